This is an optimization exercise on Yosys and OpenROAD, whose aim is small area, a short achievable clock period and few clock cycles per item, not a production implementation.
In this exercise RTL edits were held to simulation tests only and were not proved equivalent to the original.
Order is by start time. A run may have started before the one above it ended, and the first run may already hold edits.
The series may have gaps, and a smaller design here may also do less where the tests do not look.

$ cat flow/config.mk
export PLATFORM = sky130hd
export DESIGN_NAME = frame_codec
export DESIGN_NICKNAME = frame_codec
export VERILOG_FILES = /design/flow/design.v
export SDC_FILE = /design/flow/constraint.sdc
export NUM_CORES = 4
export LEC_CHECK = 0
export CAP_MARGIN = 40
export CORE_MARGIN = 2
export CORE_UTILIZATION = 30
export SLEW_MARGIN = 50
$ cat flow/constraint.sdc
create_clock -name core_clock -period 60.0 [get_ports {clk}]
set_input_delay 12.0000 -clock core_clock [delete_from_list [all_inputs] [get_ports {clk}]]
set_output_delay 12.0000 -clock core_clock [all_outputs]
set_load 0.01 [all_outputs]
$ cat flow/design.v
module fc_sat16 (
    input  wire [31:0] b,
    input  wire [1:0]  qty,
    output reg  [15:0] q,
    output reg         sat,
    output reg         nan
);
    localparam [1:0] POS = 2'd0, VEL = 2'd1, ACC = 2'd2, TQE = 2'd3;
    wire        s = b[31];
    wire [7:0]  e = b[30:23];
    wire [22:0] m = b[22:0];
    reg  [7:0]  k;
    reg  [2:0]  p;
    always @* begin
        case (qty)
            POS:     begin k = 8'd250; p = 3'd0; end
            VEL:     begin k = 8'd125; p = 3'd5; end
            ACC:     begin k = 8'd125; p = 3'd3; end
            default: begin k = 8'd25;  p = 3'd3; end
        endcase
    end
    wire [23:0] mant = (e == 8'd0) ? {1'b0, m} : {1'b1, m};
    wire signed [9:0] exp2 = (e == 8'd0) ? -10'sd149 : ($signed({2'b00, e}) - 10'sd150);
    wire signed [9:0] sh = exp2 + $signed({7'd0, p});
    wire [31:0] prod = mant * k;
    reg  [19:0] t;
    reg         big;
    reg  [51:0] wide;
    reg  [9:0]  rs;
    always @* begin
        big  = 1'b0;
        t    = 20'd0;
        wide = 52'd0;
        rs   = 10'd0;
        if (sh >= 0) begin
            if (sh >= 20) begin
                big = (prod != 32'd0);
            end else begin
                wide = {20'd0, prod} << sh[4:0];
                big  = (wide[51:20] != 32'd0);
                t    = wide[19:0];
            end
        end else begin
            rs = -sh;
            if (rs < 10'd32) begin
                wide = {20'd0, prod} >> rs[4:0];
                big  = (wide[51:20] != 32'd0);
                t    = wide[19:0];
            end
        end
    end
    wire [19:0] mag = (qty == POS) ? (t / 20'd9) : t;
    always @* begin
        nan = 1'b0;
        sat = 1'b0;
        q   = 16'd0;
        if (e == 8'hFF && m != 23'd0) begin
            nan = 1'b1;
        end else if (e == 8'hFF || big) begin
            sat = 1'b1;
            q   = s ? ((qty == POS) ? 16'h8001 : 16'h8000) : 16'h7FFF;
        end else if (!s) begin
            if (mag > 20'd32767) begin
                sat = 1'b1;
                q   = 16'h7FFF;
            end else begin
                q   = mag[15:0];
            end
        end else begin
            if (qty == POS && mag > 20'd32767) begin
                sat = 1'b1;
                q   = 16'h8001;
            end else if (mag > 20'd32768) begin
                sat = 1'b1;
                q   = 16'h8000;
            end else begin
                q   = 16'd0 - mag[15:0];
            end
        end
    end
endmodule
module fc_descale (
    input  wire [15:0] qin,
    input  wire [1:0]  qty,
    output reg  [31:0] f
);
    localparam [1:0] POS = 2'd0, VEL = 2'd1, ACC = 2'd2, TQE = 2'd3;
    reg  [3:0] n;
    reg  [6:0] d;
    reg  [2:0] p;
    always @* begin
        case (qty)
            POS:     begin n = 4'd9; d = 7'd125; p = 3'd1; end
            VEL:     begin n = 4'd1; d = 7'd125; p = 3'd5; end
            ACC:     begin n = 4'd1; d = 7'd125; p = 3'd3; end
            default: begin n = 4'd1; d = 7'd25;  p = 3'd3; end
        endcase
    end
    wire        s = qin[15];
    wire [16:0] a = s ? (17'd0 - {1'b1, qin}) : {1'b0, qin};
    wire [18:0] x = a * n;
    reg  [4:0]  lz;
    integer     i;
    always @* begin
        lz = 5'd0;
        for (i = 0; i <= 18; i = i + 1)
            if (x[i]) lz = 5'd18 - i[4:0];
    end
    wire [18:0] xn = x << lz;
    wire [32:0] num = {xn, 14'd0};
    wire [32:0] quo = num / {26'd0, d};
    wire [32:0] rem = num % {26'd0, d};
    reg  [4:0]  msb;
    reg  [23:0] sig;
    reg         guard;
    reg         sticky;
    reg  [24:0] rnd;
    reg  [7:0]  bexp;
    always @* begin
        msb = 5'd25;
        for (i = 25; i <= 28; i = i + 1)
            if (quo[i]) msb = i[4:0];
        sig    = quo[msb -: 24];
        guard  = quo[msb - 5'd24];
        sticky = (rem != 33'd0);
        for (i = 0; i <= 3; i = i + 1)
            if (i < msb - 5'd24) sticky = sticky | quo[i];
        rnd  = {1'b0, sig} + {24'd0, guard & (sticky | sig[0])};
        bexp = 8'd127 + {3'd0, msb} - 8'd14 - {3'd0, lz} - {5'd0, p};
        if (rnd[24]) begin
            bexp = bexp + 8'd1;
            rnd  = rnd >> 1;
        end
        if (a == 17'd0)
            f = 32'd0;
        else
            f = {s, bexp, rnd[22:0]};
    end
endmodule
module frame_codec (
    input  wire        clk,
    input  wire        rst,
    input  wire        bus_valid,
    input  wire        bus_we,
    input  wire [7:0]  bus_addr,
    input  wire [31:0] bus_wdata,
    output wire        bus_ready,
    output reg  [31:0] bus_rdata
);
    localparam [7:0] A_CMD = 8'h00, A_OPA = 8'h04, A_OPB = 8'h08, A_OPC = 8'h0C,
                     A_PIN0 = 8'h10, A_PIN1 = 8'h14, A_PLEN = 8'h18,
                     A_RES0 = 8'h20, A_RES1 = 8'h24, A_RES2 = 8'h28,
                     A_POUT0 = 8'h30, A_POUT1 = 8'h34, A_ARB = 8'h38,
                     A_DLC = 8'h3C, A_STATUS = 8'h40;
    localparam [3:0] OP_SCALE = 4'h1, OP_DESCALE = 4'h2, OP_ENC_STREAM = 4'h3,
                     OP_ENC_MODE = 4'h4, OP_ENC_REGW = 4'h5, OP_ENC_PING = 4'h6,
                     OP_DEC_STREAM = 4'h7, OP_DEC_DISC = 4'h8;
    localparam [3:0] E_NONE = 4'h0, E_ILLEGAL_OP = 4'h1, E_RSV_FIELD = 4'h2,
                     E_BAD_LEN = 4'h3;
    reg  [31:0] cmd, opa, opb, opc, pin0, pin1;
    reg  [3:0]  plen;
    reg  [31:0] res0, res1, res2, pout0, pout1, arb;
    reg  [3:0]  dlc;
    reg  [31:0] status;
    reg         busy;
    assign bus_ready = ~busy;
    wire acc_wr = bus_valid & bus_ready & bus_we;
    wire [3:0] op  = cmd[3:0];
    wire [1:0] qty = cmd[5:4];
    wire       vo  = cmd[6];
    wire       raw = cmd[7];
    wire       ft  = cmd[8];
    wire [7:0] imm = cmd[23:16];
    wire [7:0] mid = cmd[31:24];
    reg [31:0] zmask;
    always @* begin
        case (op)
            OP_SCALE, OP_DESCALE:        zmask = 32'hFFFFFFC0;
            OP_ENC_STREAM:               zmask = 32'hFFFFFE30;
            OP_ENC_MODE, OP_ENC_REGW:    zmask = 32'h0000FFF0;
            OP_ENC_PING:                 zmask = 32'h00FFFFF0;
            default:                     zmask = 32'hFFFFFFF0;
        endcase
    end
    wire illegal = (op == 4'h0) || (op > OP_DEC_DISC);
    wire rsv     = (cmd & zmask) != 32'd0;
    wire badlen  = ((op == OP_DEC_STREAM) || (op == OP_DEC_DISC)) && (plen > 4'd8);
    wire [3:0] err = illegal ? E_ILLEGAL_OP :
                     rsv     ? E_RSV_FIELD  :
                     badlen  ? E_BAD_LEN    : E_NONE;
    wire [15:0] sq0, sq1, sq2;
    wire        ss0, ss1, ss2, sn0, sn1, sn2;
    fc_sat16 u_sat0 (.b(opa), .qty((op == OP_SCALE) ? qty : 2'd0), .q(sq0), .sat(ss0), .nan(sn0));
    fc_sat16 u_sat1 (.b(opb), .qty(2'd1),                           .q(sq1), .sat(ss1), .nan(sn1));
    fc_sat16 u_sat2 (.b(opc), .qty(ft ? 2'd2 : 2'd3),               .q(sq2), .sat(ss2), .nan(sn2));
    wire [31:0] dq;
    fc_descale u_desc (.qin(opa[15:0]), .qty(qty), .f(dq));
    reg [31:0] n_res0, n_res1, n_res2, n_pout0, n_pout1, n_arb;
    reg [3:0]  n_dlc;
    reg [15:0] flags;
    reg [15:0] f0, f1, f2;
    reg        name_v, hw_v;
    always @* begin
        n_res0  = 32'd0;
        n_res1  = 32'd0;
        n_res2  = 32'd0;
        n_pout0 = 32'd0;
        n_pout1 = 32'd0;
        n_arb   = 32'd0;
        n_dlc   = 4'd0;
        flags   = 16'd0;
        f0      = 16'd0;
        f1      = 16'd0;
        f2      = 16'd0;
        name_v  = 1'b0;
        hw_v    = 1'b0;
        case (op)
            OP_SCALE: begin
                n_res0   = {{16{sq0[15]}}, sq0};
                flags[0] = ss0;
                flags[4] = sn0;
            end
            OP_DESCALE: begin
                n_res0 = dq;
            end
            OP_ENC_STREAM: begin
                if (vo) begin
                    f0 = 16'h8000;
                end else if (raw) begin
                    f0 = opa[15:0];
                end else begin
                    f0       = sq0;
                    flags[0] = ss0;
                    flags[4] = sn0;
                end
                if (raw) begin
                    f1 = opb[15:0];
                    f2 = opc[15:0];
                end else begin
                    f1       = sq1;
                    f2       = sq2;
                    flags[1] = ss1;
                    flags[2] = ss2;
                    flags[5] = sn1;
                    flags[6] = sn2;
                end
                flags[8] = (f0 == 16'h8000);
                n_res0   = {{16{f0[15]}}, f0};
                n_res1   = {{16{f1[15]}}, f1};
                n_res2   = {{16{f2[15]}}, f2};
                n_pout0  = {f1, f0};
                n_pout1  = {16'h5050, f2};
                n_arb    = ft ? 32'h000000AD : 32'h00000090;
                n_dlc    = 4'd8;
            end
            OP_ENC_MODE: begin
                n_pout0 = {8'h50, imm, 8'h00, 8'h01};
                n_pout1 = 32'h50505050;
                n_arb   = {24'd0, mid};
                n_dlc   = 4'd8;
            end
            OP_ENC_REGW: begin
                n_pout0 = {opa[15:0], imm, 8'h0D};
                n_pout1 = {16'h5050, opa[31:16]};
                n_arb   = {24'd0, mid};
                n_dlc   = 4'd8;
            end
            OP_ENC_PING: begin
                n_pout0 = 32'h50500011;
                n_pout1 = 32'h50505050;
                n_arb   = {16'h8000, 8'h80, mid};
                n_dlc   = 4'd8;
            end
            OP_DEC_STREAM: begin
                n_res0    = {{16{pin0[15]}}, pin0[15:0]};
                n_res1    = {{16{pin0[31]}}, pin0[31:16]};
                n_res2    = {{16{pin1[15]}}, pin1[15:0]};
                flags[8]  = (pin0[15:0] == 16'h8000);
                flags[9]  = (pin1[31:16] == 16'h5050);
                flags[10] = (plen == 4'd8);
            end
            OP_DEC_DISC: begin
                name_v    = (plen >= 4'd4) && (pin0[7:0] == 8'h51);
                hw_v      = (plen >= 4'd8);
                n_res0    = name_v ? {8'h00, pin0[31:8]} : 32'd0;
                n_res1    = hw_v ? pin1 : 32'd0;
                flags[12] = name_v;
                flags[13] = hw_v;
            end
            default: ;
        endcase
    end
    always @(posedge clk) begin
        if (rst) begin
            cmd    <= 32'd0;
            opa    <= 32'd0;
            opb    <= 32'd0;
            opc    <= 32'd0;
            pin0   <= 32'd0;
            pin1   <= 32'd0;
            plen   <= 4'd0;
            res0   <= 32'd0;
            res1   <= 32'd0;
            res2   <= 32'd0;
            pout0  <= 32'd0;
            pout1  <= 32'd0;
            arb    <= 32'd0;
            dlc    <= 4'd0;
            status <= 32'd0;
            busy   <= 1'b0;
        end else if (busy) begin
            busy <= 1'b0;
            if (err != E_NONE) begin
                status <= {12'h800, err, 16'h0000};
            end else begin
                res0   <= n_res0;
                res1   <= n_res1;
                res2   <= n_res2;
                pout0  <= n_pout0;
                pout1  <= n_pout1;
                arb    <= n_arb;
                dlc    <= n_dlc;
                status <= {16'h8000, flags};
            end
        end else if (acc_wr) begin
            case (bus_addr)
                A_CMD:  begin cmd <= bus_wdata; busy <= 1'b1; end
                A_OPA:  opa  <= bus_wdata;
                A_OPB:  opb  <= bus_wdata;
                A_OPC:  opc  <= bus_wdata;
                A_PIN0: pin0 <= bus_wdata;
                A_PIN1: pin1 <= bus_wdata;
                A_PLEN: plen <= bus_wdata[3:0];
                default: ;
            endcase
        end
    end
    always @* begin
        case (bus_addr)
            A_CMD:    bus_rdata = cmd;
            A_OPA:    bus_rdata = opa;
            A_OPB:    bus_rdata = opb;
            A_OPC:    bus_rdata = opc;
            A_PIN0:   bus_rdata = pin0;
            A_PIN1:   bus_rdata = pin1;
            A_PLEN:   bus_rdata = {28'd0, plen};
            A_RES0:   bus_rdata = res0;
            A_RES1:   bus_rdata = res1;
            A_RES2:   bus_rdata = res2;
            A_POUT0:  bus_rdata = pout0;
            A_POUT1:  bus_rdata = pout1;
            A_ARB:    bus_rdata = arb;
            A_DLC:    bus_rdata = {28'd0, dlc};
            A_STATUS: bus_rdata = status;
            default:  bus_rdata = 32'd0;
        endcase
    end
endmodule
$ cat flow/run.sh
#!/bin/bash
# synth_recipe.tcl (not shown) runs the flow's synth.tcl, then flattens the netlist and writes it again
# the make line also repeats each setting of config.mk as NAME=value (left out here)
make -C /OpenROAD-flow-scripts/flow DESIGN_CONFIG=/design/flow/config.mk WORK_HOME=/design/flow/orfs CLKGATE_MAP_FILE= SYNTH_SCRIPT=/design/flow/synth_recipe.tcl finish
==> results.yml, run 1 <==
outcome:
  status: "no timing/DRC/antenna violations"
timing:
  finalHoldViolations: 0
  setup_violations: 0
  worstMarginPinSlew_ns: 0.939
  fin_skew_ns: 0.0367
  drv_slew: 0
  whs_ns: 0.457
  finalCritPeriodShare_pct: 94.1
  period_minus_slack_ns: 56.49
  maxSlewHeadroom_pct: 37.4
  fmax_mhz: 17.7
  tns_ns: 0
clock_tree:
  hold_buffers: 0
  cts_buffer_depth: 3
  insertion_delay_ns: 0.57
  clock_sinks: 350
  clk_pin_slew_ns: 0.06
  root_buffer: "clkbuf_16"
  htreeDepth: 2
  cts_made_buffers: 40
  cts_tree: "built"
synth:
  avgSynthCellArea_um2: 6.95
  synth.distinct_cells: 147
  async_reset_ff_share_pct: 0
  syn-instance-count: 9983
  ys.flop_type: "dfxtp_1"
  synth-edff-count: 0
  seq_area_frac_synth_pct: 10.1
  ys_warn_count: 3
  ys_seq_elements: 350
  syn-cell-area_um2: 69400
cells_and_area:
  final_cell_mix: "nand2_1 (1,347), a21oi_1 (1,034), nor2_1 (942), inv_1 (589), o21ai_0 (400)"
  final_util_pct: 33.4
  seq_area_um2: 7020
  area_delta_synth_final_pct: 10.6
  layout_commonest_cell: "nand2_1"
  fillCellCount: 24900
  multi_input_area_um2: 59100
  drive_gt1_share_pct: 9.09
  final_cell_count_no_fill: 12900
  layout.nets: 10600
routing:
  wl_per_cell_um: 22.2
  drc_errors: 0
  via_per_inst: 5.95
  drt_iter0_drc: 8733
  drt-total-wl_um: 287000
  ant_nets: 0
  dr_total_vias: 77100
  drt-pass1-iter-count: 9
floorplan:
  start_util_pct: 30.2
  die_w_um: 485
  core_um2: 230000
  ios: 77
  die_h_um: 485
  dieArea_um2: 235000
  rows: 176
setup_path:
  crit_path_top_delay_cell: "and3_1"
  endpoint_kind: "flop"
  critical_path_class: "flop to flop"
  worst_path_most_repeated_cell: "ha_1"
  crit_fanout: 30
  worstPathRequired_ns: 60.41
  arrival_ns: 56.90
  worstSetupStartpointType: "flop"
  slowest_delay_ns: 0.64
placement:
  gp_congestion: 1.04
  hpwl_um: 221000
  port_buffers: 76
  post-place-cells: 12800
job:
  max_cap_viol_count: 0
global_route:
  grt_pass1_vias: 71000
  grt_use_total_pct: 23.0
  gr-total-overflow: 0
  grt_pass1_wl_um: 436000
  grt_max_degree: 105
  antenna_found_initial: 7
min_path:
  hp-class: "flop to flop"
==> layout make-up <==
cell class | count | share of cell area (%)
Sequential cell | 350 | 9.15
Tap cell | 3026 | 4.93
Inverter | 613 | 3.01
Clock inverter | 10 | 0.0880
Multi-Input combinational cell | 8475 | 77.0
Timing Repair Buffer | 414 | 4.32
Antenna cell | 3 | 0.00978
Clock buffer | 58 | 1.50
==> per-layer routing <==
layer | global-route usage (%) | wire length (um)
met1 | 31.0 | 121000
met5 | 0 | 44
met2 | 35.8 | 124000
met4 | 10.9 | 16500
met3 | 3.76 | 26100
==> path summary, 6_finish.rpt <==
| check | end | from | cells after the start | slack (ns) |
|---|---|---|---|---|
| min reg2reg | pout1[6] | pout1[6] | 2 | 0.46 |
| max | res0[20] | opa[1] | 263 | 3.51 |
| max reg2reg | res0[20] | opa[1] | 263 | 3.51 |
| min | pout1[6] | pout1[6] | 2 | 0.46 |
==> flip-flops by register name, summed over array words and instances, names as in the netlist, 17 cells and up <==
register	count
cmd	32
opa	32
opb	32
opc	32
pin0	32
pin1	32
pout0	32
res0	32
res1	32
pout1	17
==> metrics by stage <==
step | cell area (um^2) | setup slack (ns)
finish | 76800 | 3.51
global route | 76700 | -0.255
CTS | 75600 | 0.0448
detailed placement | 74400 | -0.692
global placement | 74000 | 0.0929
floorplan | 69500 | 0.00944
==> cells by family (layout without fill, tap and decap cells) <==
group / count (synthesis) / in the layout / synth area share, %
adders and majority gates: 715 / 715 / 16.2
other: 2 / 7 / 0.0108
and+or+nand+nor: 3877 / 3879 / 26.8
muxes: 303 / 303 / 4.63
buffers and inverters: 1163 / 1095 / 6.53
xor gates and xnor gates: 502 / 502 / 6.34
DFF: 350 / 350 / 10.1
AOI/OAI and AO/OA: 3071 / 3072 / 29.4
==> synth_stat cells (99+ instances only) <==
cell	number	area (um^2)
nand2_1	1357	5090
a21oi_1	1046	5240
nor2_1	973	3650
inv_1	594	2230
o21ai_0	410	2050
clkbuf_1	407	1530
ha_1	398	4980
xnor2_1	355	3110
dfxtp_1	350	7010
fa_1	310	6210
nor3_1	258	1290
nand3_1	257	1290
mux2i_1	230	2300
and2_1	151	945
xor2_1	146	1280
a211oi_1	144	1080
a22oi_1	126	946
nand4_1	125	782
a31oi_1	122	763
nor4_1	100	626
and3_1	99	619
==> worst max-delay path: cells and delay by family, from the launching register on <==
kind	cells	cell delay, ns
and+or+nand+nor	108	21.16
AOI/OAI and AO/OA	72	15.51
adders and majority gates	30	9.92
buffers and inverters	24	3.38
xor gates and xnor gates	18	3.17
muxes	11	2.70
DFF	1	0.31
==> what timing repair did <==
action	in CTS	in global routing
setup buffers	3	48
pin swaps	2	31
cloned	1	2
setup endpoints to repair	31	31
gates resized for setup	8	116
Testbench counts, summed over its fixed seeds: cycles 36,793, commands 4,800.
Power of run 1 is left out: the tool's default activity adds up to more than one toggle a clock period on the data nets, which glitch-free logic cannot reach.
==> run 2: changes to the inputs <==
==> flow/design.v (replaced) <==
module fc_sat16 (
    input  wire [31:0] b,
    input  wire [1:0]  qty,
    output wire [15:0] q,
    output wire        sat,
    output wire        nan
);
    wire        s   = b[31];
    wire [7:0]  e   = b[30:23];
    wire        enz = |e;
    wire        emx = &e;
    wire        mnz = |b[22:0];
    wire        pos = (qty == 2'd0);
    wire        tqe = (qty == 2'd3);
    assign nan = emx & mnz;
    wire [23:0] mant = {enz, b[22:0]};
    wire [30:0] p1 = tqe ? ({7'd0, mant} << 4) + ({7'd0, mant} << 3) + {7'd0, mant}
                         : ({7'd0, mant} << 7) - ({7'd0, mant} << 1) - {7'd0, mant};
    wire [2:0]  pp = pos ? 3'd1 : (qty == 2'd1) ? 3'd5 : 3'd3;
    wire [8:0]  ep = {1'b0, e} + {6'd0, pp};
    wire        big_e  = ep > 9'd142;
    wire        zero_e = ep < 9'd119;
    wire [4:0]  j  = 5'd142 - ep[4:0];    
    wire [22:0] sv = p1[30:8] >> j;
    wire        big = big_e | (~zero_e & (|sv[22:20]));
    wire [19:0] t  = zero_e ? 20'd0 : sv[19:0];
    reg  [3:0]  r;
    reg  [4:0]  u0;
    reg  [5:0]  u;
    reg  [1:0]  qq;
    reg  [14:0] d9;
    integer     i;
    always @* begin
        u0     = t[18:14];
        d9[14] = (u0 >= 5'd9);
        r      = d9[14] ? u0 - 5'd9 : u0[3:0];
        for (i = 6; i >= 0; i = i - 1) begin
            u  = {r, t[2*i+1], t[2*i]};
            qq = (u >= 6'd27) ? 2'd3 : (u >= 6'd18) ? 2'd2 : (u >= 6'd9) ? 2'd1 : 2'd0;
            r  = u - qq * 6'd9;
            d9[2*i+1] = qq[1];
            d9[2*i]   = qq[0];
        end
    end
    wire [15:0] mag = pos ? {1'b0, d9} : t[15:0];
    wire        ovf = emx | big |
                      (pos ? (t >= 20'd294912) : (t[19:16] != 4'd0) | (t[15] & (~s | (t[14:0] != 15'd0))));
    assign sat = ~nan & ovf;
    assign q   = nan ? 16'd0 :
                 ovf ? (s ? {15'h4000, pos} : 16'h7FFF) :
                 (s ? (16'd0 - mag) : mag);
endmodule
module fc_descale_init (
    input  wire [15:0] qin,
    input  wire [1:0]  qty,
    output wire        s,
    output wire        zero,
    output wire [7:0]  e0,      
    output wire [6:0]  r0,      
    output wire [12:0] x0       
);
    assign s = qin[15];
    wire [15:0] a = s ? (16'd0 - qin) : qin;
    assign zero = (a == 16'd0);
    reg [3:0] lz;
    integer   i;
    always @* begin
        lz = 4'd0;
        for (i = 0; i <= 15; i = i + 1)
            if (a[i]) lz = 4'd15 - i[3:0];
    end
    wire [15:0] an = a << lz;
    wire [19:0] x9  = {4'd0, an} + {1'b0, an, 3'd0};         
    wire [19:0] x8  = {1'b0, an, 3'd0};                      
    wire [19:0] x5  = ({4'd0, an} + {2'd0, an, 2'd0}) << 1;  
    wire [19:0] xa  = (qty == 2'd0) ? x9 : (qty == 2'd3) ? x5 : x8;
    wire [3:0]  c   = (qty == 2'd0) ? 4'd1 : (qty == 2'd1) ? 4'd8 : (qty == 2'd2) ? 4'd6 : 4'd4;
    assign e0 = 8'd138 - {4'd0, lz} - {4'd0, c};
    assign r0 = xa[19:13];
    assign x0 = xa[12:0];
endmodule
module fc_descale_steps (
    input  wire [6:0]  r,
    input  wire [12:0] nb,
    output wire [12:0] qb,
    output wire [6:0]  rn
);
    reg [6:0]  rr;
    reg [7:0]  r2, u;
    reg [12:0] q;
    integer    i;
    always @* begin
        rr = r;
        for (i = 12; i >= 0; i = i - 1) begin
            r2   = {rr, nb[i]};
            u    = r2 + 8'd3;           
            q[i] = u[7];
            rr   = u[7] ? u[6:0] : r2[6:0];
        end
    end
    assign qb = q;
    assign rn = rr;
endmodule
module fc_descale_round (
    input  wire        s,
    input  wire [7:0]  e0,
    input  wire [25:0] quo,
    output wire [31:0] f
);
    wire        top   = quo[25];
    wire [23:0] sig   = top ? quo[25:2] : quo[24:1];
    wire        guard = top ? quo[1] : quo[0];
    wire [24:0] rnd   = {1'b0, sig} + {24'd0, guard};
    wire [7:0]  e     = e0 + {7'd0, top} + {7'd0, rnd[24]};
    assign f = {s, e, rnd[24] ? 23'd0 : rnd[22:0]};
endmodule
module frame_codec (
    input  wire        clk,
    input  wire        rst,
    input  wire        bus_valid,
    input  wire        bus_we,
    input  wire [7:0]  bus_addr,
    input  wire [31:0] bus_wdata,
    output wire        bus_ready,
    output reg  [31:0] bus_rdata
);
    localparam [3:0] OP_SCALE = 4'h1, OP_DESCALE = 4'h2, OP_ENC_STREAM = 4'h3,
                     OP_ENC_MODE = 4'h4, OP_ENC_REGW = 4'h5, OP_ENC_PING = 4'h6,
                     OP_DEC_STREAM = 4'h7, OP_DEC_DISC = 4'h8;
    localparam [1:0] J_NONE = 2'd0, J_A = 2'd1, J_B = 2'd2, J_POST = 2'd3;
    reg  [31:0] cmd, opa, opb, opc, pin0, pin1;
    reg  [3:0]  plen;
    reg  [15:0] saq, sbq;
    reg         sas, san, sbs, sbn;
    reg  [1:0]  job;
    reg  [3:0]  kind;
    reg  [31:0] d0, d1;
    reg  [7:0]  a8;
    reg  [2:0]  fsat, fnan;
    reg         flen8, fname, fhw, done;
    reg  [1:0]  ferr;
    reg         p_f2, p_sc;
    reg  [1:0]  ds_cnt;
    wire [5:0] ad = bus_addr[7:2];
    wire a_cmd  = (ad == 6'h00), a_opa  = (ad == 6'h01), a_opb  = (ad == 6'h02),
         a_opc  = (ad == 6'h03), a_pin0 = (ad == 6'h04), a_pin1 = (ad == 6'h05),
         a_plen = (ad == 6'h06), a_res0 = (ad == 6'h08), a_res2 = (ad == 6'h0A),
         a_pout1 = (ad == 6'h0D), a_stat = (ad == 6'h10);
    wire busy_any = p_f2 | p_sc | (ds_cnt != 2'd0);
    wire hold = bus_we ? (a_cmd & busy_any)
                       : ((a_res0 & (p_sc | (ds_cnt != 2'd0))) |
                          ((a_stat) & (p_sc | p_f2)) |
                          ((a_res2 | a_pout1) & p_f2));
    assign bus_ready = ~hold;
    wire acc_wr = bus_valid & bus_we & ~hold;
    wire        post_sc = (cmd[3:0] == OP_SCALE);
    reg  [31:0] u_b;
    reg  [1:0]  u_qty;
    always @* begin
        case (job)
            J_A:     begin u_b = opa; u_qty = 2'd0; end
            J_B:     begin u_b = opb; u_qty = 2'd1; end
            default: begin
                u_b   = post_sc ? opa : opc;
                u_qty = post_sc ? cmd[5:4] : (cmd[8] ? 2'd2 : 2'd3);
            end
        endcase
    end
    wire [15:0] uq;
    wire        us, un;
    fc_sat16 u_sat (.b(u_b), .qty(u_qty), .q(uq), .sat(us), .nan(un));
    wire [15:0] saq_n = (job == J_A) ? uq : saq;
    wire        sas_n = (job == J_A) ? us : sas;
    wire        san_n = (job == J_A) ? un : san;
    wire [15:0] sbq_n = (job == J_B) ? uq : sbq;
    wire        sbs_n = (job == J_B) ? us : sbs;
    wire        sbn_n = (job == J_B) ? un : sbn;
    wire        di_s, di_zero;
    wire [7:0]  di_e0;
    wire [6:0]  di_r0;
    wire [12:0] di_x0;
    fc_descale_init u_di (.qin(opa[15:0]), .qty(bus_wdata[5:4]), .s(di_s), .zero(di_zero),
                          .e0(di_e0), .r0(di_r0), .x0(di_x0));
    wire [12:0] ds_qb;
    wire [6:0]  ds_rn;
    fc_descale_steps u_ds (.r(d1[19:13]), .nb(ds_cnt[1] ? d1[12:0] : 13'd0), .qb(ds_qb), .rn(ds_rn));
    wire [31:0] ds_f;
    fc_descale_round u_dr (.s(d0[31]), .e0(d1[31:24]), .quo({d0[25:13], ds_qb}), .f(ds_f));
    wire [31:0] w   = bus_wdata;
    wire [3:0]  op  = w[3:0];
    wire [1:0]  qty = w[5:4];
    wire        vo  = w[6];
    wire        raw = w[7];
    wire        ft  = w[8];
    wire [7:0]  imm = w[23:16];
    wire [7:0]  mid = w[31:24];
    reg [31:0] zmask;
    always @* begin
        case (op)
            OP_SCALE, OP_DESCALE:        zmask = 32'hFFFFFFC0;
            OP_ENC_STREAM:               zmask = 32'hFFFFFE30;
            OP_ENC_MODE, OP_ENC_REGW:    zmask = 32'h0000FFF0;
            OP_ENC_PING:                 zmask = 32'h00FFFFF0;
            default:                     zmask = 32'hFFFFFFF0;
        endcase
    end
    wire illegal = (op == 4'h0) || (op > OP_DEC_DISC);
    wire rsv     = (w & zmask) != 32'd0;
    wire badlen  = ((op == OP_DEC_STREAM) || (op == OP_DEC_DISC)) && (plen > 4'd8);
    wire [1:0] err = illegal ? 2'd1 : rsv ? 2'd2 : badlen ? 2'd3 : 2'd0;
    wire name_v = (plen >= 4'd4) && (pin0[7:0] == 8'h51);
    wire hw_v   = (plen >= 4'd8);
    wire        f0_sa = ~vo & ~raw;
    wire [15:0] f0 = vo ? 16'h8000 : raw ? opa[15:0] : saq_n;
    wire [15:0] f1 = raw ? opb[15:0] : sbq_n;
    wire cmd_wr = acc_wr & a_cmd;
    always @(posedge clk) begin
        if (rst) begin
            cmd <= 32'd0; opa <= 32'd0; opb <= 32'd0; opc <= 32'd0;
            pin0 <= 32'd0; pin1 <= 32'd0; plen <= 4'd0;
            saq <= 16'd0; sas <= 1'b0; san <= 1'b0;
            sbq <= 16'd0; sbs <= 1'b0; sbn <= 1'b0;
            job <= J_NONE;
            kind <= 4'd0;
            fsat <= 3'd0; fnan <= 3'd0; flen8 <= 1'b0; fname <= 1'b0; fhw <= 1'b0;
            ferr <= 2'd0; done <= 1'b0;
            p_f2 <= 1'b0; p_sc <= 1'b0; ds_cnt <= 2'd0;
        end else begin
            if (job == J_A) begin saq <= uq; sas <= us; san <= un; end
            if (job == J_B) begin sbq <= uq; sbs <= us; sbn <= un; end
            if (p_f2) begin fsat[2] <= us; fnan[2] <= un; end
            if (p_sc) begin fsat[0] <= us; fnan[0] <= un; end
            p_f2 <= 1'b0;
            p_sc <= 1'b0;
            if (ds_cnt != 2'd0) ds_cnt <= ds_cnt - 2'd1;
            job <= J_NONE;
            if (acc_wr) begin
                case (ad)
                    6'h01: begin opa <= w; job <= J_A; end
                    6'h02: begin opb <= w; job <= J_B; end
                    6'h03: opc  <= w;
                    6'h04: pin0 <= w;
                    6'h05: pin1 <= w;
                    6'h06: plen <= w[3:0];
                    default: ;
                endcase
            end
            if (cmd_wr) begin
                cmd  <= w;
                done <= 1'b1;
                ferr <= err;
                fsat <= 3'd0; fnan <= 3'd0; flen8 <= 1'b0; fname <= 1'b0; fhw <= 1'b0;
                if (err == 2'd0) begin
                    kind <= op;
                    case (op)
                        OP_SCALE: begin
                            if (qty == 2'd0) begin
                                fsat[0] <= sas_n; fnan[0] <= san_n;
                            end else begin
                                job <= J_POST; p_sc <= 1'b1;
                            end
                        end
                        OP_DESCALE: begin
                            if (!di_zero) ds_cnt <= 2'd2;
                        end
                        OP_ENC_STREAM: begin
                            fsat[0] <= f0_sa & sas_n; fnan[0] <= f0_sa & san_n;
                            fsat[1] <= ~raw & sbs_n;  fnan[1] <= ~raw & sbn_n;
                            if (!raw) begin job <= J_POST; p_f2 <= 1'b1; end
                        end
                        OP_DEC_STREAM: flen8 <= (plen == 4'd8);
                        OP_DEC_DISC: begin fname <= name_v; fhw <= hw_v; end
                        default: ;
                    endcase
                end
            end
        end
    end
    always @(posedge clk) begin
        if (cmd_wr && err == 2'd0) begin
            case (op)
                OP_SCALE:      d0[15:0] <= saq_n;
                OP_DESCALE:    begin
                    d0[31] <= di_s;
                    if (di_zero) d0 <= 32'd0;
                    d1 <= {di_e0, 4'd0, di_r0, di_x0};
                end
                OP_ENC_STREAM: begin
                    d0 <= {f1, f0};
                    d1 <= {16'h5050, opc[15:0]};
                    a8 <= ft ? 8'hAD : 8'h90;
                end
                OP_ENC_MODE:   begin d0 <= {8'h50, imm, 16'h0001}; d1 <= 32'h50505050; a8 <= mid; end
                OP_ENC_REGW:   begin d0 <= {opa[15:0], imm, 8'h0D}; d1 <= {16'h5050, opa[31:16]}; a8 <= mid; end
                OP_ENC_PING:   begin d0 <= 32'h50500011; d1 <= 32'h50505050; a8 <= mid; end
                OP_DEC_STREAM: begin d0 <= pin0; d1 <= pin1; end
                OP_DEC_DISC:   begin
                    d0 <= name_v ? {8'h00, pin0[31:8]} : 32'd0;
                    d1 <= hw_v ? pin1 : 32'd0;
                end
                default: ;
            endcase
        end else begin
            if (p_f2) d1[15:0] <= uq;
            if (p_sc) d0[15:0] <= uq;
            if (ds_cnt == 2'd2) begin d0[25:13] <= ds_qb; d1[19:13] <= ds_rn; end
            if (ds_cnt == 2'd1) d0 <= ds_f;
        end
    end
    wire k_sc  = (kind == OP_SCALE);
    wire k_ds  = (kind == OP_DESCALE);
    wire k_enc = (kind == OP_ENC_STREAM) | (kind == OP_ENC_MODE) |
                 (kind == OP_ENC_REGW) | (kind == OP_ENC_PING);
    wire k_pg  = (kind == OP_ENC_PING);
    wire k_dec = (kind == OP_DEC_STREAM);
    wire k_dc  = (kind == OP_DEC_DISC);
    wire k_sd  = (kind == OP_ENC_STREAM) | k_dec;
    wire ok    = (ferr == 2'd0);
    wire [31:0] res0 = (k_ds | k_dc) ? d0 : (k_sc | k_sd) ? {{16{d0[15]}}, d0[15:0]} : 32'd0;
    wire [31:0] res1 = k_sd ? {{16{d0[31]}}, d0[31:16]} : k_dc ? d1 : 32'd0;
    wire [31:0] res2 = k_sd ? {{16{d1[15]}}, d1[15:0]} : 32'd0;
    wire [31:0] pout0 = k_enc ? d0 : 32'd0;
    wire [31:0] pout1 = k_enc ? d1 : 32'd0;
    wire [31:0] arb  = k_enc ? {k_pg, 15'd0, k_pg, 7'd0, a8} : 32'd0;
    wire [3:0]  dlc  = k_enc ? 4'd8 : 4'd0;
    wire sent  = ok & k_sd & (d0[15:0] == 16'h8000);
    wire padok = ok & k_dec & (d1[31:16] == 16'h5050);
    wire [31:0] status = {done, 11'd0, 2'd0, ferr, 2'd0, fhw, fname, 1'b0, flen8, padok, sent,
                          1'b0, fnan, 1'b0, fsat};
    always @* begin
        case (ad)
            6'h00:   bus_rdata = cmd;
            6'h01:   bus_rdata = opa;
            6'h02:   bus_rdata = opb;
            6'h03:   bus_rdata = opc;
            6'h04:   bus_rdata = pin0;
            6'h05:   bus_rdata = pin1;
            6'h06:   bus_rdata = {28'd0, plen};
            6'h08:   bus_rdata = res0;
            6'h09:   bus_rdata = res1;
            6'h0A:   bus_rdata = res2;
            6'h0C:   bus_rdata = pout0;
            6'h0D:   bus_rdata = pout1;
            6'h0E:   bus_rdata = arb;
            6'h0F:   bus_rdata = {28'd0, dlc};
            6'h10:   bus_rdata = status;
            default: bus_rdata = 32'd0;
        endcase
    end
endmodule
==> results.yml, run 2 <==
global_route:
  gr-total-overflow: 0
  grt_use_total_pct: 24.6
  grt_pass1_wl_um: 221000
  grt_max_degree: 120
  antenna_found_initial: 21
  grt_pass1_vias: 33800
floorplan:
  core_um2: 114000
  rows: 124
  die_h_um: 342
  start_util_pct: 30.1
  ios: 77
  die_w_um: 342
  dieArea_um2: 117000
synth:
  ys_warn_count: 5
  synth-edff-count: 72
  ys_seq_elements: 326
  seq_area_frac_synth_pct: 21.1
  synth_area_leaders: "dfxtp_1 (15%), nand2_1 (9.0%), a21oi_1 (7.0%)"
  synth.distinct_cells: 154
  netlist.area_leader.share_pct: 14.8
  avgSynthCellArea_um2: 7.26
  yosysTopAreaCell: "dfxtp_1"
  async_reset_ff_share_pct: 0
  synth_common_cells: "nand2_1 (824), a21oi_1 (481), nor2_1 (328), dfxtp_1 (254), o21ai_0 (253)"
  syn-instance-count: 4722
  syn-cell-area_um2: 34300
  ys.flop_type: "dfxtp_1"
  synth.most_common_cell: "nand2_1"
timing:
  fmax_mhz: 36.0
  drv_slew: 0
  period_minus_slack_ns: 27.77
  setup_violations: 0
  finalHoldViolations: 0
  finalCritPeriodShare_pct: 46.3
  maxSlewHeadroom_pct: 46.2
  fin_skew_ns: 0.0183
  whs_ns: 0.455
  tns_ns: 0
  rsz0062_at_grt: "no"
  worstMarginPinSlew_ns: 0.805
cells_and_area:
  fillCellCount: 12200
  area_delta_synth_final_pct: 11.0
  drive_gt1_share_pct: 8.79
  seq_area_um2: 7250
  design_area_um2: 38100
  layout.nets: 4876
  final_cell_mix: "nand2_1 (821), a21oi_1 (477), nor2_1 (313), dfxtp_1 (254), o21ai_0 (245)"
  layout_commonest_cell: "nand2_1"
  multi_input_area_um2: 25400
setup_path:
  cp_cell_sequence: "clkdlybuf4s50_1 > nor2b_1 > nand2_1 > nor3_2 > a22oi_1 > buf_4 > nand4_1 > clkdlybuf4s50_1"
  slowest_delay_ns: 0.88
  critical_path_class: "input pin to primary output"
  reg2reg_setup_slack_ns: 37.46
  crit_buf_inv: 3
  crit_fanout: 16
  critPathLaunch: "bus_addr[5]"
  arrival_ns: 15.77
  worst_path_most_repeated_cell: "clkdlybuf4s50_1"
  crit_path_top_delay_cell: "clkdlybuf4s50_1"
  worstSetupStartpointType: "input pin"
  endpoint_kind: "primary output"
  timing.rr.start: "job[0]"
  worst_path_dominant_cell_family: "buffers and inverters"
  worstPathRequired_ns: 48.00
clock_tree:
  cts_tree: "built"
  hold_buffers: 0
  cts_buffer_depth: 3
  cts_made_buffers: 39
  clk_pin_slew_ns: 0.05
  insertion_delay_ns: 0.58
  root_buffer: "clkbuf_16"
  htreeDepth: 2
  cts_repair_resize_count: 0
  clock_sinks: 326
  cts_setup_buffers: 0
placement:
  hpwl_um: 114000
  port_buffers: 74
  gp_congestion: 1.06
  placed_area_um2: 36700
routing:
  drt-total-wl_um: 151000
  drc_errors: 0
  ant_nets: 0
  drt-pass1-iter-count: 14
  dr_total_vias: 37600
  drt_iter0_drc: 5185
  via_per_inst: 6.08
  wl_per_cell_um: 24.4
min_path:
  hp-class: "flop to flop"
  min_from: "cmd[20]"
outcome:
  status: "no timing/DRC/antenna violations"
job:
  max_cap_viol_count: 0
[run 2: cell count changes in the layout (fill, tap and decap cells not counted), sizes merged, moves of 220 or more]
cell   change
xnor2    -245
inv      -436
o21ai    -220
fa       -281
nand2    -535
nor2     -644
buf      -225
a21oi    -571
ha       -234
[run 2: worst paths after layout]
path / endpoint / depth (start not counted)
setup reg to reg: d0[22] / 93
hold / removal: cmd[20] / 2
setup / recovery: bus_rdata[29] / 8
hold reg to reg: cmd[20] / 2
[run 2: metal layers]
metal / vias to the layer above / wire length, um / GRT usage [%]
met4: 8 / 8680 / 12.2
met2: 2083 / 62300 / 35.8
li1: 17200 / - / -
met3: 386 / 17200 / 6.16
met5: - / 57 / 0
met1: 17900 / 62700 / 33.5
[run 2: cells by family (layout without fill, tap and decap cells)]
logic type	after synthesis	count (layout)	synth area share, %
compound gates	1577	1577	31.4
xor+xnor	187	187	5.03
fa+ha+maj	195	195	7.73
buf+inv	485	428	5.84
flops	326	326	21.1
mux	117	117	3.55
other cells	1	10	0.0109
simple gates	1834	1834	25.4
[run 2: per-stage QoR]
| step | util, % | setup WS (ns) | instances |
|---|---|---|---|
| after detailed placement | 32.2 | 32.42 | 6105 |
| after global placement | 32.0 | 32.09 | 6087 |
| after global routing | 33.4 | 32.29 | 6179 |
| final | 33.4 | 32.23 | 6186 |
| after floorplan | - | 34.14 | 4723 |
| after CTS | 33.3 | 32.39 | 6173 |
[run 2: final cells by class]
class | count | area share, %
antenna | 8 | 0.0526
tap | 1512 | 4.97
clock buffer | 53 | 2.89
timing repair buffer | 193 | 4.22
inverter | 167 | 1.65
sequential | 326 | 19.0
multi-input combinational | 3912 | 66.7
clock inverter | 15 | 0.539
[run 2: tightest hold or removal path, delay by kind of cell, from the launching register on]
| kind | cells | cell delay (ns) |
|---|---|---|
| DFF | 1 | 0.31 |
| and+or+nand+nor | 1 | 0.05 |
| AOI/OAI and AO/OA | 1 | 0.05 |
Testbench counts for the RTL of run 2, summed over its fixed seeds: cycles 33,195, commands 4,800.
Power of run 2 is not shown: the default activity estimate is doubtful for this run.
==> run 3: changes to the inputs <==
--- a/flow/design.v
+++ b/flow/design.v
@@ -7,2 +7,21 @@
 );
+    function [30:0] add3;
+        input [30:0] x, y, z;
+        input        c2;
+        reg   [30:0] sm, cr;
+        reg          cy;
+        integer      k;
+        begin
+            for (k = 0; k < 31; k = k + 1) begin
+                sm[k] = x[k] ^ y[k] ^ z[k];
+                cr[k] = (x[k] & y[k]) | (x[k] & z[k]) | (y[k] & z[k]);
+            end
+            cy = c2;
+            add3[0] = sm[0];
+            for (k = 1; k < 31; k = k + 1) begin
+                add3[k] = sm[k] ^ cr[k-1] ^ cy;
+                cy      = (sm[k] & cr[k-1]) | (sm[k] & cy) | (cr[k-1] & cy);
+            end
+        end
+    endfunction
     wire        s   = b[31];
@@ -16,10 +35,12 @@
     wire [23:0] mant = {enz, b[22:0]};
-    wire [30:0] p1 = tqe ? ({7'd0, mant} << 4) + ({7'd0, mant} << 3) + {7'd0, mant}
-                         : ({7'd0, mant} << 7) - ({7'd0, mant} << 1) - {7'd0, mant};
-    wire [2:0]  pp = pos ? 3'd1 : (qty == 2'd1) ? 3'd5 : 3'd3;
-    wire [8:0]  ep = {1'b0, e} + {6'd0, pp};
-    wire        big_e  = ep > 9'd142;
-    wire        zero_e = ep < 9'd119;
-    wire [4:0]  j  = 5'd142 - ep[4:0];    
-    wire [22:0] sv = p1[30:8] >> j;
+    wire [30:0] m0 = {7'd0, mant};
+    wire [30:0] p1c = add3(tqe ? (m0 << 4) : (m0 << 7),
+                           tqe ? (m0 << 3) : ~(m0 << 1),
+                           tqe ? m0 : ~m0, ~tqe);
+    wire        vel    = (qty == 2'd1);
+    wire        big_e  = pos ? (e > 8'd141) : vel ? (e > 8'd137) : (e > 8'd139);
+    wire        zero_e = pos ? (e < 8'd118) : vel ? (e < 8'd114) : (e < 8'd116);
+    wire [4:0]  jc = pos ? 5'd13 : vel ? 5'd9 : 5'd11;
+    wire [4:0]  j  = jc - e[4:0];        
+    wire [22:0] sv = p1c[30:8] >> j;
     wire        big = big_e | (~zero_e & (|sv[22:20]));
@@ -34,4 +55,4 @@
         u0     = t[18:14];
-        d9[14] = (u0 >= 5'd9);
-        r      = d9[14] ? u0 - 5'd9 : u0[3:0];
+        d9[14] = u0[4] | (u0[3] & (u0[2] | u0[1] | u0[0]));    
+        r      = d9[14] ? u0[3:0] - 4'd9 : u0[3:0];
         for (i = 6; i >= 0; i = i - 1) begin
@@ -39,3 +60,8 @@
             qq = (u >= 6'd27) ? 2'd3 : (u >= 6'd18) ? 2'd2 : (u >= 6'd9) ? 2'd1 : 2'd0;
-            r  = u - qq * 6'd9;
+            case (qq)
+                2'd3:    r = u[3:0] - 4'd11;    
+                2'd2:    r = u[3:0] - 4'd2;     
+                2'd1:    r = u[3:0] - 4'd9;     
+                default: r = u[3:0];
+            endcase
             d9[2*i+1] = qq[1];
@@ -46,7 +72,16 @@
     wire        ovf = emx | big |
-                      (pos ? (t >= 20'd294912) : (t[19:16] != 4'd0) | (t[15] & (~s | (t[14:0] != 15'd0))));
+                      (pos ? (t[19] | (t[18] & (t[17] | t[16] | t[15]))) : (t[19:16] != 4'd0) | (t[15] & (~s | (t[14:0] != 15'd0))));
+    reg  [15:0] ng;
+    reg         nc;
+    integer     k2;
+    always @* begin
+        nc = s;
+        for (k2 = 0; k2 < 16; k2 = k2 + 1) begin
+            ng[k2] = (mag[k2] ^ s) ^ nc;
+            nc     = (mag[k2] ^ s) & nc;
+        end
+    end
     assign sat = ~nan & ovf;
     assign q   = nan ? 16'd0 :
-                 ovf ? (s ? {15'h4000, pos} : 16'h7FFF) :
-                 (s ? (16'd0 - mag) : mag);
+                 ovf ? (s ? {15'h4000, pos} : 16'h7FFF) : ng;
 endmodule
@@ -55,13 +90,20 @@
     input  wire [1:0]  qty,
-    output wire        s,
     output wire        zero,
-    output wire [7:0]  e0,      
+    output wire [8:0]  se,      
     output wire [6:0]  r0,      
-    output wire [12:0] x0       
+    output wire [23:0] nb       
 );
-    assign s = qin[15];
-    wire [15:0] a = s ? (16'd0 - qin) : qin;
-    assign zero = (a == 16'd0);
+    wire        s = qin[15];
+    reg  [15:0] a;
+    reg         c;
+    integer     i;
+    always @* begin
+        c = s;
+        for (i = 0; i < 16; i = i + 1) begin
+            a[i] = (qin[i] ^ s) ^ c;
+            c    = (qin[i] ^ s) & c;
+        end
+    end
+    assign zero = (qin == 16'd0);
     reg [3:0] lz;
-    integer   i;
     always @* begin
@@ -72,28 +114,44 @@
     wire [15:0] an = a << lz;
-    wire [19:0] x9  = {4'd0, an} + {1'b0, an, 3'd0};         
-    wire [19:0] x8  = {1'b0, an, 3'd0};                      
-    wire [19:0] x5  = ({4'd0, an} + {2'd0, an, 2'd0}) << 1;  
-    wire [19:0] xa  = (qty == 2'd0) ? x9 : (qty == 2'd3) ? x5 : x8;
-    wire [3:0]  c   = (qty == 2'd0) ? 4'd1 : (qty == 2'd1) ? 4'd8 : (qty == 2'd2) ? 4'd6 : 4'd4;
-    assign e0 = 8'd138 - {4'd0, lz} - {4'd0, c};
-    assign r0 = xa[19:13];
-    assign x0 = xa[12:0];
+    wire [19:0] xs = (qty == 2'd0) ? {4'd0, an} : (qty == 2'd3) ? {3'd0, an, 1'b0} : 20'd0;
+    reg  [19:0] xa;
+    reg         cy;
+    always @* begin
+        xa[2:0] = xs[2:0];
+        cy = 1'b0;
+        for (i = 3; i < 20; i = i + 1) begin
+            xa[i] = (i < 19 ? an[i-3] : 1'b0) ^ xs[i] ^ cy;
+            cy    = ((i < 19 ? an[i-3] : 1'b0) & xs[i]) | (((i < 19 ? an[i-3] : 1'b0) ^ xs[i]) & cy);
+        end
+    end
+    wire        top = xa[19] | (&xa[18:14] & (xa[13] | xa[12]));
+    wire [20:0] xw  = top ? {1'b0, xa} : {xa, 1'b0};
+    wire [7:0]  ec = (qty == 2'd0) ? 8'd137 : (qty == 2'd1) ? 8'd130 : (qty == 2'd2) ? 8'd132 : 8'd134;
+    assign se = {s, ec + {7'd0, top} - {4'd0, lz}};
+    assign r0 = xw[19:13];
+    assign nb = {xw[12:0], 11'd62};
 endmodule
-module fc_descale_steps (
-    input  wire [6:0]  r,
-    input  wire [12:0] nb,
-    output wire [12:0] qb,
-    output wire [6:0]  rn
+module fc_descale_steps #(parameter DS_K = 8) (
+    input  wire [6:0]      r,
+    input  wire [DS_K-1:0] nb,
+    output wire [DS_K-1:0] qb,
+    output wire [6:0]      rn
 );
-    reg [6:0]  rr;
-    reg [7:0]  r2, u;
-    reg [12:0] q;
-    integer    i;
+    reg [6:0]      rr;
+    reg [7:0]      r2, u;
+    reg [DS_K-1:0] q;
+    reg            c;
+    integer        i, k;
     always @* begin
         rr = r;
-        for (i = 12; i >= 0; i = i - 1) begin
+        for (i = DS_K - 1; i >= 0; i = i - 1) begin
             r2   = {rr, nb[i]};
-            u    = r2 + 8'd3;           
-            q[i] = u[7];
-            rr   = u[7] ? u[6:0] : r2[6:0];
+            q[i] = rr[6] | (&rr[5:1] & (rr[0] | nb[i]));
+            c    = r2[0] | r2[1];
+            u[0] = ~r2[0];
+            u[1] = ~r2[1] ^ r2[0];
+            for (k = 2; k < 7; k = k + 1) begin
+                u[k] = r2[k] ^ c;
+                c    = r2[k] & c;
+            end
+            rr   = q[i] ? u[6:0] : r2[6:0];
         end
@@ -103,15 +161,2 @@
 endmodule
-module fc_descale_round (
-    input  wire        s,
-    input  wire [7:0]  e0,
-    input  wire [25:0] quo,
-    output wire [31:0] f
-);
-    wire        top   = quo[25];
-    wire [23:0] sig   = top ? quo[25:2] : quo[24:1];
-    wire        guard = top ? quo[1] : quo[0];
-    wire [24:0] rnd   = {1'b0, sig} + {24'd0, guard};
-    wire [7:0]  e     = e0 + {7'd0, top} + {7'd0, rnd[24]};
-    assign f = {s, e, rnd[24] ? 23'd0 : rnd[22:0]};
-endmodule
 module frame_codec (
@@ -137,3 +182,2 @@
     reg  [31:0] d0, d1;
-    reg  [7:0]  a8;
     reg  [2:0]  fsat, fnan;
@@ -142,3 +186,3 @@
     reg         p_f2, p_sc;
-    reg  [1:0]  ds_cnt;
+    reg  [1:0]  ds_cnt;      
     wire [5:0] ad = bus_addr[7:2];
@@ -177,13 +221,11 @@
     wire        sbn_n = (job == J_B) ? un : sbn;
-    wire        di_s, di_zero;
-    wire [7:0]  di_e0;
+    wire        di_zero;
+    wire [8:0]  di_se;
     wire [6:0]  di_r0;
-    wire [12:0] di_x0;
-    fc_descale_init u_di (.qin(opa[15:0]), .qty(bus_wdata[5:4]), .s(di_s), .zero(di_zero),
-                          .e0(di_e0), .r0(di_r0), .x0(di_x0));
-    wire [12:0] ds_qb;
+    wire [23:0] di_nb;
+    fc_descale_init u_di (.qin(opa[15:0]), .qty(bus_wdata[5:4]), .zero(di_zero),
+                          .se(di_se), .r0(di_r0), .nb(di_nb));
+    wire [7:0]  ds_qb;
     wire [6:0]  ds_rn;
-    fc_descale_steps u_ds (.r(d1[19:13]), .nb(ds_cnt[1] ? d1[12:0] : 13'd0), .qb(ds_qb), .rn(ds_rn));
-    wire [31:0] ds_f;
-    fc_descale_round u_dr (.s(d0[31]), .e0(d1[31:24]), .quo({d0[25:13], ds_qb}), .f(ds_f));
+    fc_descale_steps #(.DS_K(8)) u_ds (.r(d1[30:24]), .nb(d1[23:16]), .qb(ds_qb), .rn(ds_rn));
     wire [31:0] w   = bus_wdata;
@@ -218,6 +260,3 @@
         if (rst) begin
-            cmd <= 32'd0; opa <= 32'd0; opb <= 32'd0; opc <= 32'd0;
-            pin0 <= 32'd0; pin1 <= 32'd0; plen <= 4'd0;
-            saq <= 16'd0; sas <= 1'b0; san <= 1'b0;
-            sbq <= 16'd0; sbs <= 1'b0; sbn <= 1'b0;
+            plen <= 4'd0;
             job <= J_NONE;
@@ -228,4 +267,2 @@
         end else begin
-            if (job == J_A) begin saq <= uq; sas <= us; san <= un; end
-            if (job == J_B) begin sbq <= uq; sbs <= us; sbn <= un; end
             if (p_f2) begin fsat[2] <= us; fnan[2] <= un; end
@@ -238,7 +275,4 @@
                 case (ad)
-                    6'h01: begin opa <= w; job <= J_A; end
-                    6'h02: begin opb <= w; job <= J_B; end
-                    6'h03: opc  <= w;
-                    6'h04: pin0 <= w;
-                    6'h05: pin1 <= w;
+                    6'h01: job <= J_A;
+                    6'h02: job <= J_B;
                     6'h06: plen <= w[3:0];
@@ -248,3 +282,2 @@
             if (cmd_wr) begin
-                cmd  <= w;
                 done <= 1'b1;
@@ -263,3 +296,3 @@
                         OP_DESCALE: begin
-                            if (!di_zero) ds_cnt <= 2'd2;
+                            if (!di_zero) ds_cnt <= 2'd3;
                         end
@@ -278,2 +311,14 @@
     end
+    wire [31:0] wz  = w & {32{~rst}};
+    wire [17:0] uz  = {us, un, uq} & {18{~rst}};
+    always @(posedge clk) begin
+        if (rst | (acc_wr & a_cmd)) cmd  <= wz;
+        if (rst | (acc_wr & a_opa)) opa  <= wz;
+        if (rst | (acc_wr & a_opb)) opb  <= wz;
+        if (rst | (acc_wr & a_opc)) opc  <= wz;
+        if (rst | (acc_wr & a_pin0)) pin0 <= wz;
+        if (rst | (acc_wr & a_pin1)) pin1 <= wz;
+        if (rst | (job == J_A)) {sas, san, saq} <= uz;
+        if (rst | (job == J_B)) {sbs, sbn, sbq} <= uz;
+    end
     always @(posedge clk) begin
@@ -283,5 +328,5 @@
                 OP_DESCALE:    begin
-                    d0[31] <= di_s;
+                    d0[31:23] <= di_se;
                     if (di_zero) d0 <= 32'd0;
-                    d1 <= {di_e0, 4'd0, di_r0, di_x0};
+                    d1 <= {1'b0, di_r0, di_nb};
                 end
@@ -289,8 +334,7 @@
                     d0 <= {f1, f0};
-                    d1 <= {16'h5050, opc[15:0]};
-                    a8 <= ft ? 8'hAD : 8'h90;
+                    d1[23:0] <= {ft ? 8'hAD : 8'h90, opc[15:0]};
                 end
-                OP_ENC_MODE:   begin d0 <= {8'h50, imm, 16'h0001}; d1 <= 32'h50505050; a8 <= mid; end
-                OP_ENC_REGW:   begin d0 <= {opa[15:0], imm, 8'h0D}; d1 <= {16'h5050, opa[31:16]}; a8 <= mid; end
-                OP_ENC_PING:   begin d0 <= 32'h50500011; d1 <= 32'h50505050; a8 <= mid; end
+                OP_ENC_MODE:   begin d0 <= {8'h50, imm, 16'h0001}; d1[23:0] <= {mid, 16'h5050}; end
+                OP_ENC_REGW:   begin d0 <= {opa[15:0], imm, 8'h0D}; d1[23:0] <= {mid, opa[31:16]}; end
+                OP_ENC_PING:   begin d0 <= 32'h50500011; d1[23:0] <= {mid, 16'h5050}; end
                 OP_DEC_STREAM: begin d0 <= pin0; d1 <= pin1; end
@@ -305,4 +349,9 @@
             if (p_sc) d0[15:0] <= uq;
-            if (ds_cnt == 2'd2) begin d0[25:13] <= ds_qb; d1[19:13] <= ds_rn; end
-            if (ds_cnt == 2'd1) d0 <= ds_f;
+            if (ds_cnt != 2'd0) begin
+                d1[30:24] <= ds_rn;
+                d1[23:8]  <= d1[15:0];
+            end
+            if (ds_cnt == 2'd3) d0[22:16] <= ds_qb[6:0];
+            if (ds_cnt == 2'd2) d0[15:8]  <= ds_qb;
+            if (ds_cnt == 2'd1) d0[7:0]   <= ds_qb;
         end
@@ -322,4 +371,4 @@
     wire [31:0] pout0 = k_enc ? d0 : 32'd0;
-    wire [31:0] pout1 = k_enc ? d1 : 32'd0;
-    wire [31:0] arb  = k_enc ? {k_pg, 15'd0, k_pg, 7'd0, a8} : 32'd0;
+    wire [31:0] pout1 = k_enc ? {16'h5050, d1[15:0]} : 32'd0;
+    wire [31:0] arb  = k_enc ? {k_pg, 15'd0, k_pg, 7'd0, d1[23:16]} : 32'd0;
     wire [3:0]  dlc  = k_enc ? 4'd8 : 4'd0;
--- a/flow/config.mk
+++ b/flow/config.mk
@@ -7,5 +7,7 @@
 export LEC_CHECK = 0
+export ABC_AREA = 1
 export CAP_MARGIN = 40
 export CORE_MARGIN = 2
-export CORE_UTILIZATION = 30
+export CORE_UTILIZATION = 60
+export PLACE_DENSITY = 0.7
 export SLEW_MARGIN = 50
==> results.yml, run 3 <==
outcome:
  status: "no timing/DRC/antenna violations"
timing:
  fmax_mhz: 35.1
  worstMarginPinSlew_ns: 0.900
  tns_ns: 0
  fin_skew_ns: 0.0252
  maxSlewHeadroom_pct: 39.8
  drv_slew: 0
  finalCritPeriodShare_pct: 47.4
  setup_violations: 0
  rsz0062_at_grt: "no"
  finalHoldViolations: 0
  period_minus_slack_ns: 28.46
cells_and_area:
  final_util_pct: 66.9
  drive_gt1_share_pct: 9.14
  final_cell_mix: "nand2_1 (646), inv_1 (502), o21ai_0 (312), edfxtp_1 (292), nor2_1 (249)"
  layout.nets: 3649
  seq_area_um2: 9290
  layout_commonest_cell: "nand2_1"
  area_delta_synth_final_pct: 10.1
  multi_input_area_um2: 14700
  fillCellCount: 3701
synth:
  synth.distinct_cells: 67
  synth_area_leaders: "edfxtp_1 (33%), nand2_1 (9.3%), inv_1 (7.2%)"
  synth.most_common_cell: "nand2_1"
  ys_seq_elements: 318
  yosysTopAreaCell: "edfxtp_1"
  netlist.area_leader.share_pct: 33.4
  seq_area_frac_synth_pct: 35.4
  async_reset_ff_share_pct: 0
  avgSynthCellArea_um2: 7.76
  synth-edff-count: 292
  syn-cell-area_um2: 26200
  synth_common_cells: "nand2_1 (651), inv_1 (504), o21ai_0 (345), edfxtp_1 (292), nor2_1 (263)"
  syn-instance-count: 3384
  ys.flop_type: "edfxtp_1"
  ys_warn_count: 4
global_route:
  grt_max_degree: 59
  grt_pass1_vias: 26100
  gr-total-overflow: 0
  antenna_found_initial: 12
  grt_pass1_wl_um: 173000
  grt_use_total_pct: 54.0
routing:
  dr_total_vias: 28200
  drc_errors: 0
  ant_nets: 0
  wl_per_cell_um: 30.3
  drt_iter0_drc: 5820
  drt-pass1-iter-count: 14
  drt-total-wl_um: 122000
  via_per_inst: 6.98
setup_path:
  crit_fanout: 9
  timing.rr.start: "cmd[0]"
  critPathLaunch: "bus_addr[7]"
  critical_path_class: "input pin to primary output"
  arrival_ns: 16.46
  worstPathRequired_ns: 48.00
  endpoint_kind: "primary output"
  worstSetupStartpointType: "input pin"
job:
  max_cap_viol_count: 0
clock_tree:
  cts_repair_resize_count: 0
  hold_buffers: 0
  root_buffer: "clkbuf_16"
  cts_made_buffers: 31
  clk_pin_slew_ns: 0.07
  cts_buffer_depth: 3
  cts_tree: "built"
  clock_sinks: 318
  insertion_delay_ns: 0.60
  htreeDepth: 1
  cts_setup_buffers: 0
min_path:
  hp-class: "flop to flop"
  min_from: "fsat[1]"
placement:
  port_buffers: 74
  hpwl_um: 91800
  gp_congestion: 1.24
floorplan:
  dieArea_um2: 45400
  rows: 76
  core_um2: 43200
  die_w_um: 213
  die_h_um: 213
  ios: 77
  start_util_pct: 60.8
[run 3: cell types whose count changed after synthesis, moves of 98 or more]
cell,before,now
nand2_1,824,651
edfxtp_1,72,292
a21oi_1,481,175
inv_1,163,504
nor3_1,122,24
mux2i_1,103,5
clkbuf_1,233,113
dfxtp_1,254,26
[run 3: worst paths after layout]
| kind | endpoint | slack, ns | cells after the start |
|---|---|---|---|
| worst max-delay path | bus_rdata[17] | 31.54 | 12 |
| worst max register to register | d0[15] | 33.30 | 141 |
| worst min-delay path | fsat[1] | 0.48 | 2 |
| worst min register to register | fsat[1] | 0.48 | 2 |
[run 3: cell families (layout without fill, tap and decap cells)]
group | after synthesis | after routing | synth area share (%)
other cells | 0 | 9 | 0
xor+xnor | 68 | 68 | 2.33
compound gates | 869 | 869 | 20.1
fa+ha+maj | 180 | 180 | 10.4
simple gates | 1270 | 1270 | 21.8
mux | 6 | 6 | 0.234
flops | 318 | 318 | 35.4
buf+inv | 673 | 734 | 9.82
[run 3: layer usage]
layer | track usage (%) | vias to the layer above | part of all wire [%]
li1 | - | 11700 | -
met1 | 61.3 | 12900 | 32
met2 | 76.5 | 2748 | 40
met3 | 26.0 | 807 | 17
met4 | 44.6 | 6 | 11
met5 | 0.890 | - | 0.031
[run 3: cell type report]
cell class / instances / share of cell area [%]
multi-input cells: 2393 / 50.7
clock buffers: 38 / 2.78
repair buffers: 146 / 4.42
flip-flops and latches: 318 / 32.2
diodes: 9 / 0.0780
well taps: 585 / 2.53
inverters: 535 / 6.96
clock inverters: 15 / 0.329
[run 3: through the flow]
| stage | hold WS (ns) | cells | cell area (um^2) | setup slack (ns) |
|---|---|---|---|---|
| global placement | 0.448 | 3965 | 27700 | 31.58 |
| floorplan | 0.427 | 3384 | 26200 | 34.35 |
| global route | 0.505 | 4031 | 28900 | 31.66 |
| finish | 0.482 | 4039 | 28900 | 31.54 |
| CTS | 0.474 | 4026 | 28700 | 31.73 |
| detailed placement | 0.459 | 3973 | 27800 | 31.81 |
[run 3: critical path: stages]
cell             delay [ns]
clkdlybuf4s50_1        0.49
nor2_1                 0.22
nand2_1                0.19
nor2_2                 0.44
clkinv_1               0.65
a21oi_2                0.61
buf_4                  0.26
inv_1                  0.12
a21oi_1                0.58
a2111oi_0              0.18
nand2_1                0.14
clkdlybuf4s50_1        0.55
Testbench counts for the RTL of run 3, summed over its fixed seeds: cycles 33,682, commands 4,800.
Power of run 3 is left out: the tool's default activity adds up to more than one toggle a clock period on the data nets, which glitch-free logic cannot reach.
==> run 4: changes to the inputs <==
--- a/flow/design.v
+++ b/flow/design.v
@@ -5,3 +5,6 @@
     output wire        sat,
-    output wire        nan
+    output wire        nan,
+    output wire        s,
+    output wire [18:0] pt,
+    output wire        povf
 );
@@ -9,3 +12,3 @@
         input [30:0] x, y, z;
-        input        c2;
+        input        c1, c2;
         reg   [30:0] sm, cr;
@@ -18,4 +21,4 @@
             end
-            cy = c2;
-            add3[0] = sm[0];
+            add3[0] = sm[0] ^ c1;
+            cy = c2 | (sm[0] & c1);
             for (k = 1; k < 31; k = k + 1) begin
@@ -26,3 +29,3 @@
     endfunction
-    wire        s   = b[31];
+    assign s = b[31];
     wire [7:0]  e   = b[30:23];
@@ -36,9 +39,9 @@
     wire [30:0] m0 = {7'd0, mant};
-    wire [30:0] p1c = add3(tqe ? (m0 << 4) : (m0 << 7),
-                           tqe ? (m0 << 3) : ~(m0 << 1),
-                           tqe ? m0 : ~m0, ~tqe);
+    wire [30:0] p1c = add3(m0 << 7, tqe ? ~(m0 << 5) : ~(m0 << 1), tqe ? (m0 << 2) : ~m0,
+                           tqe, ~tqe);
     wire        vel    = (qty == 2'd1);
-    wire        big_e  = pos ? (e > 8'd141) : vel ? (e > 8'd137) : (e > 8'd139);
-    wire        zero_e = pos ? (e < 8'd118) : vel ? (e < 8'd114) : (e < 8'd116);
-    wire [4:0]  jc = pos ? 5'd13 : vel ? 5'd9 : 5'd11;
+    wire        p1s    = pos | tqe;      
+    wire        big_e  = p1s ? (e > 8'd141) : vel ? (e > 8'd137) : (e > 8'd139);
+    wire        zero_e = p1s ? (e < 8'd118) : vel ? (e < 8'd114) : (e < 8'd116);
+    wire [4:0]  jc = p1s ? 5'd13 : vel ? 5'd9 : 5'd11;
     wire [4:0]  j  = jc - e[4:0];        
@@ -47,28 +50,6 @@
     wire [19:0] t  = zero_e ? 20'd0 : sv[19:0];
-    reg  [3:0]  r;
-    reg  [4:0]  u0;
-    reg  [5:0]  u;
-    reg  [1:0]  qq;
-    reg  [14:0] d9;
-    integer     i;
-    always @* begin
-        u0     = t[18:14];
-        d9[14] = u0[4] | (u0[3] & (u0[2] | u0[1] | u0[0]));    
-        r      = d9[14] ? u0[3:0] - 4'd9 : u0[3:0];
-        for (i = 6; i >= 0; i = i - 1) begin
-            u  = {r, t[2*i+1], t[2*i]};
-            qq = (u >= 6'd27) ? 2'd3 : (u >= 6'd18) ? 2'd2 : (u >= 6'd9) ? 2'd1 : 2'd0;
-            case (qq)
-                2'd3:    r = u[3:0] - 4'd11;    
-                2'd2:    r = u[3:0] - 4'd2;     
-                2'd1:    r = u[3:0] - 4'd9;     
-                default: r = u[3:0];
-            endcase
-            d9[2*i+1] = qq[1];
-            d9[2*i]   = qq[0];
-        end
-    end
-    wire [15:0] mag = pos ? {1'b0, d9} : t[15:0];
-    wire        ovf = emx | big |
-                      (pos ? (t[19] | (t[18] & (t[17] | t[16] | t[15]))) : (t[19:16] != 4'd0) | (t[15] & (~s | (t[14:0] != 15'd0))));
+    assign pt = t[18:0];
+    assign povf = emx | big | t[19] | (t[18] & (t[17] | t[16] | t[15]));
+    wire [15:0] mag = t[15:0];
+    wire        ovf = emx | big | (t[19:16] != 4'd0) | (t[15] & (~s | (t[14:0] != 15'd0)));
     reg  [15:0] ng;
@@ -84,4 +65,49 @@
     assign sat = ~nan & ovf;
-    assign q   = nan ? 16'd0 :
-                 ovf ? (s ? {15'h4000, pos} : 16'h7FFF) : ng;
+    assign q   = ({16{~nan & ovf}} & (s ? 16'h8000 : 16'h7FFF)) | ({16{~nan & ~ovf}} & ng);
+endmodule
+module fc_pos_q (
+    input  wire        s,
+    input  wire [14:0] pmag,
+    input  wire        povf,
+    input  wire        nan,
+    output wire [15:0] q,
+    output wire        sat
+);
+    reg  [15:0] ng;
+    reg         nc;
+    integer     k;
+    always @* begin
+        nc = s;
+        for (k = 0; k < 16; k = k + 1) begin
+            ng[k] = ((k < 15 ? pmag[k] : 1'b0) ^ s) ^ nc;
+            nc    = ((k < 15 ? pmag[k] : 1'b0) ^ s) & nc;
+        end
+    end
+    assign sat = ~nan & povf;
+    assign q   = ({16{~nan & povf}} & (s ? 16'h8001 : 16'h7FFF)) | ({16{~nan & ~povf}} & ng);
+endmodule
+module fc_div9_8 (
+    input  wire [3:0] r,
+    input  wire [7:0] b,
+    output wire [7:0] q,
+    output wire [3:0] rn
+);
+    reg [3:0] rr;
+    reg [4:0] u;
+    reg [7:0] qq;
+    reg       ge;
+    integer   i;
+    always @* begin
+        rr = r;
+        for (i = 7; i >= 0; i = i - 1) begin
+            u     = {rr, b[i]};
+            ge    = u[4] | (u[3] & (u[2] | u[1] | u[0]));
+            qq[i] = ge;
+            if (!ge)       rr = u[3:0];
+            else if (u[4]) rr = {u[0], ~u[0], ~u[0], ~u[0]};                        
+            else           rr = {1'b0, u[2] ^ (~u[1] & ~u[0]), u[1] ^ ~u[0], ~u[0]};   
+        end
+    end
+    assign q  = qq;
+    assign rn = rr;
 endmodule
@@ -114,3 +140,3 @@
     wire [15:0] an = a << lz;
-    wire [19:0] xs = (qty == 2'd0) ? {4'd0, an} : (qty == 2'd3) ? {3'd0, an, 1'b0} : 20'd0;
+    wire [19:0] xs = ({20{qty == 2'd0}} & {4'd0, an}) | ({20{qty == 2'd3}} & {3'd0, an, 1'b0});
     reg  [19:0] xa;
@@ -126,3 +152,3 @@
     wire        top = xa[19] | (&xa[18:14] & (xa[13] | xa[12]));
-    wire [20:0] xw  = top ? {1'b0, xa} : {xa, 1'b0};
+    wire [20:0] xw  = ({21{top}} & {1'b0, xa}) | ({21{~top}} & {xa, 1'b0});
     wire [7:0]  ec = (qty == 2'd0) ? 8'd137 : (qty == 2'd1) ? 8'd130 : (qty == 2'd2) ? 8'd132 : 8'd134;
@@ -177,4 +203,8 @@
     reg  [3:0]  plen;
-    reg  [15:0] saq, sbq;
-    reg         sas, san, sbs, sbn;
+    reg  [14:0] sam;             
+    reg         sas, sao, san;
+    reg  [3:0]  sar;             
+    reg         sa_ph;           
+    reg  [15:0] sbq;
+    reg         sbs, sbn;
     reg  [1:0]  job;
@@ -185,4 +215,4 @@
     reg  [1:0]  ferr;
-    reg         p_f2, p_sc;
-    reg  [1:0]  ds_cnt;      
+    reg         p_f2, p_sc, p_fa, p_fb;
+    reg  [2:0]  ds_cnt;      
     wire [5:0] ad = bus_addr[7:2];
@@ -190,8 +220,12 @@
          a_opc  = (ad == 6'h03), a_pin0 = (ad == 6'h04), a_pin1 = (ad == 6'h05),
-         a_plen = (ad == 6'h06), a_res0 = (ad == 6'h08), a_res2 = (ad == 6'h0A),
+         a_plen = (ad == 6'h06), a_res0 = (ad == 6'h08), a_res1 = (ad == 6'h09),
+         a_res2 = (ad == 6'h0A), a_pout0 = (ad == 6'h0C),
          a_pout1 = (ad == 6'h0D), a_stat = (ad == 6'h10);
-    wire busy_any = p_f2 | p_sc | (ds_cnt != 2'd0);
-    wire hold = bus_we ? (a_cmd & busy_any)
-                       : ((a_res0 & (p_sc | (ds_cnt != 2'd0))) |
-                          ((a_stat) & (p_sc | p_f2)) |
+    wire ds_busy  = (ds_cnt != 3'd0);
+    wire busy_any = p_f2 | p_sc | p_fa | p_fb | ds_busy;
+    wire hold = bus_we ? ((a_cmd & busy_any) | (a_opa & p_fa) | (a_opb & p_fb))
+                       : ((a_res0 & (p_sc | p_fa | ds_busy)) |
+                          (a_res1 & p_fb) |
+                          (a_pout0 & (p_fa | p_fb)) |
+                          (a_stat & (p_sc | p_f2 | p_fa | p_fb)) |
                           ((a_res2 | a_pout1) & p_f2));
@@ -200,23 +234,23 @@
     wire        post_sc = (cmd[3:0] == OP_SCALE);
-    reg  [31:0] u_b;
-    reg  [1:0]  u_qty;
-    always @* begin
-        case (job)
-            J_A:     begin u_b = opa; u_qty = 2'd0; end
-            J_B:     begin u_b = opb; u_qty = 2'd1; end
-            default: begin
-                u_b   = post_sc ? opa : opc;
-                u_qty = post_sc ? cmd[5:4] : (cmd[8] ? 2'd2 : 2'd3);
-            end
-        endcase
-    end
+    wire        usel_a = (job == J_A) | ((job == J_POST) & post_sc);
+    wire        usel_b = (job == J_B);
+    wire        usel_c = (job == J_POST) & ~post_sc;
+    wire [31:0] u_b = ({32{usel_a}} & opa) | ({32{usel_b}} & opb) | ({32{usel_c}} & opc);
+    wire [1:0]  u_qty = (job == J_A) ? 2'd0 : (job == J_B) ? 2'd1 :
+                        post_sc ? cmd[5:4] : (cmd[8] ? 2'd2 : 2'd3);
     wire [15:0] uq;
-    wire        us, un;
-    fc_sat16 u_sat (.b(u_b), .qty(u_qty), .q(uq), .sat(us), .nan(un));
-    wire [15:0] saq_n = (job == J_A) ? uq : saq;
-    wire        sas_n = (job == J_A) ? us : sas;
-    wire        san_n = (job == J_A) ? un : san;
-    wire [15:0] sbq_n = (job == J_B) ? uq : sbq;
-    wire        sbs_n = (job == J_B) ? us : sbs;
-    wire        sbn_n = (job == J_B) ? un : sbn;
+    wire        us, un, u_s, u_povf;
+    wire [18:0] u_pt;
+    fc_sat16 u_sat (.b(u_b), .qty(u_qty), .q(uq), .sat(us), .nan(un),
+                    .s(u_s), .pt(u_pt), .povf(u_povf));
+    wire        j_a = (job == J_A);
+    wire [7:0]  d9_q;
+    wire [3:0]  d9_r;
+    fc_div9_8 u_d9 (.r(j_a ? u_pt[18:15] : sar), .b(j_a ? u_pt[14:7] : {sam[6:0], 1'b0}),
+                    .q(d9_q), .rn(d9_r));
+    wire [15:0] saq;
+    wire        sa_sat;
+    fc_pos_q u_pq (.s(sas), .pmag(sam), .povf(sao), .nan(san), .q(saq), .sat(sa_sat));
+    wire sa_run = j_a | sa_ph;
+    wire sb_run = (job == J_B);
     wire        di_zero;
@@ -227,5 +261,5 @@
                           .se(di_se), .r0(di_r0), .nb(di_nb));
-    wire [7:0]  ds_qb;
+    wire [5:0]  ds_qb;
     wire [6:0]  ds_rn;
-    fc_descale_steps #(.DS_K(8)) u_ds (.r(d1[30:24]), .nb(d1[23:16]), .qb(ds_qb), .rn(ds_rn));
+    fc_descale_steps #(.DS_K(6)) u_ds (.r(d1[30:24]), .nb(d1[23:18]), .qb(ds_qb), .rn(ds_rn));
     wire [31:0] w   = bus_wdata;
@@ -255,4 +289,4 @@
     wire        f0_sa = ~vo & ~raw;
-    wire [15:0] f0 = vo ? 16'h8000 : raw ? opa[15:0] : saq_n;
-    wire [15:0] f1 = raw ? opb[15:0] : sbq_n;
+    wire [15:0] f0 = (vo ? 16'h8000 : 16'h0000) | ({16{~vo & raw}} & opa[15:0]) | ({16{~vo & ~raw}} & saq);
+    wire [15:0] f1 = ({16{raw}} & opb[15:0]) | ({16{~raw}} & sbq);
     wire cmd_wr = acc_wr & a_cmd;
@@ -265,3 +299,3 @@
             ferr <= 2'd0; done <= 1'b0;
-            p_f2 <= 1'b0; p_sc <= 1'b0; ds_cnt <= 2'd0;
+            p_f2 <= 1'b0; p_sc <= 1'b0; p_fa <= 1'b0; p_fb <= 1'b0; ds_cnt <= 3'd0;
         end else begin
@@ -269,5 +303,9 @@
             if (p_sc) begin fsat[0] <= us; fnan[0] <= un; end
+            if (p_fa & ~sa_run) begin fsat[0] <= sa_sat; fnan[0] <= san; end
+            if (p_fb) begin fsat[1] <= sbs; fnan[1] <= sbn; end
             p_f2 <= 1'b0;
             p_sc <= 1'b0;
-            if (ds_cnt != 2'd0) ds_cnt <= ds_cnt - 2'd1;
+            p_fa <= p_fa & sa_run;
+            p_fb <= 1'b0;
+            if (ds_busy) ds_cnt <= ds_cnt - 3'd1;
             job <= J_NONE;
@@ -290,3 +328,3 @@
                             if (qty == 2'd0) begin
-                                fsat[0] <= sas_n; fnan[0] <= san_n;
+                                fsat[0] <= sa_sat; fnan[0] <= san; p_fa <= sa_run;
                             end else begin
@@ -296,7 +334,9 @@
                         OP_DESCALE: begin
-                            if (!di_zero) ds_cnt <= 2'd3;
+                            if (!di_zero) ds_cnt <= 3'd4;
                         end
                         OP_ENC_STREAM: begin
-                            fsat[0] <= f0_sa & sas_n; fnan[0] <= f0_sa & san_n;
-                            fsat[1] <= ~raw & sbs_n;  fnan[1] <= ~raw & sbn_n;
+                            fsat[0] <= f0_sa & sa_sat; fnan[0] <= f0_sa & san;
+                            fsat[1] <= ~raw & sbs;  fnan[1] <= ~raw & sbn;
+                            p_fa <= f0_sa & sa_run;
+                            p_fb <= ~raw & sb_run;
                             if (!raw) begin job <= J_POST; p_f2 <= 1'b1; end
@@ -320,38 +360,61 @@
         if (rst | (acc_wr & a_pin1)) pin1 <= wz;
-        if (rst | (job == J_A)) {sas, san, saq} <= uz;
+        if (rst | j_a) {sas, sao, san, sam} <= {u_s, u_povf, un, d9_q, u_pt[6:0]} & {18{~rst}};
+        else if (sa_ph) sam[6:0] <= d9_q[7:1];
+        if (j_a) sar <= d9_r;
+        sa_ph <= ~rst & j_a;
         if (rst | (job == J_B)) {sbs, sbn, sbq} <= uz;
     end
+    wire c_ok  = cmd_wr & (err == 2'd0);
+    wire w_sc  = c_ok & (op == OP_SCALE);
+    wire w_ds  = c_ok & (op == OP_DESCALE);
+    wire w_st  = c_ok & (op == OP_ENC_STREAM);
+    wire w_md  = c_ok & (op == OP_ENC_MODE);
+    wire w_rw  = c_ok & (op == OP_ENC_REGW);
+    wire w_pg  = c_ok & (op == OP_ENC_PING);
+    wire w_dec = c_ok & ((op == OP_DEC_STREAM) | (op == OP_DEC_DISC & name_v));
+    wire w_dc  = c_ok & (op == OP_DEC_DISC);
+    wire w_dc1 = c_ok & ((op == OP_DEC_STREAM) | (op == OP_DEC_DISC & hw_v));
+    wire w_fa  = p_fa & ~sa_run;
+    wire w_q4  = (ds_cnt == 3'd4), w_q3 = (ds_cnt == 3'd3), w_q2 = (ds_cnt == 3'd2),
+         w_q1  = (ds_cnt == 3'd1);
+    wire w_enc = w_md | w_rw | w_pg;
+    wire [31:0] d0_nx =
+        ({32{w_sc | w_fa}} & {16'd0, saq}) |
+        ({32{p_sc}} & {16'd0, uq}) |
+        ({32{p_fb}} & {sbq, 16'd0}) |
+        ({32{w_ds & ~di_zero}} & {di_se, 23'd0}) |
+        ({32{w_st}} & {f1, f0}) |
+        ({32{w_md}} & {8'h50, imm, 16'h0001}) |
+        ({32{w_rw}} & {opa[15:0], imm, 8'h0D}) |
+        ({32{w_pg}} & 32'h50500011) |
+        ({32{w_dec & (op == OP_DEC_STREAM)}} & pin0) |
+        ({32{w_dec & (op == OP_DEC_DISC)}} & {8'h00, pin0[31:8]}) |
+        ({32{w_q4}} & {9'd0, ds_qb[4:0], 18'd0}) |
+        ({32{w_q3}} & {14'd0, ds_qb, 12'd0}) |
+        ({32{w_q2}} & {20'd0, ds_qb, 6'd0}) |
+        ({32{w_q1}} & {26'd0, ds_qb});
+    wire [31:0] d0_en =
+        ({32{w_ds | w_st | w_enc | w_dc | (c_ok & (op == OP_DEC_STREAM))}}) |
+        ({32{w_sc | w_fa | p_sc}} & 32'h0000FFFF) |
+        ({32{p_fb}} & 32'hFFFF0000) |
+        ({32{w_q4}} & 32'h007C0000) | ({32{w_q3}} & 32'h0003F000) |
+        ({32{w_q2}} & 32'h00000FC0) | ({32{w_q1}} & 32'h0000003F);
+    wire [31:0] d1_nx =
+        ({32{w_ds}} & {1'b0, di_r0, di_nb}) |
+        ({32{w_st}} & {8'd0, ft ? 8'hAD : 8'h90, opc[15:0]}) |
+        ({32{w_md | w_pg}} & {8'd0, mid, 16'h5050}) |
+        ({32{w_rw}} & {8'd0, mid, opa[31:16]}) |
+        ({32{w_dc1}} & pin1) |
+        ({32{p_f2}} & {16'd0, uq}) |
+        ({32{ds_busy}} & {1'b0, ds_rn, d1[17:0], 6'd0});
+    wire [31:0] d1_en =
+        ({32{w_ds | w_dc | (c_ok & (op == OP_DEC_STREAM))}}) |
+        ({32{w_st | w_enc}} & 32'h00FFFFFF) |
+        ({32{p_f2}} & 32'h0000FFFF) |
+        ({32{ds_busy}} & 32'h7FFFFFC0);
+    integer bi;
     always @(posedge clk) begin
-        if (cmd_wr && err == 2'd0) begin
-            case (op)
-                OP_SCALE:      d0[15:0] <= saq_n;
-                OP_DESCALE:    begin
-                    d0[31:23] <= di_se;
-                    if (di_zero) d0 <= 32'd0;
-                    d1 <= {1'b0, di_r0, di_nb};
-                end
-                OP_ENC_STREAM: begin
-                    d0 <= {f1, f0};
-                    d1[23:0] <= {ft ? 8'hAD : 8'h90, opc[15:0]};
-                end
-                OP_ENC_MODE:   begin d0 <= {8'h50, imm, 16'h0001}; d1[23:0] <= {mid, 16'h5050}; end
-                OP_ENC_REGW:   begin d0 <= {opa[15:0], imm, 8'h0D}; d1[23:0] <= {mid, opa[31:16]}; end
-                OP_ENC_PING:   begin d0 <= 32'h50500011; d1[23:0] <= {mid, 16'h5050}; end
-                OP_DEC_STREAM: begin d0 <= pin0; d1 <= pin1; end
-                OP_DEC_DISC:   begin
-                    d0 <= name_v ? {8'h00, pin0[31:8]} : 32'd0;
-                    d1 <= hw_v ? pin1 : 32'd0;
-                end
-                default: ;
-            endcase
-        end else begin
-            if (p_f2) d1[15:0] <= uq;
-            if (p_sc) d0[15:0] <= uq;
-            if (ds_cnt != 2'd0) begin
-                d1[30:24] <= ds_rn;
-                d1[23:8]  <= d1[15:0];
-            end
-            if (ds_cnt == 2'd3) d0[22:16] <= ds_qb[6:0];
-            if (ds_cnt == 2'd2) d0[15:8]  <= ds_qb;
-            if (ds_cnt == 2'd1) d0[7:0]   <= ds_qb;
+        for (bi = 0; bi < 32; bi = bi + 1) begin
+            if (d0_en[bi]) d0[bi] <= d0_nx[bi];
+            if (d1_en[bi]) d1[bi] <= d1_nx[bi];
         end
@@ -378,21 +441,10 @@
                           1'b0, fnan, 1'b0, fsat};
+    wire a_arb = (ad == 6'h0E), a_dlc = (ad == 6'h0F);
     always @* begin
-        case (ad)
-            6'h00:   bus_rdata = cmd;
-            6'h01:   bus_rdata = opa;
-            6'h02:   bus_rdata = opb;
-            6'h03:   bus_rdata = opc;
-            6'h04:   bus_rdata = pin0;
-            6'h05:   bus_rdata = pin1;
-            6'h06:   bus_rdata = {28'd0, plen};
-            6'h08:   bus_rdata = res0;
-            6'h09:   bus_rdata = res1;
-            6'h0A:   bus_rdata = res2;
-            6'h0C:   bus_rdata = pout0;
-            6'h0D:   bus_rdata = pout1;
-            6'h0E:   bus_rdata = arb;
-            6'h0F:   bus_rdata = {28'd0, dlc};
-            6'h10:   bus_rdata = status;
-            default: bus_rdata = 32'd0;
-        endcase
+        bus_rdata = ({32{a_cmd}} & cmd) | ({32{a_opa}} & opa) | ({32{a_opb}} & opb) |
+                    ({32{a_opc}} & opc) | ({32{a_pin0}} & pin0) | ({32{a_pin1}} & pin1) |
+                    ({32{a_plen}} & {28'd0, plen}) | ({32{a_res0}} & res0) |
+                    ({32{a_res1}} & res1) | ({32{a_res2}} & res2) |
+                    ({32{a_pout0}} & pout0) | ({32{a_pout1}} & pout1) |
+                    ({32{a_arb}} & arb) | ({32{a_dlc}} & {28'd0, dlc}) | ({32{a_stat}} & status);
     end
==> flow/flow/run.sh (new file) <==
#!/bin/bash
set -euo pipefail
export BUFFER_PORTS_ARGS="-buffer_cell sky130_fd_sc_hd__buf_4"
export CTS_ARGS="-sink_clustering_enable -repair_clock_nets -buf_list sky130_fd_sc_hd__clkbuf_8 -sink_clustering_size 12 -sink_clustering_max_diameter 100 -dont_use_dummy_load"
export SETUP_SLACK_MARGIN=34
export TNS_END_PERCENT=5
bash standard.sh > flow.log 2>&1
==> flow/standard.sh (new file) <==
#!/bin/bash
# synth_recipe.tcl (not shown) runs the flow's synth.tcl, then flattens the netlist and writes it again
# the make line also repeats each setting of config.mk as NAME=value (left out here)
make -C /OpenROAD-flow-scripts/flow DESIGN_CONFIG=/design/flow/config.mk WORK_HOME=/design/flow/orfs CLKGATE_MAP_FILE= SYNTH_SCRIPT=/design/flow/synth_recipe.tcl "${@:-finish}"
--- a/flow/config.mk
+++ b/flow/config.mk
@@ -10,4 +10,4 @@
 export CORE_MARGIN = 2
-export CORE_UTILIZATION = 60
-export PLACE_DENSITY = 0.7
+export CORE_UTILIZATION = 50
+export PLACE_DENSITY = 0.6
 export SLEW_MARGIN = 50
removed: flow/run.sh
==> results.yml, run 4 <==
min_path:
  min_from: "done"
  hold_end: "done"
  hold_depth: 2
  hp-class: "flop to flop"
clock_tree:
  cts_made_buffers: 31
  root_buffer: "clkbuf_8"
  cts_buffer_depth: 3
  cts_tree: "built"
  hold_buffers: 0
  clock_sinks: 326
  clk_pin_slew_ns: 0.09
  htreeDepth: 1
  insertion_delay_ns: 0.69
outcome:
  status: "no timing/DRC/antenna violations"
setup_path:
  worstPathRequired_ns: 48.00
  endpoint_kind: "primary output"
  crit_fanout: 18
  critPathLaunch: "bus_addr[2]"
  critical_path_class: "input pin to primary output"
  reg2reg_setup_slack_ns: 39.52
  crit_path_top_delay_cell: "a2111oi_1"
  r2r-end: "d0[15]"
  cp_cell_sequence: "buf_4 > inv_1 > nor2_1 > nand2_1 > nor2_1 > buf_6 > clkinv_1 > buf_6 > o22ai_1 > a2111oi_1 > o2111ai_2 > buf_4"
  arrival_ns: 14.18
  r2r_cells: 72
  worstSetupStartpointType: "input pin"
  slowest_delay_ns: 0.50
  timing.rr.start: "job[0]"
synth:
  synth.most_common_cell: "nand2_1"
  syn-instance-count: 3057
  ys_seq_elements: 326
  synth-edff-count: 296
  ys_warn_count: 6
  synth_common_cells: "nand2_1 (577), inv_1 (442), edfxtp_1 (296), o21ai_0 (267), nor2_1 (227)"
  ys.flop_type: "edfxtp_1"
  yosysTopAreaCell: "edfxtp_1"
  synth.distinct_cells: 65
  netlist.area_leader.share_pct: 35.9
  seq_area_frac_synth_pct: 38.3
  avgSynthCellArea_um2: 8.11
  synth_area_leaders: "edfxtp_1 (36%), nand2_1 (8.7%), inv_1 (6.7%)"
  async_reset_ff_share_pct: 0
  syn-cell-area_um2: 24800
timing:
  finalHoldViolations: 0
  rsz0062_at_grt: "yes"
  fin_skew_ns: 0.0660
  setup_violations: 0
  tns_ns: 0
  finalCritPeriodShare_pct: 43.6
  period_minus_slack_ns: 26.18
  fmax_mhz: 38.2
  worstMarginPinSlew_ns: 0.828
  drv_slew: 0
  maxSlewHeadroom_pct: 44.4
floorplan:
  die_h_um: 227
  core_um2: 49000
  rows: 81
  dieArea_um2: 51400
  ios: 77
  start_util_pct: 50.6
  die_w_um: 227
routing:
  dr_total_vias: 25500
  drt-pass1-iter-count: 7
  drt-total-wl_um: 120000
  drc_errors: 0
  via_per_inst: 6.73
  drt_iter0_drc: 4509
  wl_per_cell_um: 31.7
  ant_nets: 0
cells_and_area:
  layout.nets: 3338
  layout_commonest_cell: "nand2_1"
  area_delta_synth_final_pct: 9.35
  final_cell_mix: "nand2_1 (575), inv_1 (434), edfxtp_1 (296), o21ai_0 (257), nor2_1 (209)"
  drive_gt1_share_pct: 11.8
global_route:
  grt_pass1_wl_um: 167000
  antenna_found_initial: 14
  grt_max_degree: 50
  grt_pass1_vias: 23500
  grt_use_total_pct: 46.2
  gr-total-overflow: 0
placement:
  port_buffers: 74
  hpwl_um: 90500
  gp_congestion: 1.05
job:
  max_cap_viol_count: 0
## run 4: cell types whose count changed in the layout (fill, tap and decap cells not counted), moves of 16 or more
| cell | delta |
|---|---|
| inv_1 | -68 |
| a21oi_1 | -52 |
| clkdlybuf4s50_1 | -73 |
| o21ai_1 | -25 |
| clkbuf_16 | -31 |
| o21ai_0 | -55 |
| nor2_1 | -40 |
| nand2_1 | -71 |
| buf_4 | +81 |
| clkbuf_8 | +31 |
| a221oi_1 | +16 |
## run 4: cells by family (layout without fill, tap and decap cells)
family | Yosys count | after routing | synth area share, %
flip-flops | 326 | 326 | 38.3
buffers and inverters | 607 | 668 | 9.50
XOR/XNOR | 65 | 65 | 2.33
other | 0 | 7 | 0
adder cells (fa/ha/maj) | 174 | 174 | 10.5
AND/OR/NAND/NOR | 1108 | 1108 | 19.4
AO/OA/AOI/OAI | 768 | 768 | 19.6
multiplexers | 9 | 9 | 0.364
## run 4: cell type report
cell class / instances / area (um^2)
Tap cell: 664 / 831
Fill cell: 4546 / 21800
Timing Repair Buffer: 149 / 1170
Sequential cell: 326 / 9490
Antenna cell: 7 / 17.5
Clock buffer: 31 / 427
Inverter: 488 / 1860
Multi-Input combinational cell: 2124 / 13300
## run 4: routing by layer
layer	track usage [%]	up-vias	wire length [um]
met3	20.7	491	19700
met2	62.8	2163	46800
met4	28.2	14	9200
met5	0	-	84
li1	-	10700	-
met1	59.7	12100	44300
## run 4: metrics by stage
step	hold WS (ns)	instance area, um^2	cells	utilization [%]	setup slack (ns)
floorplan	0.428	24800	3057	-	34.38
global placement	0.450	26200	3733	53.4	33.08
detailed placement	0.452	26300	3734	53.7	33.05
CTS	0.465	26900	3775	55.0	33.89
global route	0.497	27100	3783	55.3	33.84
finish	0.468	27100	3789	55.4	33.82
## run 4: how the worst max path moves through the flow
stage,end,depth (start not counted)
2_1_floorplan,bus_rdata[14],8
3_3_place_gp,bus_rdata[20],11
3_5_place_dp,bus_rdata[20],11
4_1_cts,bus_rdata[15],11
5_1_grt,bus_rdata[7],12
6_report,bus_rdata[7],12
## run 4: what timing repair did
item	in CTS	in global routing
setup buffers	10	7
resized for setup	38	15
setup endpoints to repair	33	33
endpoints found under the hold margin	0	0
pin swaps	2	4
## run 4: worst max-delay path, delay by kind of cell
family	cells	cell delay (ns)
buffers and inverters	6	0.99
and+or+nand+nor	3	0.24
AOI/OAI and AO/OA	3	0.92
Testbench counts for the RTL of run 4, summed over its fixed seeds: cycles 34,309, commands 4,800.
Power of run 4 is not shown: the default activity estimate is doubtful for this run.
==> run 5: changes to the inputs <==
==> flow/flow/run.sh (replaced) <==
#!/bin/bash
set -euo pipefail
export BUFFER_PORTS_ARGS="-buffer_cell sky130_fd_sc_hd__buf_2"
export CTS_ARGS="-sink_clustering_enable -repair_clock_nets -buf_list sky130_fd_sc_hd__clkbuf_4 -sink_clustering_size 8 -sink_clustering_max_diameter 60 -dont_use_dummy_load"
export SETUP_SLACK_MARGIN=34
export TNS_END_PERCENT=5
bash standard.sh > flow.log 2>&1
==> results.yml, run 5 <==
setup_path:
  worst_path_most_repeated_cell: "buf_2"
  worstSetupStartpointType: "input pin"
  critical_path_class: "input pin to primary output"
  r2r-end: "sar[2]"
  crit_fanout: 6
  arrival_ns: 14.19
  reg2reg_setup_slack_ns: 39.50
  timing.rr.start: "job[0]"
  cp_cell_sequence: "buf_2 > nor2_4 > nand3_2 > nor2_1 > inv_1 > nor3_1 > a211oi_1 > nand3_1 > buf_2"
  endpoint_kind: "primary output"
  slowest_delay_ns: 0.66
  crit_path_top_delay_cell: "nor3_1"
  r2r_cells: 90
  crit_buf_inv: 3
  worst_path_dominant_cell_family: "simple AND/OR/NAND/NOR gates"
  worstPathRequired_ns: 48.00
routing:
  wl_per_cell_um: 31.4
  ant_nets: 0
  drt-total-wl_um: 120000
  via_per_inst: 6.67
  drc_errors: 0
  dr_total_vias: 25500
  drt_iter0_drc: 4509
  drt-pass1-iter-count: 9
synth:
  ys.flop_type: "edfxtp_1"
  synth.most_common_cell: "nand2_1"
  syn-instance-count: 3057
  ys_warn_count: 6
  syn-cell-area_um2: 24800
  synth_common_cells: "nand2_1 (577), inv_1 (442), edfxtp_1 (296), o21ai_0 (267), nor2_1 (227)"
  seq_area_frac_synth_pct: 38.3
  synth-edff-count: 296
  async_reset_ff_share_pct: 0
  avgSynthCellArea_um2: 8.11
  yosysTopAreaCell: "edfxtp_1"
  synth.distinct_cells: 65
  ys_seq_elements: 326
  netlist.area_leader.share_pct: 35.9
  synth_area_leaders: "edfxtp_1 (36%), nand2_1 (8.7%), inv_1 (6.7%)"
timing:
  maxSlewHeadroom_pct: 45.9
  fin_skew_ns: 0.150
  rsz0062_at_grt: "yes"
  setup_violations: 0
  worstMarginPinSlew_ns: 0.806
  finalHoldViolations: 0
  drv_slew: 0
  fmax_mhz: 38.2
  period_minus_slack_ns: 26.19
  tns_ns: 0
  finalCritPeriodShare_pct: 43.6
cells_and_area:
  fillCellCount: 4637
  layout_commonest_cell: "nand2_1"
  drive_gt1_share_pct: 12.3
  layout.nets: 3368
  final_cell_mix: "nand2_1 (575), inv_1 (438), edfxtp_1 (296), o21ai_0 (255), nor2_1 (212)"
  area_delta_synth_final_pct: 8.70
  design_area_um2: 26900
clock_tree:
  hold_buffers: 0
  cts_made_buffers: 51
  root_buffer: "clkbuf_4"
  clock_sinks: 326
  cts_tree: "built"
  clk_pin_slew_ns: 0.10
  cts_buffer_depth: 3
  insertion_delay_ns: 0.89
  htreeDepth: 2
floorplan:
  dieArea_um2: 51400
  die_h_um: 227
  core_um2: 49000
  rows: 81
  die_w_um: 227
  start_util_pct: 50.6
  ios: 77
min_path:
  min_from: "sbs"
  hold_end: "fsat[1]"
  hp-class: "flop to flop"
  hold_depth: 2
global_route:
  grt_max_degree: 50
  grt_use_total_pct: 46.4
  gr-total-overflow: 0
  grt_pass1_vias: 23300
  grt_pass1_wl_um: 166000
  antenna_found_initial: 9
placement:
  port_buffers: 74
  placed_area_um2: 26100
  hpwl_um: 91200
  gp_congestion: 1.09
job:
  max_cap_viol_count: 0
outcome:
  status: "no timing/DRC/antenna violations"
run 5: cell counts after synthesis:
Identical to the previous run, type by type.
run 5: worst max path at each step:
stage | start | to | slack (ns) | depth (start not counted)
after floorplan | bus_addr[7] | bus_rdata[14] | 34.38 | 8
after global placement | bus_addr[7] | bus_rdata[0] | 33.10 | 12
after detailed placement | bus_addr[7] | bus_ready | 33.34 | 11
after CTS | bus_addr[3] | bus_rdata[4] | 33.89 | 11
after global routing | bus_addr[7] | bus_rdata[18] | 33.89 | 14
final | bus_addr[7] | bus_rdata[4] | 33.81 | 9
run 5: cell families after synthesis:
| family | count (synthesis) | share of synthesized area [%] |
|---|---|---|
| and+or+nand+nor | 1108 | 19.4 |
| AOI/OAI and AO/OA | 768 | 19.6 |
| buffers and inverters | 607 | 9.50 |
| DFF | 326 | 38.3 |
| adders and majority gates | 174 | 10.5 |
| xor gates and xnor gates | 65 | 2.33 |
| muxes | 9 | 0.364 |
run 5: repair_timing:
item	in CTS	in global routing
setup buffers	10	7
resized for setup	27	25
setup endpoints to repair	33	32
pin swaps	2	4
run 5: layer usage:
metal	track usage, %	part of all wire (%)	vias up
li1	-	-	10800
met1	61.4	37	12000
met2	63.2	39	2233
met3	19.2	16	442
met4	26.8	7.1	6
met5	0	0.034	-
run 5: through the flow:
| stage | setup slack (ns) | std cells | hold slack, ns | util, % |
|---|---|---|---|---|
| final | 33.81 | 3818 | 0.423 | 55.0 |
| after global routing | 33.89 | 3814 | 0.454 | 55.0 |
| after CTS | 33.89 | 3804 | 0.425 | 54.6 |
| after detailed placement | 33.34 | 3743 | 0.464 | 53.4 |
| after global placement | 33.10 | 3741 | 0.456 | 53.2 |
| after floorplan | 34.38 | 3057 | 0.428 | - |
run 5: worst min-delay path: cells and delay by family (launching register included):
| family | cells | cell delay [ns] |
|---|---|---|
| AOI/OAI and AO/OA | 1 | 0.09 |
| buffers and inverters | 1 | 0.05 |
| DFF | 1 | 0.31 |
run 5: cell type report:
| cell class | instances | area (um^2) | area share [%] |
|---|---|---|---|
| timing repair buffer | 159 | 1070 | 3.98 |
| inverter | 488 | 1850 | 6.85 |
| tap | 664 | 831 | 3.08 |
| antenna | 6 | 15.0 | 0.0557 |
| multi-input combinational | 2124 | 13300 | 49.4 |
| clock buffer | 51 | 383 | 1.42 |
| sequential | 326 | 9490 | 35.2 |
Power of run 5 is not shown: the default activity estimate is doubtful for this run.
==> run 6: changes to the inputs <==
==> flow/flow/run.sh (replaced) <==
#!/bin/bash
set -euo pipefail
export BUFFER_PORTS_ARGS="-buffer_cell sky130_fd_sc_hd__buf_2"
export CTS_ARGS="-sink_clustering_enable -repair_clock_nets -buf_list sky130_fd_sc_hd__clkbuf_8 -sink_clustering_size 12 -sink_clustering_max_diameter 100 -dont_use_dummy_load"
export SETUP_SLACK_MARGIN=34.5
export TNS_END_PERCENT=5
bash standard.sh > flow.log 2>&1
==> results.yml, run 6 <==
setup_path:
  critical_path_class: "input pin to primary output"
  timing.rr.start: "job[0]"
  endpoint_kind: "primary output"
  reg2reg_setup_slack_ns: 39.34
  crit_fanout: 8
  worstPathRequired_ns: 48.00
  arrival_ns: 13.91
  r2r_cells: 73
  worstSetupStartpointType: "input pin"
  r2r-end: "d0[15]"
routing:
  drc_errors: 0
  drt-total-wl_um: 120000
  wl_per_cell_um: 31.5
  drt-pass1-iter-count: 6
  dr_total_vias: 25700
  drt_iter0_drc: 4337
  ant_nets: 0
  via_per_inst: 6.73
min_path:
  hold_depth: 2
  hp-class: "flop to flop"
  hold_end: "done"
  min_from: "done"
synth:
  syn-instance-count: 3057
  ys_seq_elements: 326
  synth_area_leaders: "edfxtp_1 (36%), nand2_1 (8.7%), inv_1 (6.7%)"
  seq_area_frac_synth_pct: 38.3
  synth.most_common_cell: "nand2_1"
  netlist.area_leader.share_pct: 35.9
  synth-edff-count: 296
  ys_warn_count: 6
  ys.flop_type: "edfxtp_1"
  avgSynthCellArea_um2: 8.11
  synth.distinct_cells: 65
  syn-cell-area_um2: 24800
  yosysTopAreaCell: "edfxtp_1"
  async_reset_ff_share_pct: 0
  synth_common_cells: "nand2_1 (577), inv_1 (442), edfxtp_1 (296), o21ai_0 (267), nor2_1 (227)"
timing:
  setup_violations: 0
  fmax_mhz: 38.6
  fin_skew_ns: 0.0814
  finalCritPeriodShare_pct: 43.2
  rsz0062_at_grt: "yes"
  period_minus_slack_ns: 25.91
  tns_ns: 0
  maxSlewHeadroom_pct: 44.8
  worstMarginPinSlew_ns: 0.827
  drv_slew: 0
  finalHoldViolations: 0
clock_tree:
  cts_tree: "built"
  clock_sinks: 326
  root_buffer: "clkbuf_8"
  cts_buffer_depth: 3
  insertion_delay_ns: 0.70
  htreeDepth: 1
  hold_buffers: 0
  clk_pin_slew_ns: 0.09
  cts_made_buffers: 31
placement:
  hpwl_um: 89400
  port_buffers: 74
  post-place-cells: 3733
  gp_congestion: 1.08
floorplan:
  die_w_um: 227
  dieArea_um2: 51400
  start_util_pct: 50.6
  ios: 77
  core_um2: 49000
  rows: 81
  die_h_um: 227
job:
  max_cap_viol_count: 0
global_route:
  grt_max_degree: 63
  use_met2_pct: 62.2
  met1_usage_pct: 61.9
  gr-total-overflow: 0
  grt_pass1_wl_um: 166000
  use_met3_pct: 17.8
  grt_pass1_vias: 23500
  antenna_found_initial: 6
  grt_use_total_pct: 46.1
  top_usage_layer: "met2"
cells_and_area:
  fillCellCount: 4563
  layout_commonest_cell: "nand2_1"
  final_cell_count_no_fill: 3822
  drive_gt1_share_pct: 13.9
  area_delta_synth_final_pct: 11.8
  layout.nets: 3373
  final_cell_mix: "nand2_1 (571), inv_1 (428), edfxtp_1 (296), o21ai_0 (250), nor2_1 (203)"
outcome:
  status: "no timing/DRC/antenna violations"
-- run 6: final cells by class --
| cell class | instances | area (um^2) | share of cell area [%] |
|---|---|---|---|
| clock buffers | 31 | 427 | 1.54 |
| flip-flops and latches | 326 | 9490 | 34.3 |
| diodes | 5 | 12.5 | 0.0452 |
| inverters | 488 | 1880 | 6.79 |
| well taps | 664 | 831 | 3.00 |
| multi-input cells | 2124 | 13500 | 48.9 |
| repair buffers | 184 | 1530 | 5.51 |
-- run 6: worst max-delay path by stage --
stage / start / to / slack (ns) / cells after the start
4_1_cts: bus_addr[6] / bus_rdata[26] / 34.19 / 14
2_1_floorplan: bus_addr[7] / bus_rdata[30] / 34.40 / 11
6_report: bus_addr[7] / bus_rdata[3] / 34.09 / 12
3_3_place_gp: bus_addr[3] / bus_rdata[2] / 32.92 / 12
3_5_place_dp: bus_addr[3] / bus_rdata[2] / 33.33 / 12
5_1_grt: bus_addr[5] / bus_rdata[2] / 34.05 / 12
-- run 6: logic make-up (layout without fill, tap and decap cells) --
logic type | count (synthesis) | count (layout) | share of synthesized area (%)
other | 0 | 5 | 0
xor gates and xnor gates | 65 | 65 | 2.33
and+or+nand+nor | 1108 | 1108 | 19.4
AOI/OAI and AO/OA | 768 | 768 | 19.6
buffers and inverters | 607 | 703 | 9.50
DFF | 326 | 326 | 38.3
muxes | 9 | 9 | 0.364
adders and majority gates | 174 | 174 | 10.5
-- run 6: critical path, stage by stage --
cell and delay (ns):
buf_6 0.10, nor2_4 0.20, nand2_2 0.15, nor2_2 0.17
buf_12 0.18, clkinv_4 0.10, bufbuf_16 0.30, buf_4 0.15
o221ai_1 0.21, a21oi_1 0.07, nand3_1 0.11, buf_2 0.15
-- run 6: what timing repair did --
action,4_1_cts,5_1_grt
setup buffers,37,8
setup endpoints to repair,33,33
pin swaps,27,13
gates resized for setup,107,33
cloned,5,0
-- run 6: per-layer routing --
metal	vias up	share of wire, %
met1	12300	38
li1	10800	-
met3	487	16
met2	2142	39
met4	10	7.3
met5	-	0.20
-- run 6: stage by stage --
stage / utilization [%] / cell area, um^2 / hold slack, ns / worst slack [ns]
2_1_floorplan: - / 24800 / 0.428 / 34.40
3_3_place_gp: 53.0 / 26000 / 0.457 / 32.92
6_report: 56.6 / 27700 / 0.492 / 34.09
4_1_cts: 56.1 / 27400 / 0.479 / 34.19
5_1_grt: 56.6 / 27700 / 0.527 / 34.05
3_5_place_dp: 53.3 / 26100 / 0.466 / 33.33
Power of run 6 is not shown: the default activity estimate is doubtful for this run.
==> run 7: changes to the inputs <==
--- a/flow/design.v
+++ b/flow/design.v
@@ -200,3 +200,2 @@
                      OP_DEC_STREAM = 4'h7, OP_DEC_DISC = 4'h8;
-    localparam [1:0] J_NONE = 2'd0, J_A = 2'd1, J_B = 2'd2, J_POST = 2'd3;
     reg  [31:0] cmd, opa, opb, opc, pin0, pin1;
@@ -207,5 +206,3 @@
     reg         sa_ph;           
-    reg  [15:0] sbq;
-    reg         sbs, sbn;
-    reg  [1:0]  job;
+    reg         j_a;             
     reg  [3:0]  kind;
@@ -225,3 +222,3 @@
     wire busy_any = p_f2 | p_sc | p_fa | p_fb | ds_busy;
-    wire hold = bus_we ? ((a_cmd & busy_any) | (a_opa & p_fa) | (a_opb & p_fb))
+    wire hold = bus_we ? ((a_cmd & busy_any) | (a_opa & (p_fa | p_fb)) | (a_opb & p_fb))
                        : ((a_res0 & (p_sc | p_fa | ds_busy)) |
@@ -233,9 +230,7 @@
     wire acc_wr = bus_valid & bus_we & ~hold;
-    wire        post_sc = (cmd[3:0] == OP_SCALE);
-    wire        usel_a = (job == J_A) | ((job == J_POST) & post_sc);
-    wire        usel_b = (job == J_B);
-    wire        usel_c = (job == J_POST) & ~post_sc;
-    wire [31:0] u_b = ({32{usel_a}} & opa) | ({32{usel_b}} & opb) | ({32{usel_c}} & opc);
-    wire [1:0]  u_qty = (job == J_A) ? 2'd0 : (job == J_B) ? 2'd1 :
-                        post_sc ? cmd[5:4] : (cmd[8] ? 2'd2 : 2'd3);
+    wire        post    = p_f2 | p_sc;
+    wire        u_vel   = ~post & ~j_a;
+    wire        usel_a  = j_a | p_sc;
+    wire [31:0] u_b = ({32{usel_a}} & opa) | ({32{u_vel}} & opb) | ({32{p_f2}} & opc);
+    wire [1:0]  u_qty = p_sc ? cmd[5:4] : p_f2 ? (cmd[8] ? 2'd2 : 2'd3) : {1'b0, u_vel};
     wire [15:0] uq;
@@ -245,3 +240,2 @@
                     .s(u_s), .pt(u_pt), .povf(u_povf));
-    wire        j_a = (job == J_A);
     wire [7:0]  d9_q;
@@ -254,3 +248,2 @@
     wire sa_run = j_a | sa_ph;
-    wire sb_run = (job == J_B);
     wire        di_zero;
@@ -290,3 +283,3 @@
     wire [15:0] f0 = (vo ? 16'h8000 : 16'h0000) | ({16{~vo & raw}} & opa[15:0]) | ({16{~vo & ~raw}} & saq);
-    wire [15:0] f1 = ({16{raw}} & opb[15:0]) | ({16{~raw}} & sbq);
+    wire [15:0] f1 = ({16{raw}} & opb[15:0]) | ({16{~raw}} & uq);
     wire cmd_wr = acc_wr & a_cmd;
@@ -295,3 +288,3 @@
             plen <= 4'd0;
-            job <= J_NONE;
+            j_a <= 1'b0;
             kind <= 4'd0;
@@ -304,3 +297,3 @@
             if (p_fa & ~sa_run) begin fsat[0] <= sa_sat; fnan[0] <= san; end
-            if (p_fb) begin fsat[1] <= sbs; fnan[1] <= sbn; end
+            if (p_fb & u_vel) begin fsat[1] <= us; fnan[1] <= un; end
             p_f2 <= 1'b0;
@@ -308,13 +301,6 @@
             p_fa <= p_fa & sa_run;
-            p_fb <= 1'b0;
+            p_fb <= p_fb & ~u_vel;
             if (ds_busy) ds_cnt <= ds_cnt - 3'd1;
-            job <= J_NONE;
-            if (acc_wr) begin
-                case (ad)
-                    6'h01: job <= J_A;
-                    6'h02: job <= J_B;
-                    6'h06: plen <= w[3:0];
-                    default: ;
-                endcase
-            end
+            j_a <= acc_wr & a_opa;
+            if (acc_wr & a_plen) plen <= w[3:0];
             if (cmd_wr) begin
@@ -330,3 +316,3 @@
                             end else begin
-                                job <= J_POST; p_sc <= 1'b1;
+                                p_sc <= 1'b1;
                             end
@@ -338,6 +324,6 @@
                             fsat[0] <= f0_sa & sa_sat; fnan[0] <= f0_sa & san;
-                            fsat[1] <= ~raw & sbs;  fnan[1] <= ~raw & sbn;
+                            fsat[1] <= ~raw & us;  fnan[1] <= ~raw & un;
                             p_fa <= f0_sa & sa_run;
-                            p_fb <= ~raw & sb_run;
-                            if (!raw) begin job <= J_POST; p_f2 <= 1'b1; end
+                            p_fb <= ~raw & ~u_vel;
+                            p_f2 <= ~raw;
                         end
@@ -352,3 +338,2 @@
     wire [31:0] wz  = w & {32{~rst}};
-    wire [17:0] uz  = {us, un, uq} & {18{~rst}};
     always @(posedge clk) begin
@@ -364,3 +349,2 @@
         sa_ph <= ~rst & j_a;
-        if (rst | (job == J_B)) {sbs, sbn, sbq} <= uz;
     end
@@ -377,2 +361,3 @@
     wire w_fa  = p_fa & ~sa_run;
+    wire w_fb  = p_fb & u_vel;
     wire w_q4  = (ds_cnt == 3'd4), w_q3 = (ds_cnt == 3'd3), w_q2 = (ds_cnt == 3'd2),
@@ -383,3 +368,3 @@
         ({32{p_sc}} & {16'd0, uq}) |
-        ({32{p_fb}} & {sbq, 16'd0}) |
+        ({32{w_fb}} & {uq, 16'd0}) |
         ({32{w_ds & ~di_zero}} & {di_se, 23'd0}) |
@@ -398,3 +383,3 @@
         ({32{w_sc | w_fa | p_sc}} & 32'h0000FFFF) |
-        ({32{p_fb}} & 32'hFFFF0000) |
+        ({32{w_fb}} & 32'hFFFF0000) |
         ({32{w_q4}} & 32'h007C0000) | ({32{w_q3}} & 32'h0003F000) |
==> flow/flow/run.sh (replaced) <==
#!/bin/bash
set -euo pipefail
export BUFFER_PORTS_ARGS="-buffer_cell sky130_fd_sc_hd__buf_2"
export CTS_ARGS="-sink_clustering_enable -repair_clock_nets -buf_list sky130_fd_sc_hd__clkbuf_4 -sink_clustering_size 8 -sink_clustering_max_diameter 60 -dont_use_dummy_load"
export SETUP_SLACK_MARGIN=34
export TNS_END_PERCENT=5
bash standard.sh > flow.log 2>&1
==> results.yml, run 7 <==
global_route:
  top_usage_layer: "met2"
  antenna_found_initial: 4
  grt_use_total_pct: 44.6
  gr-total-overflow: 0
  use_met2_pct: 61.1
  grt_pass1_vias: 22900
  use_met3_pct: 17.1
  grt_pass1_wl_um: 160000
  grt_max_degree: 45
  met1_usage_pct: 60.1
synth:
  synth.most_common_cell: "nand2_1"
  synth_common_cells: "nand2_1 (620), inv_1 (451), edfxtp_1 (278), nor2_1 (248), o21ai_0 (244)"
  syn-instance-count: 3044
  yosysTopAreaCell: "edfxtp_1"
  syn-cell-area_um2: 24200
  ys.flop_type: "edfxtp_1"
  netlist.area_leader.share_pct: 34.5
  ys_warn_count: 6
  seq_area_frac_synth_pct: 36.9
  synth_area_leaders: "edfxtp_1 (35%), nand2_1 (9.6%), inv_1 (7.0%)"
  ys_seq_elements: 307
  avgSynthCellArea_um2: 7.95
  async_reset_ff_share_pct: 0
  synth.distinct_cells: 68
  synth-edff-count: 278
clock_tree:
  clock_sinks: 307
  clk_pin_slew_ns: 0.09
  cts_tree: "built"
  htreeDepth: 2
  cts_made_buffers: 47
  root_buffer: "clkbuf_4"
  cts_buffer_depth: 3
  insertion_delay_ns: 0.82
  hold_buffers: 0
routing:
  via_per_inst: 6.71
  drt-pass1-iter-count: 6
  drt-total-wl_um: 114000
  drc_errors: 0
  dr_total_vias: 25100
  wl_per_cell_um: 30.5
  drt_iter0_drc: 4260
  ant_nets: 0
timing:
  tns_ns: 0
  maxSlewHeadroom_pct: 42.8
  rsz0062_at_grt: "yes"
  finalCritPeriodShare_pct: 43.6
  fmax_mhz: 38.2
  worstMarginPinSlew_ns: 0.854
  fin_skew_ns: 0.0725
  setup_violations: 0
  finalHoldViolations: 0
  period_minus_slack_ns: 26.15
  drv_slew: 0
setup_path:
  worst_path_dominant_cell_family: "simple AND/OR/NAND/NOR gates"
  critical_path_class: "input pin to primary output"
  reg2reg_setup_slack_ns: 38.97
  crit_path_top_delay_cell: "nor2_1"
  endpoint_kind: "primary output"
  r2r-end: "d0[15]"
  worst_path_most_repeated_cell: "buf_2"
  slowest_delay_ns: 0.44
  arrival_ns: 14.15
  worstSetupStartpointType: "input pin"
  worstPathRequired_ns: 48.00
  r2r_cells: 73
  cp_cell_sequence: "buf_2 > nor2_2 > nand3_1 > nor2_1 > inv_1 > o211ai_1 > a2111oi_4 > buf_4 > o2111ai_1 > buf_2"
  crit_buf_inv: 4
  timing.rr.start: "j_a"
  crit_fanout: 4
min_path:
  hold_end: "flen8"
  hold_depth: 2
  hp-class: "flop to flop"
  min_from: "flen8"
floorplan:
  rows: 80
  ios: 77
  die_w_um: 224
  dieArea_um2: 50200
  die_h_um: 224
  start_util_pct: 50.7
  core_um2: 47700
placement:
  port_buffers: 74
  hpwl_um: 88200
  gp_congestion: 1.04
cells_and_area:
  drive_gt1_share_pct: 10.8
  layout_commonest_cell: "nand2_1"
  area_delta_synth_final_pct: 7.71
  layout.nets: 3334
  final_cell_mix: "nand2_1 (616), inv_1 (441), edfxtp_1 (278), o21ai_0 (234), nor2_1 (229)"
job:
  max_cap_viol_count: 0
outcome:
  status: "no timing/DRC/antenna violations"
run 7: changes by cell type after synthesis, moves of 11 or more:
cell / previous run / this run
a21oi_1: 131 / 113
a22oi_1: 21 / 32
edfxtp_1: 296 / 278
inv_2: 28 / 15
nand2_1: 577 / 620
nand3_1: 146 / 123
nand4_1: 30 / 48
nor2_1: 227 / 248
o21ai_0: 267 / 244
o22ai_1: 92 / 79
run 7: routing by layer:
layer | part of all wire, % | routed length, um
met5 | 0 | 0
met4 | 6.8 | 7780
met2 | 39 | 44400
met3 | 16 | 18600
met1 | 38 | 43300
run 7: tightest hold or removal path: cells and delay by family (launching register included):
kind / cells / cell delay, ns
AOI/OAI and AO/OA: 1 / 0.08
buffers and inverters: 1 / 0.07
DFF: 1 / 0.31
run 7: how the worst max path moves through the flow:
stage | startpoint | slack (ns) | to | cells after the start
after floorplan | bus_addr[7] | 34.41 | bus_rdata[26] | 10
final | bus_addr[7] | 33.85 | bus_rdata[3] | 10
after CTS | bus_addr[7] | 33.91 | bus_rdata[20] | 12
after global placement | bus_addr[7] | 33.17 | bus_rdata[1] | 12
after global routing | bus_addr[7] | 33.90 | bus_rdata[3] | 11
after detailed placement | bus_addr[7] | 33.21 | bus_rdata[0] | 11
run 7: timing repair:
item / CTS / global route
pin swaps: 2 / 1
endpoints found under the setup margin: 33 / 33
setup buffers: 2 / 4
gates resized for setup: 18 / 19
cloned: 0 / 1
run 7: kinds of logic (layout without fill, tap and decap cells):
| family | count (synthesis) | after routing | share of synthesized area, % |
|---|---|---|---|
| mux | 4 | 4 | 0.171 |
| other cells | 0 | 6 | 0 |
| fa+ha+maj | 174 | 174 | 10.8 |
| compound gates | 733 | 733 | 19.5 |
| flops | 307 | 307 | 36.9 |
| buf+inv | 594 | 664 | 9.42 |
| simple gates | 1169 | 1169 | 20.9 |
| xor+xnor | 63 | 63 | 2.36 |
run 7: cell type report:
type,instances,area [um^2]
fillers,4555,21700
multi-input cells,2143,13300
flip-flops and latches,307,8930
inverters,479,1830
repair buffers,138,877
well taps,615,769
clock buffers,47,353
diodes,6,15.0
run 7: metrics by stage:
step / hold WS, ns / instance area, um^2 / util, % / cells / worst slack (ns)
final: 0.514 / 26100 / 54.6 / 3735 / 33.85
after global routing: 0.541 / 26000 / 54.6 / 3730 / 33.90
after CTS: 0.507 / 25900 / 54.3 / 3723 / 33.91
after detailed placement: 0.489 / 25500 / 53.3 / 3674 / 33.21
after global placement: 0.485 / 25400 / 53.1 / 3673 / 33.17
after floorplan: 0.431 / 24200 / - / 3044 / 34.41
Testbench counts for the RTL of run 7, summed over its fixed seeds: cycles 34,309, commands 4,800.
Power of run 7 is not shown: the default activity estimate is doubtful for this run.
==> run 8: changes to the inputs <==
--- a/flow/config.mk
+++ b/flow/config.mk
@@ -8,3 +8,3 @@
 export ABC_AREA = 1
-export CAP_MARGIN = 40
+export CAP_MARGIN = 20
 export CORE_MARGIN = 2
@@ -12,2 +12,2 @@
 export PLACE_DENSITY = 0.6
-export SLEW_MARGIN = 50
+export SLEW_MARGIN = 20
==> results.yml, run 8 <==
outcome:
  status: "no timing/DRC/antenna violations"
timing:
  tns_ns: 0
  whs_ns: 0.521
  period_minus_slack_ns: 26.09
  setup_violations: 0
  rsz0062_at_grt: "yes"
  finalCritPeriodShare_pct: 43.5
  fmax_mhz: 38.3
  finalHoldViolations: 0
  drv_slew: 0
  worstMarginPinSlew_ns: 1.22
  maxSlewHeadroom_pct: 18.1
  fin_skew_ns: 0.131
clock_tree:
  insertion_delay_ns: 0.86
  hold_buffers: 0
  clk_pin_slew_ns: 0.10
  cts_tree: "built"
  cts_made_buffers: 47
  clock_sinks: 307
  root_buffer: "clkbuf_4"
  htreeDepth: 2
  cts_buffer_depth: 3
setup_path:
  cp_cell_sequence: "buf_2 > nor2_2 > nand2_2 > nor2_2 > buf_4 > clkinvlp_4 > o211ai_1 > a221oi_1 > o2111ai_1 > buf_2"
  critical_path_class: "input pin to primary output"
  worst_path_dominant_cell_family: "buffers and inverters"
  endpoint_kind: "primary output"
  crit_fanout: 18
  worstPathRequired_ns: 48.00
  slowest_delay_ns: 0.35
  arrival_ns: 14.09
  crit_buf_inv: 4
  worstSetupStartpointType: "input pin"
  crit_path_top_delay_cell: "buf_4"
synth:
  syn-instance-count: 3044
  avgSynthCellArea_um2: 7.95
  netlist.area_leader.share_pct: 34.5
  seq_area_frac_synth_pct: 36.9
  synth_common_cells: "nand2_1 (620), inv_1 (451), edfxtp_1 (278), nor2_1 (248), o21ai_0 (244)"
  ys.flop_type: "edfxtp_1"
  yosysTopAreaCell: "edfxtp_1"
  ys_warn_count: 6
  synth.most_common_cell: "nand2_1"
  synth-edff-count: 278
  ys_seq_elements: 307
  synth_area_leaders: "edfxtp_1 (35%), nand2_1 (9.6%), inv_1 (7.0%)"
  synth.distinct_cells: 68
  syn-cell-area_um2: 24200
  async_reset_ff_share_pct: 0
routing:
  ant_nets: 0
  via_per_inst: 6.71
  drc_errors: 0
  drt_iter0_drc: 4277
  drt-total-wl_um: 114000
  wl_per_cell_um: 30.5
  drt-pass1-iter-count: 8
  dr_total_vias: 25100
cells_and_area:
  area_delta_synth_final_pct: 7.58
  fillCellCount: 4528
  layout.nets: 3343
  final_cell_count_no_fill: 3739
  layout_commonest_cell: "nand2_1"
  final_cell_mix: "nand2_1 (616), inv_1 (442), edfxtp_1 (278), o21ai_0 (236), nor2_1 (235)"
  drive_gt1_share_pct: 10.3
  final_util_pct: 54.5
placement:
  gp_congestion: 1.04
  hpwl_um: 88000
  post-place-cells: 3673
  port_buffers: 74
global_route:
  grt_max_degree: 45
  grt_pass1_wl_um: 159000
  grt_use_total_pct: 44.5
  gr-total-overflow: 0
  grt_pass1_vias: 22800
  antenna_found_initial: 7
floorplan:
  core_um2: 47700
  dieArea_um2: 50200
  die_w_um: 224
  start_util_pct: 50.7
  rows: 80
  die_h_um: 224
  ios: 77
job:
  max_cap_viol_count: 0
min_path:
  hp-class: "flop to flop"
-- run 8: logic make-up after synthesis --
kind of cell,count (synthesis),synth area share (%)
adder cells (fa/ha/maj),174,10.8
multiplexers,4,0.171
XOR/XNOR,63,2.36
AND/OR/NAND/NOR,1169,20.9
AO/OA/AOI/OAI,733,19.5
buffers and inverters,594,9.42
flip-flops,307,36.9
-- run 8: cell type report --
class	instances	area (um^2)	area share (%)
tap	615	769	2.96
timing repair buffer	147	963	3.70
clock buffer	47	353	1.36
sequential	307	8930	34.3
inverter	479	1830	7.03
multi-input combinational	2143	13200	50.6
antenna	1	2.50	0.00961
-- run 8: stage by stage --
step | worst slack [ns] | cell area, um^2
4_1_cts | 33.89 | 25900
3_3_place_gp | 33.17 | 25400
5_1_grt | 33.92 | 26000
6_report | 33.91 | 26000
2_1_floorplan | 34.41 | 24200
3_5_place_dp | 33.14 | 25400
-- run 8: final timing paths --
kind / endpoint / slack (ns) / cells past startpoint / from
hold reg to reg: fhw / 0.52 / 2 / fhw
setup / recovery: bus_rdata[15] / 33.91 / 10 / bus_addr[7]
setup reg to reg: d0[15] / 38.49 / 73 / j_a
hold / removal: fhw / 0.52 / 2 / fhw
-- run 8: routing by layer --
metal | GRT usage, % | share of wire (%) | vias up
met2 | 61.2 | 39 | 2044
met1 | 60.4 | 38 | 11900
met4 | 23.7 | 6.4 | 8
met5 | 0 | 0.051 | -
li1 | - | - | 10700
met3 | 16.9 | 16 | 397
-- run 8: worst min-delay path, cell delays in order, from the launching register on --
cell and delay [ns]:
dfxtp_1 0.31, inv_1 0.08, o22ai_1 0.09
-- run 8: what timing repair did --
action / 4_1_cts / 5_1_grt
pin swaps: 1 / 4
gates cloned: 0 / 1
resized for setup: 25 / 24
setup buffers: 7 / 10
endpoints found under the setup margin: 33 / 33
Power of run 8 is not shown: the default activity estimate is doubtful for this run.
==> run 9: changes to the inputs <==
==> flow/flow/run.sh (replaced) <==
#!/bin/bash
set -euo pipefail
export BUFFER_PORTS_ARGS="-buffer_cell sky130_fd_sc_hd__buf_2"
export CTS_ARGS="-sink_clustering_enable -repair_clock_nets -buf_list sky130_fd_sc_hd__clkbuf_8 -sink_clustering_size 10 -sink_clustering_max_diameter 80 -dont_use_dummy_load"
export SETUP_SLACK_MARGIN=34
export TNS_END_PERCENT=5
bash standard.sh > flow.log 2>&1
--- a/flow/config.mk
+++ b/flow/config.mk
@@ -8,3 +8,3 @@
 export ABC_AREA = 1
-export CAP_MARGIN = 20
+export CAP_MARGIN = 40
 export CORE_MARGIN = 2
@@ -12,2 +12,2 @@
 export PLACE_DENSITY = 0.6
-export SLEW_MARGIN = 20
+export SLEW_MARGIN = 50
==> results.yml, run 9 <==
outcome:
  status: "no timing/DRC/antenna violations"
timing:
  fin_ws_ns: 33.85
  finalHoldViolations: 0
  period_minus_slack_ns: 26.15
  rsz0062_at_grt: "yes"
  maxSlewHeadroom_pct: 45.8
  drv_slew: 0
  fin_skew_ns: 0.0534
  finalCritPeriodShare_pct: 43.6
  setup_violations: 0
  worstMarginPinSlew_ns: 0.809
  tns_ns: 0
  fmax_mhz: 38.2
clock_tree:
  hold_buffers: 0
  cts_made_buffers: 37
  htreeDepth: 2
  root_buffer: "clkbuf_8"
  clk_pin_slew_ns: 0.08
  cts_buffer_depth: 3
  cts_tree: "built"
  clock_sinks: 307
  insertion_delay_ns: 0.64
global_route:
  grt_pass1_wl_um: 159000
  antenna_found_initial: 4
  gr-total-overflow: 0
  grt_pass1_vias: 22900
  grt_use_total_pct: 44.6
  grt_max_degree: 45
synth:
  synth_area_leaders: "edfxtp_1 (35%), nand2_1 (9.6%), inv_1 (7.0%)"
  netlist.area_leader.share_pct: 34.5
  ys_seq_elements: 307
  syn-instance-count: 3044
  synth.distinct_cells: 68
  synth.most_common_cell: "nand2_1"
  async_reset_ff_share_pct: 0
  yosysTopAreaCell: "edfxtp_1"
  ys.flop_type: "edfxtp_1"
  syn-cell-area_um2: 24200
  seq_area_frac_synth_pct: 36.9
  avgSynthCellArea_um2: 7.95
  synth-edff-count: 278
  synth_common_cells: "nand2_1 (620), inv_1 (451), edfxtp_1 (278), nor2_1 (248), o21ai_0 (244)"
  ys_warn_count: 6
setup_path:
  worst_path_dominant_cell_family: "simple AND/OR/NAND/NOR gates"
  crit_buf_inv: 4
  worst_path_most_repeated_cell: "buf_2"
  slowest_delay_ns: 0.44
  critical_path_class: "input pin to primary output"
  cp_cell_sequence: "buf_2 > nor2_2 > nand3_1 > nor2_1 > inv_1 > o211ai_1 > a2111oi_4 > buf_4 > o2111ai_1 > buf_2"
  r2r-end: "d0[15]"
  r2r_cells: 73
  worstSetupStartpointType: "input pin"
  worstPathRequired_ns: 48.00
  timing.rr.start: "j_a"
  reg2reg_setup_slack_ns: 39.01
  endpoint_kind: "primary output"
  arrival_ns: 14.15
  worst-path-stages: 10
  crit_path_top_delay_cell: "nor2_1"
  crit_fanout: 4
placement:
  gp_congestion: 1.04
  post-place-cells: 3674
  port_buffers: 74
  place_ws_ns: 33.21
  hpwl_um: 88200
cells_and_area:
  final_cell_count_no_fill: 3725
  seq_area_um2: 8930
  layout.nets: 3325
  drive_gt1_share_pct: 10.5
  area_delta_synth_final_pct: 8.37
  fillCellCount: 4537
  final_cell_mix: "nand2_1 (616), inv_1 (441), edfxtp_1 (278), o21ai_0 (234), nor2_1 (229)"
  multi_input_area_um2: 13300
  layout_commonest_cell: "nand2_1"
floorplan:
  rows: 80
  start_util_pct: 50.7
  die_w_um: 224
  die_h_um: 224
  dieArea_um2: 50200
  ios: 77
  core_um2: 47700
routing:
  drt-total-wl_um: 114000
  wirelength_met1_um: 43300
  drc_errors: 0
  drt-pass1-iter-count: 8
  wl_per_cell_um: 30.7
  wl_met2_um: 44700
  routed-wl-met3_um: 18700
  dr_total_vias: 24900
  ant_nets: 0
  via_per_inst: 6.68
  drt_iter0_drc: 4330
  top_layer: "met5"
min_path:
  hold_depth: 2
  hold_end: "ferr[1]"
  hp-class: "flop to flop"
  min_from: "ferr[1]"
job:
  max_cap_viol_count: 0
==> run 9: cell counts after synthesis <==
Identical to the previous run, type by type.
==> run 9: worst reg2reg max path, delay by kind of cell (launching register included) <==
family,cells,cell delay [ns]
AOI/OAI and AO/OA,13,2.56
xor gates and xnor gates,3,0.70
adders and majority gates,38,13.81
buffers and inverters,7,1.51
DFF,1,0.60
and+or+nand+nor,12,1.52
==> run 9: cells by family (layout without fill, tap and decap cells) <==
group                      Yosys count  after routing  synth area share [%]
adders and majority gates          174            174                  10.8
other                                0              5                     0
DFF                                307            307                  36.9
AOI/OAI and AO/OA                  733            733                  19.5
muxes                                4              4                 0.171
and+or+nand+nor                   1169           1169                  20.9
buffers and inverters              594            655                  9.42
xor gates and xnor gates            63             63                  2.36
==> run 9: worst max-delay path by stage <==
stage                startpoint       endpoint  slack (ns)
floorplan           bus_addr[7]  bus_rdata[26]       34.41
global placement    bus_addr[7]   bus_rdata[1]       33.17
detailed placement  bus_addr[7]   bus_rdata[0]       33.21
CTS                 bus_addr[7]  bus_rdata[20]       33.91
global route        bus_addr[7]   bus_rdata[3]       33.90
finish              bus_addr[7]   bus_rdata[3]       33.85
==> run 9: area by class of cell <==
cell class                      instances  share of cell area [%]
Inverter                              479                    6.96
Sequential cell                       307                    34.1
Clock buffer                           37                    1.94
Tap cell                              615                    2.93
Antenna cell                            5                  0.0477
Timing Repair Buffer                  139                    3.37
Multi-Input combinational cell       2143                    50.7
==> run 9: what timing repair did <==
item,4_1_cts,5_1_grt
setup endpoints to repair,33,33
resized for setup,18,18
setup buffers,2,5
gates cloned,0,1
endpoints found under the hold margin,0,0
pin swaps,2,1
==> run 9: stage by stage <==
step	utilization (%)	instance area, um^2	hold WS, ns
after global placement	53.1	25400	0.485
after global routing	54.9	26200	0.537
after floorplan	-	24200	0.431
after CTS	54.6	26100	0.505
after detailed placement	53.3	25500	0.489
final	54.9	26200	0.513
==> run 9: layer usage <==
layer / vias up / global-route usage, %
met5: - / 0
met4: 4 / 24.7
met3: 390 / 17.2
met2: 2114 / 61.2
met1: 11700 / 60.2
li1: 10700 / -
Power of run 9 is not shown: the default activity estimate is doubtful for this run.
==> run 10: changes to the inputs <==
--- a/flow/config.mk
+++ b/flow/config.mk
@@ -8,3 +8,3 @@
 export ABC_AREA = 1
-export CAP_MARGIN = 40
+export CAP_MARGIN = 20
 export CORE_MARGIN = 2
@@ -12,2 +12,2 @@
 export PLACE_DENSITY = 0.6
-export SLEW_MARGIN = 50
+export SLEW_MARGIN = 20
==> results.yml, run 10 <==
global_route:
  grt_use_total_pct: 44.5
  grt_pass1_wl_um: 159000
  grt_pass1_vias: 22800
  gr-total-overflow: 0
  use_met2_pct: 61.3
  top_usage_layer: "met2"
  antenna_found_initial: 4
  use_met3_pct: 17.3
  met1_usage_pct: 60.2
  grt_max_degree: 45
synth:
  synth_common_cells: "nand2_1 (620), inv_1 (451), edfxtp_1 (278), nor2_1 (248), o21ai_0 (244)"
  synth-edff-count: 278
  synth_compound_area_share_pct: 19.5
  avgSynthCellArea_um2: 7.95
  yosys.area_share.simple_pct: 20.9
  syn-cell-area_um2: 24200
  netlist.area_leader.share_pct: 34.5
  synth.distinct_cells: 68
  async_reset_ff_share_pct: 0
  ys.flop_type: "edfxtp_1"
  yosysTopAreaCell: "edfxtp_1"
  seq_area_frac_synth_pct: 36.9
  synth_area_leaders: "edfxtp_1 (35%), nand2_1 (9.6%), inv_1 (7.0%)"
  synth.area.mux_share_pct: 0.171
  synth_xor_xnor_area_share_pct: 2.36
  synth.most_common_cell: "nand2_1"
  ys_seq_elements: 307
  ys_warn_count: 6
  synth_comb_area_leader: "simple AND/OR/NAND/NOR gates"
  syn-instance-count: 3044
  synth_adder_area_share_pct: 10.8
timing:
  rsz0062_at_grt: "yes"
  worstMarginPinSlew_ns: 1.28
  drv_slew: 0
  finalHoldViolations: 0
  fmax_mhz: 38.3
  fin_skew_ns: 0.0434
  finalCritPeriodShare_pct: 43.5
  period_minus_slack_ns: 26.10
  tns_ns: 0
  maxSlewHeadroom_pct: 14.2
  setup_violations: 0
floorplan:
  die_h_um: 224
  rows: 80
  core_um2: 47700
  dieArea_um2: 50200
  die_w_um: 224
  ios: 77
  start_util_pct: 50.7
outcome:
  status: "no timing/DRC/antenna violations"
setup_path:
  r2r-end: "d0[15]"
  slowest_delay_ns: 0.36
  arrival_ns: 14.10
  crit_path_top_delay_cell: "buf_4"
  timing.rr.start: "j_a"
  crit_fanout: 18
  worstPathRequired_ns: 48.00
  r2r_cells: 73
  critical_path_class: "input pin to primary output"
  endpoint_kind: "primary output"
  reg2reg_setup_slack_ns: 38.34
  cp_cell_sequence: "buf_2 > nor2_2 > nand2_2 > nor2_2 > buf_4 > clkinvlp_4 > o211ai_1 > a221oi_1 > o2111ai_1 > buf_2"
  worstSetupStartpointType: "input pin"
routing:
  drt_iter0_drc: 4053
  wl_per_cell_um: 30.6
  ant_nets: 0
  drt-total-wl_um: 114000
  dr_total_vias: 25200
  via_per_inst: 6.74
  drt-pass1-iter-count: 6
  drc_errors: 0
placement:
  port_buffers: 74
  gp_congestion: 1.04
  hpwl_um: 88000
clock_tree:
  root_buffer: "clkbuf_8"
  clock_sinks: 307
  insertion_delay_ns: 0.63
  hold_buffers: 0
  clk_pin_slew_ns: 0.06
  htreeDepth: 2
  cts_tree: "built"
  cts_buffer_depth: 3
  cts_made_buffers: 37
cells_and_area:
  drive_gt1_share_pct: 9.99
  layout_commonest_cell: "nand2_1"
  layout.nets: 3334
  final_cell_mix: "nand2_1 (616), inv_1 (443), edfxtp_1 (278), o21ai_0 (236), nor2_1 (235)"
  area_delta_synth_final_pct: 8.28
min_path:
  hold_depth: 2
  hold_end: "fhw"
  min_from: "fhw"
  hp-class: "flop to flop"
job:
  max_cap_viol_count: 0
==> run 10: how the worst max path moves through the flow <==
stage | slack [ns] | to | startpoint | cells past startpoint
final | 33.90 | bus_rdata[15] | bus_addr[7] | 10
after global routing | 33.92 | bus_rdata[15] | bus_addr[7] | 10
after CTS | 33.89 | bus_rdata[1] | bus_addr[7] | 12
after detailed placement | 33.14 | bus_rdata[1] | bus_addr[7] | 12
after global placement | 33.17 | bus_rdata[1] | bus_addr[7] | 12
after floorplan | 34.41 | bus_rdata[26] | bus_addr[7] | 10
==> run 10: stage by stage <==
step           hold WS [ns]  area (um^2)  utilization (%)  setup slack [ns]  std cells
4_1_cts               0.506        26000             54.5             33.89       3717
3_3_place_gp          0.485        25400             53.1             33.17       3673
3_5_place_dp          0.497        25400             53.1             33.14       3673
2_1_floorplan         0.431        24200                -             34.41       3044
6_report              0.514        26200             54.9             33.90       3733
5_1_grt               0.540        26200             54.9             33.92       3729
==> run 10: critical path: cells and delay by family <==
kind | cells | cell delay (ns)
compound gates | 3 | 0.53
simple gates | 3 | 0.54
buf+inv | 4 | 1.02
==> run 10: cells by family after synthesis <==
kind of cell / after synthesis
flip-flops: 307
buffers and inverters: 594
multiplexers: 4
adder cells (fa/ha/maj): 174
AO/OA/AOI/OAI: 733
AND/OR/NAND/NOR: 1169
XOR/XNOR: 63
==> run 10: layout make-up <==
class	instances	area, um^2
antenna	4	10.0
clock buffer	37	509
fill	4499	21500
inverter	479	1830
multi-input combinational	2143	13200
sequential	307	8930
tap	615	769
timing repair buffer	148	970
==> run 10: what timing repair did <==
item                       4_1_cts  5_1_grt
setup endpoints to repair       33       33
gates cloned                     0        1
pin swaps                        1        4
setup buffers                    7       11
hold endpoints to repair         0        0
gates resized for setup         25       23
==> run 10: routing by layer <==
metal / vias up / wire length [um]
met2: 2114 / 44400
met5: - / 31
li1: 10700 / -
met3: 420 / 18700
met4: 4 / 7590
met1: 11900 / 43400
Power of run 10 is not shown: the default activity estimate is doubtful for this run.

## afterwards: timing with drivers on the ports
How much do the figures lean on ideal ports? The routed layouts below were timed once more, with nothing changed but the port constraints.
Step 1 assumes that a clkbuf_16 drives the clock port and a buf_2 every other input.
Step 2 times the ports against the registers' clock, not the clock port: input delays grow and output delays shrink by t, the midpoint of the rising clock arrivals with the driver on.
Three values: ideal, step 1, step 2; two values: the first two.
| run | shift t [ns] | setup WS [ns] | worst setup path after step 2 | worst slew at a driven data input, ns |
|---|---|---|---|---|
| run 1 | 0.615 | 3.513 / 3.513 / 3.513 | register to register | 0.05 |
| run 2 | 0.635 | 32.231 / 32.108 / 32.108 | input to output | 0.14 |
| run 3 | 0.645 | 31.543 / 31.512 / 31.512 | input to output | 0.06 |
| run 4 | 0.716 | 33.823 / 33.797 / 33.797 | input to output | 0.06 |
| run 5 | 0.864 | 33.814 / 33.789 / 33.789 | input to output | 0.04 |
| run 6 | 0.713 | 34.089 / 34.053 / 34.053 | input to output | 0.05 |
| run 7 | 0.838 | 33.847 / 33.828 / 33.828 | input to output | 0.03 |
| run 8 | 0.844 | 33.909 / 33.890 / 33.890 | input to output | 0.03 |
| run 9 | 0.673 | 33.847 / 33.828 / 33.828 | input to output | 0.03 |
| run 10 | 0.669 | 33.900 / 33.881 / 33.881 | input to output | 0.04 |
After both steps every run listed still meets setup and hold. For run 2, which loses most, drivers alone change the setup slack by -0.123 ns; drivers and shift together by -0.123 ns.
